Background: an optimization exercise with open tools, aiming at small area, a short achievable clock period and few clock cycles. Do not read the settings as production practice. The RTL was checked by simulation tests, not by an equivalence proof against the original design. The runs stand in the order in which they began. Some may have run side by side, so a run need not build on the results above it, and the first need not be the original design. Some runs may be left out. An edit can pass the tests and still lose a function that they never use. No activity file was given, so power comes from the tool's default toggle rates.

==> flow/design.v <==
module gbn_sender (
    input  wire       clk,
    input  wire       rst,         
    input  wire       in_valid,
    output wire       in_ready,
    input  wire [1:0] in_op,       
    input  wire [7:0] in_data,
    input  wire       in_last,     
    output wire       tx_valid,
    input  wire       tx_ready,
    output wire [7:0] tx_data,
    output wire       tx_last      
);
    localparam [6:0] MAXPAY = 7'd60;
    localparam [6:0] M      = 7'd127;
    localparam [3:0] W      = 4'd6;
    localparam [3:0] NSLOT  = 4'd8;
    localparam [1:0] OP_SUBMIT  = 2'd0;
    localparam [1:0] OP_ACK     = 2'd1;
    localparam [1:0] OP_TIMEOUT = 2'd2;
    localparam [1:0] OP_EXPIRE  = 2'd3;
    localparam [1:0] S_IN    = 2'd0;   
    localparam [1:0] S_ADMIT = 2'd1;   
    localparam [1:0] S_TX    = 2'd2;   
    reg [7:0]  pay     [0:511];
    reg [5:0]  hdr_len [0:7];
    reg [6:0]  hdr_seq [0:7];
    reg [15:0] hdr_cks [0:7];
    reg [2:0] head;
    reg [3:0] win_cnt;
    reg [3:0] buf_cnt;
    reg [6:0] next_seq;
    reg [6:0] last_ack;
    reg       tmr_armed;
    reg [1:0] state;
    reg [5:0]  frag_len;    
    reg [15:0] frag_sum;    
    reg [5:0]  ack_idx;     
    reg [15:0] ack_sum;
    reg [7:0]  ack_seq;
    reg [15:0] ack_cks;
    reg [2:0] tx_slot;
    reg [5:0] tx_off;
    reg       tx_retx;      
    reg [3:0] tx_left;      
    wire [2:0] tail = head + win_cnt[2:0] + buf_cnt[2:0];
    wire beat = in_valid && in_ready;
    wire [15:0] frag_add  = frag_len[0] ? {8'h00, in_data} : {in_data, 8'h00};
    wire [16:0] frag_raw  = {1'b0, frag_sum} + {1'b0, frag_add};
    wire [15:0] frag_fold = frag_raw[16] ? (frag_raw[15:0] + 16'd1) : frag_raw[15:0];
    wire [5:0]  chunk_len = frag_len + 6'd1;
    wire        chunk_end = (chunk_len == MAXPAY[5:0]) || in_last;
    wire [16:0] seed_raw  = {1'b0, frag_fold} + {1'b0, 2'b00, chunk_len, 1'b0, next_seq};
    wire [15:0] seed_fold = seed_raw[16] ? (seed_raw[15:0] + 16'd1) : seed_raw[15:0];
    wire [15:0] chunk_cks = ~seed_fold;
    wire [15:0] ack_add  = ack_idx[0] ? {8'h00, in_data} : {in_data, 8'h00};
    wire        ack_skip = (ack_idx == 6'd2) || (ack_idx == 6'd3);
    wire [16:0] ack_raw  = {1'b0, ack_sum} + {1'b0, ack_add};
    wire [15:0] ack_fold = ack_skip ? ack_sum :
                           (ack_raw[16] ? (ack_raw[15:0] + 16'd1) : ack_raw[15:0]);
    wire       ack_ok    = (~ack_fold == ack_cks);
    wire [7:0] ack       = ack_seq;
    wire       ack_range = (ack < {1'b0, M});
    wire [7:0] la8       = {1'b0, last_ack};
    wire [8:0] guard_sum = {1'b0, la8} + {2'b00, M} - {1'b0, ack};
    wire       ack_guard = (ack > la8) && (guard_sum <= {5'd0, W});
    wire [7:0] gap       = (ack >= la8) ? (ack - la8) : (ack + {1'b0, M} - la8);
    wire       ack_cum   = ack_ok && ack_range && !ack_guard &&
                           (gap != 8'd0) && (gap <= {4'd0, W});
    reg [7:0] tx_byte;
    wire [5:0] tx_k = tx_off - 6'd4;
    always @(*) begin
        case (tx_off)
            6'd0:    tx_byte = {2'b00, hdr_len[tx_slot]};
            6'd1:    tx_byte = {1'b0, hdr_seq[tx_slot]};
            6'd2:    tx_byte = hdr_cks[tx_slot][15:8];
            6'd3:    tx_byte = hdr_cks[tx_slot][7:0];
            default: tx_byte = (tx_k < hdr_len[tx_slot]) ? pay[{tx_slot, tx_k}] : 8'h00;
        endcase
    end
    assign in_ready = (state == S_IN);
    assign tx_valid = (state == S_TX);
    assign tx_data  = tx_byte;
    assign tx_last  = (tx_off == 6'd63);
    always @(posedge clk) begin
        if (beat && in_op == OP_SUBMIT) begin
            pay[{tail, frag_len}] <= in_data;
            if (chunk_end) begin
                hdr_len[tail] <= chunk_len;
                hdr_seq[tail] <= next_seq;
                hdr_cks[tail] <= chunk_cks;
            end
        end
    end
    always @(posedge clk) begin
        if (rst) begin
            state     <= S_IN;
            head      <= 3'd0;
            win_cnt   <= 4'd0;
            buf_cnt   <= 4'd0;
            next_seq  <= 7'd0;
            last_ack  <= M - 7'd1;
            tmr_armed <= 1'b0;
            frag_len  <= 6'd0;
            frag_sum  <= 16'd0;
            ack_idx   <= 6'd0;
            ack_sum   <= 16'd0;
            ack_seq   <= 8'd0;
            ack_cks   <= 16'd0;
            tx_slot   <= 3'd0;
            tx_off    <= 6'd0;
            tx_retx   <= 1'b0;
            tx_left   <= 4'd0;
        end else begin
            case (state)
            S_IN: if (beat) begin
                case (in_op)
                OP_SUBMIT: begin
                    if (chunk_end) begin
                        frag_len <= 6'd0;
                        frag_sum <= 16'd0;
                        next_seq <= (next_seq == M - 7'd1) ? 7'd0 : next_seq + 7'd1;
                        buf_cnt  <= buf_cnt + 4'd1;
                        state    <= S_ADMIT;
                    end else begin
                        frag_len <= chunk_len;
                        frag_sum <= frag_fold;
                    end
                end
                OP_ACK: begin
                    if (ack_idx == 6'd1) ack_seq <= in_data;
                    if (ack_idx == 6'd2) ack_cks[15:8] <= in_data;
                    if (ack_idx == 6'd3) ack_cks[7:0] <= in_data;
                    ack_sum <= ack_fold;
                    ack_idx <= ack_idx + 6'd1;
                    if (ack_idx == 6'd63) begin
                        ack_sum <= 16'd0;
                        if (ack_cum) begin
                            head     <= head + gap[2:0];
                            win_cnt  <= win_cnt - gap[3:0];
                            last_ack <= ack[6:0];
                        end
                        state <= S_ADMIT;
                    end
                end
                OP_TIMEOUT, OP_EXPIRE: begin
                    if (in_op == OP_EXPIRE) tmr_armed <= 1'b0;
                    if ((in_op == OP_TIMEOUT || tmr_armed) && win_cnt != 4'd0) begin
                        tx_slot <= head;
                        tx_off  <= 6'd0;
                        tx_retx <= 1'b1;
                        tx_left <= win_cnt - 4'd1;
                        state   <= S_TX;
                    end
                end
                endcase
            end
            S_ADMIT: begin
                if (win_cnt < W && buf_cnt != 4'd0) begin
                    tx_slot <= head + win_cnt[2:0];
                    tx_off  <= 6'd0;
                    tx_retx <= 1'b0;
                    win_cnt <= win_cnt + 4'd1;
                    buf_cnt <= buf_cnt - 4'd1;
                    state   <= S_TX;
                end else begin
                    state <= S_IN;
                end
            end
            S_TX: if (tx_ready) begin
                tx_off <= tx_off + 6'd1;
                if (tx_off == 6'd63) begin
                    tmr_armed <= 1'b1;    
                    if (!tx_retx) begin
                        state <= S_ADMIT;
                    end else if (tx_left != 4'd0) begin
                        tx_slot <= tx_slot + 3'd1;
                        tx_left <= tx_left - 4'd1;
                    end else begin
                        state <= S_IN;
                    end
                end
            end
            default: state <= S_IN;
            endcase
        end
    end
endmodule
==> flow/run.sh <==
#!/bin/bash
# synth_recipe.tcl (not shown) runs the flow's synth.tcl, then flattens the netlist and writes it again
# the make line also repeats each setting of config.mk as NAME=value (left out here)
make -C /OpenROAD-flow-scripts/flow DESIGN_CONFIG=/design/flow/config.mk WORK_HOME=/design/flow/orfs CLKGATE_MAP_FILE= SYNTH_SCRIPT=/design/flow/synth_recipe.tcl finish
==> flow/constraint.sdc <==
create_clock -name core_clock -period 10.0 [get_ports {clk}]
set_input_delay 2.0000 -clock core_clock [delete_from_list [all_inputs] [get_ports {clk}]]
set_output_delay 2.0000 -clock core_clock [all_outputs]
set_load 0.01 [all_outputs]
==> flow/config.mk <==
export PLATFORM = sky130hd
export DESIGN_NAME = gbn_sender
export DESIGN_NICKNAME = gbn_sender
export VERILOG_FILES = /design/flow/design.v
export SDC_FILE = /design/flow/constraint.sdc
export NUM_CORES = 4
export LEC_CHECK = 0
export CAP_MARGIN = 20
export CORE_MARGIN = 2
export CORE_UTILIZATION = 40
export SLEW_MARGIN = 20
export SYNTH_MEMORY_MAX_BITS = 8192
==> impl_results.md, run 1 <==
* Share of total power in the clock network at 0.392
* GP Congestion at 0.827
* Area grow syn2layout at 12.5%
* H-tree levels at 5
* Final Util at 0.451
* Status: complete, no violations
* Design Area, Final at 199000 um2
* CTS buffer count at 431
* Setup TNS at 0 ns
* Io pins at 26
* Placed cell area at 185000 um2
* Routed WL at 433000 um
* Crit path top cell by count: mux4_2
* Largest net degree at the start of global routing at 182
* Switch Pwr at 9.68 mW
* Share of cells above drive strength 1 at 0.265
* Warnings, synthesis at 1
* Max-slew headroom at 0.0809
* Clock Latency Late Sink at 1.00 ns
* Max-Cap Viols at 0
* Flop pwr share at 0.498
* Hold path start: tx_left[3]$_SDFFE_PP0P_
* WHS Endpoint: tx_left[3]$_SDFFE_PP0P_
* Height of the die at 669 um
* Final Setup Violations at 0
* Residual DRC at 0
* Worst-path fanout max at 32
* Worst Reg-to-Reg Cells at 27
* Sw frac at 0.234
* Asr flop ratio synth at 0
* Slowest CP cell: dfxtp_4
* Critical path cell sequence: inv_1, ha_1, xor2_4, buf_12, buf_12, mux4_2, mux4_2, mux4_2, mux2_2, a211o_1, clkdlybuf4s50_1
* Wire per inst at 29.6 um
* Global Route Usage Sum at 0.191
* Seq/Total Area, Yosys at 0.748
* Cell leakage power at 59.5 nW
* DR pass1 iterations at 6
* Critical path depth at 11
* Initial antenna violation count at 23
* Port bufs at 25
* CP startpoint kind: flop
* Pwr Density at 208 nW/um2
* Via Count at 83600
* Worst setup margin at 1.27 ns
* 1st-iter DRT viols at 9695
* Slew Viols, Final at 0
* Die width at 669 um
* Most frequent cells in the layout: edfxtp_1, mux4_2, nor2_1, clkbuf_16, nand2_1
* Placement Rows at 244
* Pwr Total at 41.3 mW
* Total gr overflow at 0
* Post-synthesis cell count at 8158
* RSZ-0062 raised after global routing: no
* Final period utilization at 0.873
* Critical path buffers and inverters at 4
* CP Capture Type: primary output
* Comb power frac at 0.110
* Commonest non-fill, non-tap cell in the layout: edfxtp_1
* Via/cell ratio at 5.72
* Worst slew pin tran at 1.38 ns
* Synthesized Nets at 8294
* Clock-pin slew on the worst setup and hold paths at 0.06 ns
* Post-synth top flop: edfxtp_1
* Peak VDD IR at 0.151 mV
* Initial Utilization at 0.401
* Final min period at 8.73 ns
* Largest buffer count on any clock path at 4
* Crit path largest cell delay at 0.75 ns
* Internal at 31.6 mW
* Post-DP HPWL at 259000 um
* Cell count of the worst hold path at 2
* Synth cell types at 95
* #FFs+latches synth at 4441
* Post_cts resized at 0
* Clk root buf: clkbuf_16
* Global-route wire length before repair at 623000 um
* Sink Count at 4441
* CTS tree: built
* Fmax achieved at 115 MHz
* Required @ worst endpoint at 8.00 ns
* Crit path max-delay family: multiplexers
* Non-Filler Instances at 14600
* WHS at 0.468 ns
* Setup bufs post-CTS at 0
* Worst path arrival time at 6.73 ns
* HP Class: reg2reg
* Die outline area at 448000 um2
* DP Cell Count at 13800
* Worst slack, placed at 1.49 ns
* Core area at 441000 um2
* # hold bufs at CTS at 0
* Post-synth EDFFs at 4328
* Antenna Nets Post-Route at 0
* Reg-to-reg startpoint: frag_len[0]$_SDFFE_PP0P_
* Synthesized area at 177000 um2
* Final Hold Fails at 0
* Vias in the first global route at 84900
* Kind of critical path: reg2out
* Skew final at 0.0688 ns
* Reg2Reg Setup Slack at 3.07 ns
* Avg Cell Area, Syn at 21.7 um2
* Worst R2R End: hdr_cks[0][13]$_DFFE_PP_
* Nets at 8468
==> layer usage <==
metal / track usage / share of wire
met5: 0 / 0.000095
met4: 0.0410 / 0.022
met3: 0.0292 / 0.066
met2: 0.315 / 0.49
met1: 0.270 / 0.42
==> synthesized netlist by cell type (16+ instances only) <==
library cell	instances	share of area
nor3_1	35	0.00099
xor2_1	51	0.0025
mux4_2	1418	0.18
clkbuf_1	312	0.0066
o21ai_0	56	0.0016
and2_1	29	0.0010
inv_1	86	0.0018
o211ai_1	18	0.00076
nand2b_1	17	0.00060
dfxtp_1	113	0.013
nor2_1	647	0.014
nand2_1	180	0.0038
o22ai_1	16	0.00057
edfxtp_1	4328	0.73
ha_1	106	0.0075
nor2b_1	26	0.00092
mux2i_1	43	0.0024
a22oi_1	30	0.0013
xnor2_1	64	0.0032
buf_1	132	0.0028
a21oi_1	96	0.0027
nand3_1	57	0.0016
nor4_1	17	0.00060
==> worst max path at each step <==
stage	slack (ns)	startpoint	endpoint
2_1_floorplan	2.87	in_data[0]	hdr_cks[0][14]$_DFFE_PP_
3_3_place_gp	1.41	in_data[0]	hdr_cks[0][14]$_DFFE_PP_
3_5_place_dp	1.49	in_data[0]	hdr_cks[4][13]$_DFFE_PP_
4_1_cts	1.15	tx_off[2]$_SDFFE_PP0P_	tx_data[2]
5_1_grt	1.12	tx_off[2]$_SDFFE_PP0P_	tx_data[2]
6_report	1.27	tx_off[2]$_SDFFE_PP0P_	tx_data[5]
==> power by group through the flow <==
stage                     logic [mW]  registers, mW  clock network (mW)
after floorplan                 2.90           20.9                   0
after global placement          4.54           21.0                   0
after detailed placement        4.61           21.0                   0
after CTS                       4.62           20.6                16.5
after global routing            4.82           20.6                17.1
final                           4.55           20.6                16.2
==> cell type report <==
type                            count  area, um2
Clock inverter                    278       2770
Antenna cell                        5       12.5
Tap cell                         5904       7390
Sequential cell                  4441     132000
Multi-Input combinational cell   3178      42900
Fill cell                       36500     242000
Clock buffer                      525      11300
Inverter                           86        323
Timing Repair Buffer              194       2160
==> worst min-delay path: cells and delay by family (launching register included) <==
| family | cells | cell delay, ns |
|---|---|---|
| flip-flops | 1 | 0.31 |
| AND/OR/NAND/NOR | 1 | 0.06 |
| AO/OA/AOI/OAI | 1 | 0.05 |
==> logic make-up after synthesis <==
family,count (synthesis),share of synthesized area
mux,1476,0.184
compound gates,366,0.0142
flops,4441,0.748
simple gates,1095,0.0272
buf+inv,539,0.0115
fa+ha+maj,121,0.00920
xor+xnor,120,0.00630
==> flip-flops by register name, indices dropped and copies added, names as in the netlist, 6 cells and up, named ones only <==
register,cells
hdr_len,48
tx_off,6
ack_cks,16
hdr_seq,56
ack_idx,6
frag_sum,16
ack_seq,8
next_seq,7
hdr_cks,128
last_ack,7
frag_len,6
pay,4096
ack_sum,16
Testbench counts, summed over its fixed seeds: cycles 434,709.
==> inputs of run 2 (changes only) <==
==> flow/design.v (replaced) <==
module gbn_sender (
    input  wire       clk,
    input  wire       rst,         
    input  wire       in_valid,
    output wire       in_ready,
    input  wire [1:0] in_op,       
    input  wire [7:0] in_data,
    input  wire       in_last,     
    output wire       tx_valid,
    input  wire       tx_ready,
    output wire [7:0] tx_data,
    output wire       tx_last      
);
    localparam [1:0] OP_SUBMIT  = 2'd0;
    localparam [1:0] OP_ACK     = 2'd1;
    localparam [1:0] OP_TIMEOUT = 2'd2;
    localparam [1:0] OP_EXPIRE  = 2'd3;
    localparam integer QD = 4;      
    integer i;
    reg [5:0] ph;
    always @(posedge clk) begin
        if (rst) ph <= 6'd0;
        else     ph <= ph + 6'd1;
    end
    reg       pw_en;
    reg [2:0] pw_slot;
    reg [2:0] pw_k;
    reg [7:0] pw_data;
    reg       hw_en;
    reg [2:0] hw_slot;
    reg [2:0] hw_k;
    reg [7:0] hw_data;
    wire [511:0] taps;    
    genvar gs;
    generate
        for (gs = 0; gs < 8; gs = gs + 1) begin : slot
            wire       p_hit = pw_en && (pw_slot == gs);
            wire       h_hit = hw_en && (hw_slot == gs);
            wire [7:0] we    = ({8{p_hit}} & (8'd1 << pw_k)) | ({8{h_hit}} & (8'd1 << hw_k));
            wire [7:0] wd    = h_hit ? hw_data : pw_data;
            gbn_ring u_ring (
                .clk(clk), .we(we), .wd(wd),
                .taps(taps[gs*64 +: 64])
            );
        end
    endgenerate
    reg [10:0] fq0, fq1;        
    reg [1:0]  f_cnt;
    reg        f_rd;            
    reg        f_wr;            
    reg        in_rdy_q;
    wire        push  = in_valid && in_rdy_q;
    wire [10:0] f_head = f_rd ? fq1 : fq0;
    wire [1:0]  h_op   = f_head[10:9];
    wire        h_last = f_head[8];
    wire [7:0]  h_data = f_head[7:0];
    wire        h_val  = (f_cnt != 2'd0);
    wire        pop;
    wire [1:0] f_cnt_n = f_cnt + {1'b0, push} - {1'b0, pop};
    always @(posedge clk) begin
        if (rst) begin
            f_cnt    <= 2'd0;
            f_rd     <= 1'b0;
            f_wr     <= 1'b0;
            in_rdy_q <= 1'b1;
        end else begin
            if (push) begin
                if (f_wr) fq1 <= {in_op, in_last, in_data};
                else      fq0 <= {in_op, in_last, in_data};
                f_wr <= ~f_wr;
            end
            if (pop) f_rd <= ~f_rd;
            f_cnt    <= f_cnt_n;
            in_rdy_q <= (f_cnt_n != 2'd2);
        end
    end
    assign in_ready = in_rdy_q;
    reg [2:0] head;
    reg [2:0] win;          
    reg [1:0] bufn;         
    reg [6:0] last_ack;
    reg       armed;
    reg [7:0] ready;        
    reg [2:0] jq_start [0:QD-1];
    reg [2:0] jq_cnt   [0:QD-1];
    reg [1:0] jq_rd, jq_wr;
    reg [2:0] jq_n;
    wire      jq_push;
    wire [2:0] jq_push_start, jq_push_cnt;
    wire      jq_pop;
    reg a_v, b_v, c_v;
    reg [1:0] a_op, b_op, c_op;
    reg       t_act;
    reg [2:0] t_slot;
    reg [2:0] t_left;
    reg [2:0]  tail;
    reg [6:0]  next_seq;
    reg [5:0]  frag_len;
    reg [5:0]  ack_idx;
    reg [12:0] acc_h, acc_l;
    reg [7:0]  ack_seq;
    reg [15:0] ack_cks;
    reg busy_tail;
    always @(*) begin
        busy_tail = t_act && ((tail - t_slot) <= t_left);
        for (i = 0; i < QD; i = i + 1)
            if ((jq_n > i[2:0]) && ((tail - jq_start[(jq_rd + i) % QD]) < jq_cnt[(jq_rd + i) % QD]))
                busy_tail = 1'b1;
    end
    wire [2:0] inflight = {2'b0, a_v} + {2'b0, b_v} + {2'b0, c_v};
    wire       qspace   = (jq_n + inflight) < QD;
    wire       hdr_busy;
    wire       sub_in_pipe = (a_v && a_op == OP_SUBMIT) || (b_v && b_op == OP_SUBMIT) ||
                             (c_v && c_op == OP_SUBMIT);
    wire       s_start = (frag_len == 6'd0);
    wire       s_end   = h_last || (frag_len == 6'd59);
    wire [5:0] s_addr  = frag_len + 6'd4;
    wire [5:0] s_off   = s_addr - ph - 6'd2;      
    wire       s_align = (s_off[2:0] == 3'd0);
    reg can_pop;
    always @(*) begin
        case (h_op)
        OP_SUBMIT: can_pop = s_align && (!s_start || !busy_tail) &&
                             (!s_end || (qspace && !hdr_busy && !sub_in_pipe));
        OP_ACK:    can_pop = (ack_idx != 6'd63) || qspace;
        default:   can_pop = qspace;
        endcase
    end
    assign pop = h_val && can_pop;
    wire is_sub = (h_op == OP_SUBMIT);
    wire is_ack = (h_op == OP_ACK);
    wire op_end = is_sub ? s_end : is_ack ? (ack_idx == 6'd63) : 1'b1;
    wire        odd      = is_sub ? frag_len[0] : ack_idx[0];
    wire        skip     = is_ack && (ack_idx == 6'd2 || ack_idx == 6'd3);
    wire        first    = is_sub ? s_start : (ack_idx == 6'd0);
    wire [12:0] base_h   = first ? 13'd0 : acc_h;
    wire [12:0] base_l   = first ? (is_sub ? {6'd0, next_seq} : 13'd0) : acc_l;
    wire [12:0] add_h    = (skip || odd) ? 13'd0 : {5'd0, h_data};
    wire [12:0] add_l    = (skip || !odd) ? 13'd0 : {5'd0, h_data};
    wire [12:0] nx_h     = base_h + add_h + {12'd0, is_sub};
    wire [12:0] nx_l     = base_l + add_l;
    reg [12:0] a_h, a_l;
    reg [2:0]  a_slot;
    reg [5:0]  a_len;
    reg [6:0]  a_seq;
    reg [7:0]  a_ack;
    reg [15:0] a_cks;
    always @(posedge clk) begin
        if (rst) begin
            tail     <= 3'd0;
            next_seq <= 7'd0;
            frag_len <= 6'd0;
            ack_idx  <= 6'd0;
            pw_en    <= 1'b0;
            a_v      <= 1'b0;
        end else begin
            pw_en <= 1'b0;
            a_v   <= 1'b0;
            if (pop) begin
                acc_h <= nx_h;
                acc_l <= nx_l;
                if (op_end) begin
                    a_v  <= 1'b1;
                    a_op <= h_op;
                    a_h  <= nx_h;
                    a_l  <= nx_l;
                end
                case (h_op)
                OP_SUBMIT: begin
                    pw_en   <= 1'b1;
                    pw_slot <= tail;
                    pw_k    <= s_off[5:3];
                    pw_data <= h_data;
                    a_slot  <= tail;
                    a_len   <= frag_len + 6'd1;
                    a_seq   <= next_seq;
                    if (s_end) begin
                        frag_len <= 6'd0;
                        tail     <= tail + 3'd1;
                        next_seq <= (next_seq == 7'd126) ? 7'd0 : next_seq + 7'd1;
                    end else begin
                        frag_len <= frag_len + 6'd1;
                    end
                end
                OP_ACK: begin
                    if (ack_idx == 6'd1) ack_seq <= h_data;
                    if (ack_idx == 6'd2) ack_cks[15:8] <= h_data;
                    if (ack_idx == 6'd3) ack_cks[7:0]  <= h_data;
                    a_ack   <= ack_seq;
                    a_cks   <= ack_cks;
                    ack_idx <= ack_idx + 6'd1;
                end
                default: ;
                endcase
            end
        end
    end
    reg [20:0] b_tot;
    reg [2:0]  b_slot;
    reg [5:0]  b_len;
    reg [6:0]  b_seq;
    reg [7:0]  b_ack;
    reg [15:0] b_cks;
    always @(posedge clk) begin
        if (rst) b_v <= 1'b0;
        else     b_v <= a_v;
        b_op   <= a_op;
        b_tot  <= {a_h + {8'd0, a_l[12:8]}, a_l[7:0]};
        b_slot <= a_slot;
        b_len  <= a_len;
        b_seq  <= a_seq;
        b_ack  <= a_ack;
        b_cks  <= a_cks;
    end
    reg [16:0] c_f1;
    reg [2:0]  c_slot;
    reg [5:0]  c_len;
    reg [6:0]  c_seq;
    reg [7:0]  c_ack;
    reg [15:0] c_ncks;      
    reg [15:0] c_ncksm1;    
    reg        c_pre;       
    reg [2:0]  c_gap;
    wire [7:0] la8       = {1'b0, last_ack};
    wire       b_range   = (b_ack < 8'd127);
    wire [8:0] b_gsum    = {1'b0, la8} + 9'd127 - {1'b0, b_ack};
    wire       b_guard   = (b_ack > la8) && (b_gsum <= 9'd6);
    wire [7:0] b_gap     = (b_ack >= la8) ? (b_ack - la8) : (b_ack + 8'd127 - la8);
    wire       b_pre     = b_range && !b_guard && (b_gap != 8'd0) && (b_gap <= 8'd6);
    always @(posedge clk) begin
        if (rst) c_v <= 1'b0;
        else     c_v <= b_v;
        c_op     <= b_op;
        c_f1     <= {1'b0, b_tot[15:0]} + {12'd0, b_tot[20:16]};
        c_slot   <= b_slot;
        c_len    <= b_len;
        c_seq    <= b_seq;
        c_ack    <= b_ack;
        c_ncks   <= ~b_cks;
        c_ncksm1 <= ~b_cks - 16'd1;
        c_pre    <= b_pre;
        c_gap    <= b_gap[2:0];
    end
    wire [15:0] c_f2    = c_f1[15:0] + {15'd0, c_f1[16]};
    wire        c_ver   = c_f1[16] ? (c_f1[15:0] == c_ncksm1) : (c_f1[15:0] == c_ncks);
    wire        c_cum   = c_ver && c_pre;
    reg        hdr_v;
    reg [2:0]  hdr_slot;
    reg [5:0]  hdr_len;
    reg [6:0]  hdr_seq;
    reg [15:0] hdr_cks;
    reg [1:0]  hdr_i;
    reg        hdr_go;
    reg [2:0]  hdr_k;
    assign hdr_busy = hdr_v;
    reg       p_en;
    reg [2:0] p_start, p_cnt;
    reg [2:0] n_head, n_win;
    reg [1:0] n_buf;
    reg       n_armed;
    reg [2:0] adm;
    always @(*) begin
        p_en    = 1'b0;
        p_start = head;
        p_cnt   = win;
        n_head  = head;
        n_win   = win;
        n_buf   = bufn;
        n_armed = armed;
        adm     = 3'd0;
        if (c_v) begin
            case (c_op)
            OP_SUBMIT: begin
                if (win != 3'd6) begin
                    p_en    = 1'b1;
                    p_start = c_slot;
                    p_cnt   = 3'd1;
                    n_win   = win + 3'd1;
                    n_armed = 1'b1;
                end else begin
                    n_buf   = bufn + 2'd1;
                end
            end
            OP_ACK: begin
                if (c_cum) begin
                    n_head = head + c_gap;
                    adm    = (c_gap < {1'b0, bufn}) ? c_gap : {1'b0, bufn};
                    n_win  = win - c_gap + adm;
                    n_buf  = bufn - adm[1:0];
                    if (adm != 3'd0) begin
                        p_en    = 1'b1;
                        p_start = head + 3'd6;
                        p_cnt   = adm;
                        n_armed = 1'b1;
                    end
                end
            end
            OP_TIMEOUT: begin
                if (win != 3'd0) begin
                    p_en    = 1'b1;
                    n_armed = 1'b1;
                end
            end
            default: begin   
                if (armed) begin
                    if (win != 3'd0) p_en = 1'b1;
                    else             n_armed = 1'b0;
                end
            end
            endcase
        end
    end
    assign jq_push       = p_en;
    assign jq_push_start = p_start;
    assign jq_push_cnt   = p_cnt;
    always @(posedge clk) begin
        if (rst) begin
            head     <= 3'd0;
            win      <= 3'd0;
            bufn     <= 2'd0;
            last_ack <= 7'd126;
            armed    <= 1'b0;
        end else begin
            head  <= n_head;
            win   <= n_win;
            bufn  <= n_buf;
            armed <= n_armed;
            if (c_v && c_op == OP_ACK && c_cum) last_ack <= c_ack[6:0];
        end
    end
    wire [5:0] h_off = 6'd0 - ph - 6'd2;
    always @(posedge clk) begin
        if (rst) begin
            hdr_v  <= 1'b0;
            hdr_go <= 1'b0;
            hdr_i  <= 2'd0;
            hw_en  <= 1'b0;
        end else begin
            hw_en <= 1'b0;
            if (c_v && c_op == OP_SUBMIT) begin
                hdr_v    <= 1'b1;
                hdr_slot <= c_slot;
                hdr_len  <= c_len;
                hdr_seq  <= c_seq;
                hdr_cks  <= ~c_f2;
            end
            if (hdr_v && (hdr_go || h_off[2:0] == 3'd0)) begin
                hw_en   <= 1'b1;
                hw_slot <= hdr_slot;
                hw_k    <= hdr_go ? hdr_k : h_off[5:3];
                hdr_k   <= hdr_go ? hdr_k : h_off[5:3];
                case (hdr_i)
                2'd0: hw_data <= {2'b00, hdr_len};
                2'd1: hw_data <= {1'b0, hdr_seq};
                2'd2: hw_data <= hdr_cks[15:8];
                default: hw_data <= hdr_cks[7:0];
                endcase
                hdr_i  <= hdr_i + 2'd1;
                hdr_go <= (hdr_i != 2'd3);
                if (hdr_i == 2'd3) hdr_v <= 1'b0;
            end
        end
    end
    reg hw_first;
    always @(posedge clk) begin
        if (rst) begin
            ready    <= 8'd0;
            hw_first <= 1'b0;
        end else begin
            hw_first <= hdr_v && !hdr_go && (h_off[2:0] == 3'd0);
            if (hw_en && hw_first) ready[hw_slot] <= 1'b1;
            if (pop && is_sub && s_start) ready[tail] <= 1'b0;
        end
    end
    always @(posedge clk) begin
        if (rst) begin
            jq_rd <= 2'd0;
            jq_wr <= 2'd0;
            jq_n  <= 3'd0;
        end else begin
            if (jq_push) begin
                jq_start[jq_wr] <= jq_push_start;
                jq_cnt[jq_wr]   <= jq_push_cnt;
                jq_wr <= jq_wr + 2'd1;
            end
            if (jq_pop) jq_rd <= jq_rd + 2'd1;
            jq_n <= jq_n + {2'd0, jq_push} - {2'd0, jq_pop};
        end
    end
    reg [5:0] t_addr;
    reg [6:0] t_end;        
    reg       o_v, o_last;
    reg [7:0] o_data;
    wire [5:0] t_off   = t_addr - ph;
    wire       t_have  = t_act && ready[t_slot] && (t_off[2:0] == 3'd0);
    wire [7:0] t_raw   = taps[{t_slot, t_off[5:3], 3'b000} +: 8];
    wire       t_pad   = (t_addr >= 6'd4) && ({1'b0, t_addr} >= t_end);
    wire [7:0] t_byte  = t_pad ? 8'h00 : t_raw;
    wire       o_free  = !o_v || tx_ready;
    wire       t_adv   = o_free && t_have;
    wire       t_done  = t_adv && (t_addr == 6'd63);
    wire       jq_ne   = (jq_n != 3'd0);
    assign jq_pop = jq_ne && (!t_act || (t_done && t_left == 3'd0));
    always @(posedge clk) begin
        if (rst) begin
            t_act  <= 1'b0;
            t_addr <= 6'd0;
            o_v    <= 1'b0;
            o_last <= 1'b0;
        end else begin
            if (o_free) begin
                o_v    <= t_have;
                o_data <= t_byte;
                o_last <= (t_addr == 6'd63);
            end
            if (t_adv) begin
                t_addr <= t_addr + 6'd1;
                if (t_addr == 6'd0) t_end <= {1'b0, t_raw[5:0]} + 7'd4;
            end
            if (jq_pop) begin
                t_act  <= 1'b1;
                t_slot <= jq_start[jq_rd];
                t_left <= jq_cnt[jq_rd] - 3'd1;
            end else if (t_done) begin
                if (t_left != 3'd0) begin
                    t_slot <= t_slot + 3'd1;
                    t_left <= t_left - 3'd1;
                end else begin
                    t_act <= 1'b0;
                end
            end
        end
    end
    assign tx_valid = o_v;
    assign tx_data  = o_data;
    assign tx_last  = o_last;
endmodule
module gbn_ring (
    input  wire        clk,
    input  wire [7:0]  we,
    input  wire [7:0]  wd,
    output wire [63:0] taps
);
    reg [511:0] r;
    integer j;
    always @(posedge clk) begin
        for (j = 0; j < 64; j = j + 1) begin
            if (j % 8 == 0 && we[j / 8]) r[j*8 +: 8] <= wd;
            else                         r[j*8 +: 8] <= r[((j + 1) % 64)*8 +: 8];
        end
    end
    genvar gk;
    generate
        for (gk = 0; gk < 8; gk = gk + 1) begin : tap
            assign taps[gk*8 +: 8] = r[gk*64 +: 8];
        end
    endgenerate
endmodule
==> impl_results.md, run 2 <==
* Placement Rows at 195 (-20%)
* Largest buffer count on any clock path at 4 (unchanged)
* Slowest CP cell: a221oi_1
* Top flop regs: slot.u_ring.r x4096, b_tot x21, c_f1 x17
* Share of total power in the clock network at 0.433 (+0.041)
* Critical Path Start: t_addr[4]$_SDFFE_PP0P_
* Clk root buf: clkbuf_16
* Top post-synthesis cells by area: dfxtp_1, edfxtp_1, a21oi_1, mux4_2, nor2_1
* Port bufs at 25 (unchanged)
* Share of cells above drive strength 1 at 0.118 (-0.147)
* Worst slew pin tran at 1.23 ns (-0.150 ns)
* Peak VDD IR at 0.202 mV (+34%)
* Post-synth top flop: dfxtp_1
* CP startpoint kind: flop
* Worst slack, placed at 4.71 ns (+3.22 ns)
* Global-route wire length before repair at 335000 um (-46%)
* Sw frac at 0.214 (-0.0203)
* Comb power frac at 0.048 (-0.062)
* DP Cell Count at 11200 (-19%)
* Nets at 8042 (-5.0%)
* Seq/Total Area, Yosys at 0.828 (+0.0804)
* Fmax achieved at 189 MHz (+65%)
* Required @ worst endpoint at 10.69 ns (+2.69 ns)
* RSZ-0062 raised after global routing: no
* Height of the die at 536 um (-20%)
* Final min period at 5.30 ns (-3.43 ns)
* Clock-pin slew on the worst setup and hold paths at 0.07 ns (about the same)
* CTS tree: built
* Vias in the first global route at 53400 (-37%)
* Commonest non-fill, non-tap cell in the layout: dfxtp_1
* Max reg flops at 4096 (unchanged)
* CP Capture Type: flop
* Largest net degree at the start of global routing at 72 (-60%)
* Kind of critical path: reg2reg
* Worst path arrival time at 5.99 ns (-0.74 ns)
* Max-Cap Viols at 0 (unchanged)
* Worst-path fanout max at 37 (+16%)
* Reg2Reg Setup Slack at 4.70 ns (+1.63 ns)
* Die outline area at 287000 um2 (-36%)
* WHS at 0.273 ns (-0.195 ns)
* Pwr Density at 277 nW/um2 (+33%)
* Synthesized area at 113000 um2 (-36%)
* Post-synth top area share at 0.764 (+0.0291)
* Slew Viols, Final at 0 (unchanged)
* Leading cell type by number of instances after synthesis: dfxtp_1
* Routed WL at 225000 um (-48%)
* Pwr Total at 36.7 mW (-11%)
* Synth cell types at 76 (-20%)
* Wire per inst at 18.9 um (-36%)
* Asr flop ratio synth at 0 (unchanged)
* GP Congestion at 0.814 (-1.6%)
* Area grow syn2layout at 17.0%
* Residual DRC at 0 (unchanged)
* Placed cell area at 118000 um2 (-36%)
* Max-slew headroom at 0.181 (+0.100)
* Internal at 28.9 mW (-8.8%)
* Via Count at 53300 (-36%)
* Initial Utilization at 0.402 (about the same)
* Cell leakage power at 52.2 nW (-12%)
* Skew final at 0.0858 ns (+0.0170 ns)
* Largest area contributor in the netlist: dfxtp_1
* Critical path cell sequence: ha_1, buf_4, o32ai_1, or2_4, buf_4, mux4_2, a22o_1, a221oi_1, o22ai_1, a211o_1, and2_1
* Final Setup Violations at 0 (unchanged)
* Worst Setup EP: o_data[0]$_SDFFCE_PP0P_
* Non-Filler Instances at 11900 (-18%)
* Post_cts resized at 0 (unchanged)
* Status: complete, no violations
* Initial antenna violation count at 9 (-61%)
* H-tree levels at 5 (unchanged)
* Die width at 536 um (-20%)
* Post-synth EDFFs at 242 (-94%)
* Sink Count at 4564 (+2.8%)
* Total gr overflow at 0 (unchanged)
* 1st-iter DRT viols at 3578 (-63%)
* #FFs+latches synth at 4564 (+2.8%)
* Reg with most FFs: slot.u_ring.r
* Warnings, synthesis at 2 (+1)
* # hold bufs at CTS at 0 (unchanged)
* Final Util at 0.470 (+0.0185)
* Crit path largest cell delay at 0.73 ns (-0.02 ns)
* Crit path top cell by count: buf_4
* Setup bufs post-CTS at 0 (unchanged)
* Reg-to-reg startpoint: t_addr[4]$_SDFFE_PP0P_
* Core area at 282000 um2 (-36%)
* Flop pwr share at 0.520 (+0.022)
* CTS buffer count at 417 (-3.2%)
* Avg Cell Area, Syn at 15.1 um2 (-31%)
* Most frequent cells in the layout: dfxtp_1, nor2_1, a21oi_1, clkbuf_16, edfxtp_1
* HP Class: reg2reg
* Worst Reg-to-Reg Cells at 11 (-59%)
* Worst setup margin at 4.70 ns (+3.43 ns)
* Switch Pwr at 7.86 mW (-19%)
* Worst R2R End: o_data[0]$_SDFFCE_PP0P_
* Global Route Usage Sum at 0.155 (-0.0356)
* Post-DP HPWL at 137000 um (-47%)
* Via/cell ratio at 4.47 (-22%)
* DR pass1 iterations at 5 (-1)
* Clock Latency Late Sink at 0.96 ns (-0.04 ns)
* Commonest cells in the netlist: dfxtp_1, nor2_1, a21oi_1, edfxtp_1, inv_1
* Post-synthesis cell count at 7524 (-7.8%)
* Synthesized Nets at 7698 (-7.2%)
* Antenna Nets Post-Route at 0 (unchanged)
* Setup TNS at 0 ns (unchanged)
* Io pins at 26 (unchanged)
* Final period utilization at 0.530 (-0.343)
* Final Hold Fails at 0 (unchanged)
* Design Area, Final at 133000 um2 (-33%)
-- run 2: changes by cell type in the layout (fill, tap and decap cells not counted), sizes merged, moves of 31 or more --
| cell | delta |
|---|---|
| a21oi | +520 |
| buf | -90 |
| clkbuf | +70 |
| clkinv | -125 |
| dfxtp | +4209 |
| edfxtp | -4086 |
| inv | +92 |
| mux2i | +103 |
| mux4 | -1280 |
| nand2 | -34 |
| nor2 | +31 |
| o22ai | +54 |
-- run 2: per-layer routing --
layer	global-route usage	routed length, um	up-vias
met5	0	0	-
met3	0.0283	10400	403
met2	0.235	99500	1201
li1	-	-	25700
met1	0.223	109000	26000
met4	0.0522	6160	0
-- run 2: worst min-delay path by stage --
stage / from / to / slack (ns) / depth (start not counted)
2_1_floorplan: b_len[0]$_DFF_P_ / c_len[0]$_DFF_P_ / 0.31 / 0
3_3_place_gp: slot[7].u_ring.r[489]$_DFF_P_ / slot[7].u_ring.r[481]$_DFF_P_ / 0.31 / 0
3_5_place_dp: slot[0].u_ring.r[302]$_DFF_P_ / slot[0].u_ring.r[294]$_DFF_P_ / 0.31 / 0
4_1_cts: slot[3].u_ring.r[415]$_DFF_P_ / slot[3].u_ring.r[407]$_DFF_P_ / 0.28 / 0
5_1_grt: slot[2].u_ring.r[472]$_DFF_P_ / slot[2].u_ring.r[464]$_DFF_P_ / 0.29 / 0
6_report: slot[3].u_ring.r[415]$_DFF_P_ / slot[3].u_ring.r[407]$_DFF_P_ / 0.27 / 0
-- run 2: cells by family (layout without fill, tap and decap cells) --
| group | Yosys count | after routing | synth area share |
|---|---|---|---|
| flip-flops | 4564 | 4564 | 0.828 |
| AND/OR/NAND/NOR | 1094 | 1094 | 0.0415 |
| AO/OA/AOI/OAI | 899 | 899 | 0.0449 |
| buffers and inverters | 362 | 1026 | 0.0130 |
| multiplexers | 294 | 294 | 0.0414 |
| adder cells (fa/ha/maj) | 159 | 159 | 0.0192 |
| XOR/XNOR | 152 | 152 | 0.0119 |
| other | 0 | 1 | 0 |
-- run 2: power by group through the flow --
stage               registers, mW  logic, mW  clock network, mW
floorplan                    19.3       1.18                  0
global placement             19.5       1.72                  0
detailed placement           19.5       1.75                  0
CTS                          19.1       1.76               16.2
global route                 19.1       1.92               16.9
finish                       19.1       1.76               15.9
-- run 2: layout make-up --
class                           instances  area (um2)
Clock inverter                        144        1770
Multi-Input combinational cell       2598       18500
Clock buffer                          595       12200
Sequential cell                      4564       93800
Fill cell                           24200      149000
Antenna cell                            1        2.50
Inverter                              175         657
Timing Repair Buffer                  112         961
Tap cell                             3743        4680
-- run 2: critical path, delay by kind of cell, from the launching register on --
family                   cells  cell delay [ns]
AO/OA/AOI/OAI                5             2.27
buffers and inverters        2             0.85
AND/OR/NAND/NOR              2             0.76
flip-flops                   1             0.45
multiplexers                 1             0.39
adder cells (fa/ha/maj)      1             0.28
Testbench counts for the RTL of run 2, summed over its fixed seeds: cycles 248,891.
==> inputs of run 3 (changes only) <==
--- a/flow/design.v
+++ b/flow/design.v
@@ -17,3 +17,3 @@
     localparam [1:0] OP_EXPIRE  = 2'd3;
-    localparam integer QD = 4;      
+    localparam integer QD = 8;      
     integer i;
@@ -46,9 +46,11 @@
     endgenerate
-    reg [10:0] fq0, fq1;        
-    reg [1:0]  f_cnt;
-    reg        f_rd;            
-    reg        f_wr;            
+    localparam integer FD = 8;
+    reg [10:0] fq [0:FD-1];     
+    reg [3:0]  f_cnt;
+    reg [2:0]  f_rd;
+    reg [2:0]  f_wr;
     reg        in_rdy_q;
-    wire        push  = in_valid && in_rdy_q;
-    wire [10:0] f_head = f_rd ? fq1 : fq0;
+    wire        push   = in_valid && in_rdy_q;
+    wire [10:0] f_head = fq[f_rd];
+    wire [10:0] f_nxt  = fq[f_rd + 3'd1];
     wire [1:0]  h_op   = f_head[10:9];
@@ -56,10 +58,13 @@
     wire [7:0]  h_data = f_head[7:0];
-    wire        h_val  = (f_cnt != 2'd0);
+    wire [7:0]  h_data2 = f_nxt[7:0];
+    wire        h_val  = (f_cnt != 4'd0);
+    wire        h_two  = (f_cnt[3:1] != 3'd0);
     wire        pop;
-    wire [1:0] f_cnt_n = f_cnt + {1'b0, push} - {1'b0, pop};
+    wire        pop2;
+    wire [3:0] f_cnt_n = f_cnt + {3'd0, push} - {3'd0, pop} - {3'd0, pop2};
     always @(posedge clk) begin
         if (rst) begin
-            f_cnt    <= 2'd0;
-            f_rd     <= 1'b0;
-            f_wr     <= 1'b0;
+            f_cnt    <= 4'd0;
+            f_rd     <= 3'd0;
+            f_wr     <= 3'd0;
             in_rdy_q <= 1'b1;
@@ -67,9 +72,8 @@
             if (push) begin
-                if (f_wr) fq1 <= {in_op, in_last, in_data};
-                else      fq0 <= {in_op, in_last, in_data};
-                f_wr <= ~f_wr;
+                fq[f_wr] <= {in_op, in_last, in_data};
+                f_wr <= f_wr + 3'd1;
             end
-            if (pop) f_rd <= ~f_rd;
+            f_rd     <= f_rd + {2'd0, pop} + {2'd0, pop2};
             f_cnt    <= f_cnt_n;
-            in_rdy_q <= (f_cnt_n != 2'd2);
+            in_rdy_q <= (f_cnt_n != FD);
         end
@@ -85,4 +89,4 @@
     reg [2:0] jq_cnt   [0:QD-1];
-    reg [1:0] jq_rd, jq_wr;
-    reg [2:0] jq_n;
+    reg [2:0] jq_rd, jq_wr;
+    reg [3:0] jq_n;
     wire      jq_push;
@@ -102,9 +106,17 @@
     reg [15:0] ack_cks;
-    reg busy_tail;
+    reg [7:0] busy_m;
+    reg [7:0] busy_n;
+    integer   jj;
+    reg [2:0] bs;
     always @(*) begin
-        busy_tail = t_act && ((tail - t_slot) <= t_left);
-        for (i = 0; i < QD; i = i + 1)
-            if ((jq_n > i[2:0]) && ((tail - jq_start[(jq_rd + i) % QD]) < jq_cnt[(jq_rd + i) % QD]))
-                busy_tail = 1'b1;
+        for (jj = 0; jj < 8; jj = jj + 1) begin
+            bs = jj[2:0];
+            busy_n[jj] = t_act && ((bs - t_slot) <= t_left);
+            for (i = 0; i < QD; i = i + 1)
+                if ((jq_n > i[3:0]) && ((bs - jq_start[(jq_rd + i) % QD]) < jq_cnt[(jq_rd + i) % QD]))
+                    busy_n[jj] = 1'b1;
+        end
     end
+    always @(posedge clk) busy_m <= rst ? 8'd0 : busy_n;
+    wire busy_tail = busy_m[tail];
     wire [2:0] inflight = {2'b0, a_v} + {2'b0, b_v} + {2'b0, c_v};
@@ -124,3 +136,3 @@
                              (!s_end || (qspace && !hdr_busy && !sub_in_pipe));
-        OP_ACK:    can_pop = (ack_idx != 6'd63) || qspace;
+        OP_ACK:    can_pop = (ack_idx[5:1] != 5'd31) || qspace;
         default:   can_pop = qspace;
@@ -128,6 +140,7 @@
     end
-    assign pop = h_val && can_pop;
+    assign pop  = h_val && can_pop;
+    assign pop2 = pop && (h_op == OP_ACK) && h_two && !ack_idx[0];
     wire is_sub = (h_op == OP_SUBMIT);
     wire is_ack = (h_op == OP_ACK);
-    wire op_end = is_sub ? s_end : is_ack ? (ack_idx == 6'd63) : 1'b1;
+    wire op_end = is_sub ? s_end : is_ack ? (ack_idx == 6'd63 || (pop2 && ack_idx == 6'd62)) : 1'b1;
     wire        odd      = is_sub ? frag_len[0] : ack_idx[0];
@@ -138,3 +151,3 @@
     wire [12:0] add_h    = (skip || odd) ? 13'd0 : {5'd0, h_data};
-    wire [12:0] add_l    = (skip || !odd) ? 13'd0 : {5'd0, h_data};
+    wire [12:0] add_l    = skip ? 13'd0 : pop2 ? {5'd0, h_data2} : !odd ? 13'd0 : {5'd0, h_data};
     wire [12:0] nx_h     = base_h + add_h + {12'd0, is_sub};
@@ -156,4 +169,4 @@
         end else begin
-            pw_en <= 1'b0;
-            a_v   <= 1'b0;
+            pw_en <= pop && is_sub;
+            a_v   <= pop && op_end;
             if (pop) begin
@@ -161,17 +174,4 @@
                 acc_l <= nx_l;
-                if (op_end) begin
-                    a_v  <= 1'b1;
-                    a_op <= h_op;
-                    a_h  <= nx_h;
-                    a_l  <= nx_l;
-                end
                 case (h_op)
                 OP_SUBMIT: begin
-                    pw_en   <= 1'b1;
-                    pw_slot <= tail;
-                    pw_k    <= s_off[5:3];
-                    pw_data <= h_data;
-                    a_slot  <= tail;
-                    a_len   <= frag_len + 6'd1;
-                    a_seq   <= next_seq;
                     if (s_end) begin
@@ -185,8 +185,12 @@
                 OP_ACK: begin
-                    if (ack_idx == 6'd1) ack_seq <= h_data;
-                    if (ack_idx == 6'd2) ack_cks[15:8] <= h_data;
-                    if (ack_idx == 6'd3) ack_cks[7:0]  <= h_data;
-                    a_ack   <= ack_seq;
-                    a_cks   <= ack_cks;
-                    ack_idx <= ack_idx + 6'd1;
+                    if (pop2) begin
+                        if (ack_idx == 6'd0) ack_seq <= h_data2;
+                        if (ack_idx == 6'd2) ack_cks <= {h_data, h_data2};
+                        ack_idx <= ack_idx + 6'd2;
+                    end else begin
+                        if (ack_idx == 6'd1) ack_seq <= h_data;
+                        if (ack_idx == 6'd2) ack_cks[15:8] <= h_data;
+                        if (ack_idx == 6'd3) ack_cks[7:0]  <= h_data;
+                        ack_idx <= ack_idx + 6'd1;
+                    end
                 end
@@ -197,2 +201,15 @@
     end
+    always @(posedge clk) begin
+        a_op    <= h_op;
+        a_h     <= nx_h;
+        a_l     <= nx_l;
+        a_slot  <= tail;
+        a_len   <= frag_len + 6'd1;
+        a_seq   <= next_seq;
+        a_ack   <= ack_seq;
+        a_cks   <= ack_cks;
+        pw_slot <= tail;
+        pw_k    <= s_off[5:3];
+        pw_data <= h_data;
+    end
     reg [20:0] b_tot;
@@ -383,6 +400,6 @@
                 jq_cnt[jq_wr]   <= jq_push_cnt;
-                jq_wr <= jq_wr + 2'd1;
+                jq_wr <= jq_wr + 3'd1;
             end
-            if (jq_pop) jq_rd <= jq_rd + 2'd1;
-            jq_n <= jq_n + {2'd0, jq_push} - {2'd0, jq_pop};
+            if (jq_pop) jq_rd <= jq_rd + 3'd1;
+            jq_n <= jq_n + {3'd0, jq_push} - {3'd0, jq_pop};
         end
@@ -393,3 +410,3 @@
     reg [7:0] o_data;
-    wire [5:0] t_off   = t_addr - ph;
+    reg  [5:0] t_off;       
     wire       t_have  = t_act && ready[t_slot] && (t_off[2:0] == 3'd0);
@@ -401,3 +418,3 @@
     wire       t_done  = t_adv && (t_addr == 6'd63);
-    wire       jq_ne   = (jq_n != 3'd0);
+    wire       jq_ne   = (jq_n != 4'd0);
     assign jq_pop = jq_ne && (!t_act || (t_done && t_left == 3'd0));
@@ -407,2 +424,3 @@
             t_addr <= 6'd0;
+            t_off  <= 6'd0;
             o_v    <= 1'b0;
@@ -415,2 +433,3 @@
             end
+            t_off <= t_adv ? t_off : t_off - 6'd1;
             if (t_adv) begin
==> impl_results.md, run 3 <==
* Synth cell types at 91 (+20%)
* HP Class: reg2reg
* WHS at 0.279 ns (+0.00596 ns)
* Fmax achieved at 167 MHz (-12%)
* Io pins at 26 (unchanged)
* Core area at 303000 um2 (+7.3%)
* Final min period at 6.00 ns (+0.703 ns)
* Via/cell ratio at 4.56 (+2.1%)
* Clock Latency Late Sink at 0.92 ns (-0.04 ns)
* Worst setup margin at 4.00 ns (-0.703 ns)
* Residual DRC at 0 (unchanged)
* Peak VDD IR at 0.175 mV (-13%)
* Seq/Total Area, Yosys at 0.792 (-0.0365)
* Antenna Nets Post-Route at 0 (unchanged)
* Skew final at 0.0882 ns (+0.00247 ns)
* Final period utilization at 0.600 (+0.0703)
* Initial Utilization at 0.402 (about the same)
* Max reg flops at 4096 (unchanged)
* Setup bufs post-CTS at 0 (unchanged)
* Setup TNS at 0 ns (unchanged)
* Worst slack, placed at 3.62 ns (-1.09 ns)
* Most frequent cells in the layout: dfxtp_1, nor2_1, a21oi_1, clkbuf_16, ha_1
* Global-route wire length before repair at 364000 um (+8.5%)
* Clk root buf: clkbuf_16
* Vias in the first global route at 59300 (+11%)
* Nets at 8774 (+9.1%)
* Post-synth top flop: dfxtp_1
* Slowest CP cell: a221oi_1
* Commonest non-fill, non-tap cell in the layout: dfxtp_1
* Cell leakage power at 55.6 nW (+6.6%)
* Die outline area at 308000 um2 (+7.2%)
* Final Hold Fails at 0 (unchanged)
* Final Setup Violations at 0 (unchanged)
* Status: complete, no violations
* CP Capture Type: flop
* Required @ worst endpoint at 10.62 ns (-0.07 ns)
* Top post-synthesis cells by area: dfxtp_1, edfxtp_1, mux4_2, ha_1, a21oi_1
* Largest net degree at the start of global routing at 88 (+22%)
* H-tree levels at 5 (unchanged)
* M3 GR Usage at 0.0258 (-0.00254)
* Top flop regs: slot.u_ring.r x4096, fq x88
* Critical path cell sequence: buf_4, mux4_2, nor3b_1, a31oi_1, a221oi_1, nand2_1, mux2i_1, nor2b_1, ha_1, inv_1, fa_1, nor2b_1, o21ai_0, a21boi_0, o21ai_0, a21boi_0, o211ai_1, xor2_1, nor2_1
* Crit path largest cell delay at 0.69 ns (-0.04 ns)
* GP Congestion at 0.824 (+1.3%)
* Total gr overflow at 0 (unchanged)
* GR Util met1 at 0.218 (-0.00563)
* Max-Cap Viols at 0 (unchanged)
* Slew Viols, Final at 0 (unchanged)
* Largest area contributor in the netlist: dfxtp_1
* #FFs+latches synth at 4678 (+2.5%)
* Port bufs at 25 (unchanged)
* Routed WL at 240000 um (+6.3%)
* Pwr Density at 297 nW/um2 (+7.2%)
* Area grow syn2layout at 16.0%
* Post-DP HPWL at 150000 um (+9.8%)
* Commonest cells in the netlist: dfxtp_1, nor2_1, a21oi_1, ha_1, edfxtp_1
* DR pass1 iterations at 8 (+3)
* # hold bufs at CTS at 0 (unchanged)
* Share of cells above drive strength 1 at 0.126 (+0.00874)
* 1st-iter DRT viols at 3604 (+0.73%)
* CTS buffer count at 405 (-2.9%)
* Reg with most FFs: slot.u_ring.r
* CTS tree: built
* Worst slew pin tran at 1.21 ns (-0.0226 ns)
* RSZ-0062 raised after global routing: no
* Synthesized Nets at 8445 (+9.7%)
* Leading cell type by number of instances after synthesis: dfxtp_1
* Placement Rows at 202 (+3.6%)
* Wire per inst at 18.7 um (-0.94%)
* Global Route Usage Sum at 0.154 (-0.00146)
* Post-synth EDFFs at 253 (+4.5%)
* Post_cts resized at 0 (unchanged)
* Post-synth top area share at 0.729 (-0.0348)
* Post-synthesis cell count at 8154 (+8.4%)
* Largest buffer count on any clock path at 4 (unchanged)
* Synthesized area at 122000 um2 (+7.3%)
* Clock-pin slew on the worst setup and hold paths at 0.06 ns (about the same)
* Die width at 555 um (+3.5%)
* Worst path arrival time at 6.62 ns (+0.63 ns)
* Sink Count at 4678 (+2.5%)
* Kind of critical path: reg2reg
* Met2 Usage GRT at 0.239 (+0.00453)
* CP startpoint kind: flop
* Final Util at 0.466 (-0.00404)
* Worst-path fanout max at 42 (+14%)
* Asr flop ratio synth at 0 (unchanged)
* Via Count at 58400 (+9.5%)
* Height of the die at 555 um (+3.5%)
* Avg Cell Area, Syn at 14.9 um2 (-1.0%)
* Warnings, synthesis at 2 (unchanged)
* Global route hottest layer: met2
* Initial antenna violation count at 6 (-3)
* Max-slew headroom at 0.173 (-0.00792)
## run 3: cells by family (layout without fill, tap and decap cells)
kind of cell,count (synthesis),count (layout),synth area share
AOI/OAI and AO/OA,995,995,0.0482
xor gates and xnor gates,178,178,0.0130
adders and majority gates,276,276,0.0297
buffers and inverters,446,1116,0.0144
DFF,4678,4678,0.792
muxes,457,457,0.0621
other,0,1,0
and+or+nand+nor,1124,1124,0.0410
## run 3: per-layer routing
layer  part of all wire  up-vias
met3              0.040      433
met5           0.000029        -
met4              0.030        2
met2               0.44     1113
li1                   -    28200
met1               0.49    28600
## run 3: through the flow
step           area (um2)  power [mW]  cells
2_1_floorplan      122000        24.4   8154
3_3_place_gp       127000        26.3  12000
3_5_place_dp       127000        26.4  12100
4_1_cts            141000        42.2  12800
5_1_grt            141000        43.7  12800
6_report           141000        41.9  12800
## run 3: path summary, 6_finish.rpt
check	start	end	slack, ns	depth (start not counted)
setup reg to reg	f_rd[0]$_SDFF_PP0_	acc_l[12]$_DFFE_PP_	4.00	19
setup / recovery	f_rd[0]$_SDFF_PP0_	acc_l[12]$_DFFE_PP_	4.00	19
hold / removal	a_seq[0]$_DFF_P_	b_seq[0]$_DFF_P_	0.28	0
hold reg to reg	a_seq[0]$_DFF_P_	b_seq[0]$_DFF_P_	0.28	0
## run 3: layout make-up
cell class	count	area (um2)
timing repair buffer	135	1090
clock inverter	177	2200
inverter	233	875
clock buffer	571	11600
fill	25900	162000
tap	3978	4980
sequential	4678	96200
multi-input combinational	3030	24000
antenna	1	2.50
## run 3: report_power, final
group          total (mW)  switching (mW)  internal, mW
clock                15.8            6.71          9.13
sequential           20.1           0.482          19.7
combinational        5.90            3.67          2.23
total                41.9            10.9          31.0
## run 3: worst max-delay path, delay by kind of cell (launching register included)
| kind | cells | cell delay, ns |
|---|---|---|
| AOI/OAI and AO/OA | 7 | 1.87 |
| muxes | 2 | 1.04 |
| adders and majority gates | 2 | 0.59 |
| and+or+nand+nor | 5 | 1.18 |
| buffers and inverters | 2 | 0.57 |
| xor gates and xnor gates | 1 | 0.17 |
| DFF | 1 | 0.31 |
Testbench counts for the RTL of run 3, summed over its fixed seeds: cycles 240,685.
==> inputs of run 4 (changes only) <==
==> flow/design.v (replaced) <==
module gbn_sender (
    input  wire       clk,
    input  wire       rst,         
    input  wire       in_valid,
    output wire       in_ready,
    input  wire [1:0] in_op,       
    input  wire [7:0] in_data,
    input  wire       in_last,     
    output wire       tx_valid,
    input  wire       tx_ready,
    output wire [7:0] tx_data,
    output wire       tx_last      
);
    localparam [1:0] OP_SUBMIT  = 2'd0;
    localparam [1:0] OP_ACK     = 2'd1;
    localparam [1:0] OP_TIMEOUT = 2'd2;
    localparam [1:0] OP_EXPIRE  = 2'd3;
    localparam integer KB = 2;           
    localparam integer NT = 1 << KB;     
    localparam integer QD = 8;           
    integer i, jj;
    reg [5:0] ph;
    always @(posedge clk) begin
        if (rst) ph <= 6'd0;
        else     ph <= ph + 6'd1;
    end
    reg          pw_en;
    reg [2:0]    pw_slot;
    reg [KB-1:0] pw_k;
    reg [7:0]    pw_data;
    reg          hw_en;
    reg [2:0]    hw_slot;
    reg [KB-1:0] hw_k;
    reg [7:0]    hw_data;
    wire [64*NT-1:0] taps;    
    genvar gs;
    generate
        for (gs = 0; gs < 8; gs = gs + 1) begin : slot
            wire          p_hit = pw_en && (pw_slot == gs);
            wire          h_hit = hw_en && (hw_slot == gs);
            wire [NT-1:0] we = ({NT{p_hit}} & ({{(NT-1){1'b0}}, 1'b1} << pw_k)) |
                               ({NT{h_hit}} & ({{(NT-1){1'b0}}, 1'b1} << hw_k));
            wire [7:0]    wd = h_hit ? hw_data : pw_data;
            gbn_ring #(.KB(KB)) u_ring (
                .clk(clk), .we(we), .wd(wd),
                .taps(taps[gs*8*NT +: 8*NT])
            );
        end
    endgenerate
    reg [10:0] e0, e1;           
    reg        v0, v1;
    reg        in_rdy_q;
    wire       push = in_valid && in_rdy_q;
    wire       pop;
    wire [10:0] in_word = {in_op, in_last, in_data};
    wire [1:0] h_op   = e0[10:9];
    wire       h_last = e0[8];
    wire [7:0] h_data = e0[7:0];
    always @(posedge clk) begin
        if (rst) begin
            v0       <= 1'b0;
            v1       <= 1'b0;
            in_rdy_q <= 1'b1;
        end else begin
            if (!v0 || pop) begin
                e0 <= v1 ? e1 : in_word;
                v0 <= v1 || push;
            end
            if (v1) begin
                if (pop) begin
                    e1 <= in_word;
                    v1 <= push;
                end
            end else begin
                e1 <= in_word;
                v1 <= push && v0 && !pop;
            end
            in_rdy_q <= !(v1 && !pop) && !(v0 && !pop && push);
        end
    end
    assign in_ready = in_rdy_q;
    reg [2:0] head;
    reg [2:0] win;           
    reg [1:0] bufn;          
    reg [6:0] last_ack;
    reg       armed;
    reg [7:0] ready;         
    reg [2:0] jq_start [0:QD-1];
    reg [2:0] jq_cnt   [0:QD-1];
    reg [2:0] jq_rd, jq_wr;
    reg [3:0] jq_n;
    wire      jq_push;
    wire      jq_pop;
    reg [2:0] p_start, p_cnt;
    reg       p_en;
    reg       a_v, b_v, c_v;
    reg [1:0] a_op, b_op, c_op;
    reg       t_act;
    reg [2:0] t_slot;
    reg [2:0] t_left;
    reg [2:0]  tail;
    reg [6:0]  next_seq;
    reg [5:0]  frag_len;
    reg [5:0]  ack_idx;
    reg [12:0] acc_h, acc_l;
    reg [7:0]  ack_seq;
    reg [15:0] ack_cks;
    reg       q_en;
    reg [2:0] q_start, q_cnt;
    reg [3:0] s_cnt [0:7];
    reg [7:0] busy_q;
    wire      t_done;
    reg [2:0] bs;
    reg [3:0] cn;
    always @(posedge clk) begin
        for (jj = 0; jj < 8; jj = jj + 1) begin
            bs = jj[2:0];
            cn = s_cnt[jj] + {3'd0, q_en && ((bs - q_start) < q_cnt)}
                           - {3'd0, t_done && (t_slot == bs)};
            if (rst) cn = 4'd0;
            s_cnt[jj]  <= cn;
            busy_q[jj] <= (cn != 4'd0);
        end
    end
    wire busy_tail = busy_q[tail];
    reg qspace;
    always @(posedge clk) begin
        if (rst) qspace <= 1'b1;
        else     qspace <= ({1'b0, jq_n} + {4'd0, x_v && x_end} + {4'd0, a_v} + {4'd0, b_v} +
                            {4'd0, c_v} + {4'd0, q_en}) < (QD - 1);
    end
    reg        hdr_v;        
    reg        x_v, x_end;
    reg [1:0]  x_op;
    wire       sub_in_pipe = (x_v && x_end && x_op == OP_SUBMIT) ||
                             (a_v && a_op == OP_SUBMIT) || (b_v && b_op == OP_SUBMIT) ||
                             (c_v && c_op == OP_SUBMIT);
    wire       is_sub  = (h_op == OP_SUBMIT);
    wire       is_ack  = (h_op == OP_ACK);
    wire       s_start = (frag_len == 6'd0);
    wire       s_end   = h_last || (frag_len == 6'd59);
    reg  [5:0] s_off;        
    wire       s_align = (s_off[5-KB:0] == 0);
    wire       a_end   = (ack_idx == 6'd63);
    reg can_pop;
    always @(*) begin
        case (h_op)
        OP_SUBMIT: can_pop = s_align && (!s_start || !busy_tail) &&
                             (!s_end || (qspace && !hdr_v && !sub_in_pipe));
        OP_ACK:    can_pop = !a_end || qspace;
        default:   can_pop = qspace;
        endcase
    end
    assign pop = v0 && can_pop;
    wire op_end = is_sub ? s_end : is_ack ? a_end : 1'b1;
    wire        odd    = is_sub ? frag_len[0] : ack_idx[0];
    wire        skip   = is_ack && (ack_idx[5:1] == 5'd1);
    wire        first  = is_sub ? s_start : (ack_idx == 6'd0);
    reg  [7:0]  x_h, x_l;        
    reg         x_inc;           
    reg         x_first;
    reg  [6:0]  x_l0;            
    wire [12:0] nx_h = (x_first ? 13'd0 : acc_h) + {5'd0, x_h} + {12'd0, x_inc};
    wire [12:0] nx_l = (x_first ? {6'd0, x_l0} : acc_l) + {5'd0, x_l};
    always @(posedge clk) begin
        if (rst) x_v <= 1'b0;
        else     x_v <= pop;
        x_end   <= op_end;
        x_op    <= h_op;
        x_h     <= (skip || odd)  ? 8'd0 : h_data;
        x_l     <= (skip || !odd) ? 8'd0 : h_data;
        x_inc   <= is_sub;
        x_first <= first;
        x_l0    <= is_sub ? next_seq : 7'd0;
        if (x_v) begin
            acc_h <= nx_h;
            acc_l <= nx_l;
        end
    end
    reg [2:0]  hdr_slot;
    reg [5:0]  hdr_len;
    reg [6:0]  hdr_seq;
    reg [15:0] hdr_cks;
    reg [6:0]  ap_seq;
    reg [15:0] ap_cks;
    reg        ap_range;
    always @(posedge clk) begin
        if (rst) begin
            tail     <= 3'd0;
            next_seq <= 7'd0;
            frag_len <= 6'd0;
            ack_idx  <= 6'd0;
            pw_en    <= 1'b0;
            s_off    <= 6'd2;
            a_v      <= 1'b0;
        end else begin
            pw_en <= pop && is_sub;
            if (pop && is_sub) s_off <= s_end ? 6'd1 - ph : s_off;
            else               s_off <= s_off - 6'd1;
            a_v   <= x_v && x_end;
            if (pop) begin
                case (h_op)
                OP_SUBMIT: begin
                    if (s_end) begin
                        frag_len <= 6'd0;
                        tail     <= tail + 3'd1;
                        next_seq <= (next_seq == 7'd126) ? 7'd0 : next_seq + 7'd1;
                        hdr_slot <= tail;
                        hdr_len  <= frag_len + 6'd1;
                        hdr_seq  <= next_seq;
                    end else begin
                        frag_len <= frag_len + 6'd1;
                    end
                end
                OP_ACK: begin
                    if (ack_idx == 6'd1) ack_seq <= h_data;
                    if (ack_idx == 6'd2) ack_cks[15:8] <= h_data;
                    if (ack_idx == 6'd3) ack_cks[7:0]  <= h_data;
                    ack_idx <= ack_idx + 6'd1;
                    if (a_end) begin
                        ap_seq   <= ack_seq[6:0];
                        ap_range <= !ack_seq[7] && (ack_seq[6:0] != 7'd127);
                        ap_cks   <= ack_cks;
                    end
                end
                default: ;
                endcase
            end
        end
    end
    reg [12:0] a_h, a_l;
    always @(posedge clk) begin
        a_op    <= x_op;
        a_h     <= nx_h;
        a_l     <= nx_l;
        pw_slot <= tail;
        pw_k    <= s_off[5:6-KB];
        pw_data <= h_data;
    end
    reg [20:0] b_tot;
    always @(posedge clk) begin
        if (rst) b_v <= 1'b0;
        else     b_v <= a_v;
        b_op  <= a_op;
        b_tot <= {a_h + {8'd0, a_l[12:8]}, a_l[7:0]};
    end
    reg [16:0] c_f1;
    always @(posedge clk) begin
        if (rst) c_v <= 1'b0;
        else     c_v <= b_v;
        c_op <= b_op;
        c_f1 <= {1'b0, b_tot[15:0]} + {12'd0, b_tot[20:16]};
    end
    reg       ap_pre;        
    reg [2:0] ap_gap;
    wire [7:0] la8     = {1'b0, last_ack};
    wire [7:0] ak8     = {1'b0, ap_seq};
    wire [8:0] g_sum   = {1'b0, la8} + 9'd127 - {1'b0, ak8};
    wire       g_guard = (ak8 > la8) && (g_sum <= 9'd6);
    wire [7:0] g_gap   = (ak8 >= la8) ? (ak8 - la8) : (ak8 + 8'd127 - la8);
    always @(posedge clk) begin
        ap_pre <= ap_range && !g_guard && (g_gap != 8'd0) && (g_gap <= 8'd6);
        ap_gap <= g_gap[2:0];
    end
    wire [15:0] c_f2  = c_f1[15:0] + {15'd0, c_f1[16]};
    wire        c_cum = (c_f2 == ~ap_cks) && ap_pre;
    reg [2:0] n_head, n_win;
    reg [1:0] n_buf;
    reg       n_armed;
    reg [2:0] adm;
    always @(*) begin
        p_en    = 1'b0;
        p_start = head;
        p_cnt   = win;
        n_head  = head;
        n_win   = win;
        n_buf   = bufn;
        n_armed = armed;
        adm     = (ap_gap < {1'b0, bufn}) ? ap_gap : {1'b0, bufn};
        if (c_v) begin
            case (c_op)
            OP_SUBMIT: begin
                if (win != 3'd6) begin
                    p_en    = 1'b1;
                    p_start = hdr_slot;
                    p_cnt   = 3'd1;
                    n_win   = win + 3'd1;
                    n_armed = 1'b1;
                end else begin
                    n_buf   = bufn + 2'd1;
                end
            end
            OP_ACK: begin
                if (c_cum) begin
                    n_head = head + ap_gap;
                    n_win  = win - ap_gap + adm;
                    n_buf  = bufn - adm[1:0];
                    if (bufn != 2'd0) begin
                        p_en    = 1'b1;
                        p_start = head + 3'd6;
                        p_cnt   = adm;
                        n_armed = 1'b1;
                    end
                end
            end
            OP_TIMEOUT: begin
                if (win != 3'd0) begin
                    p_en    = 1'b1;
                    n_armed = 1'b1;
                end
            end
            default: begin   
                if (armed) begin
                    if (win != 3'd0) p_en = 1'b1;
                    else             n_armed = 1'b0;
                end
            end
            endcase
        end
    end
    always @(posedge clk) begin
        if (rst) q_en <= 1'b0;
        else     q_en <= p_en;
        q_start <= p_start;
        q_cnt   <= p_cnt;
    end
    assign jq_push = q_en;
    always @(posedge clk) begin
        if (rst) begin
            head     <= 3'd0;
            win      <= 3'd0;
            bufn     <= 2'd0;
            last_ack <= 7'd126;
            armed    <= 1'b0;
        end else begin
            head  <= n_head;
            win   <= n_win;
            bufn  <= n_buf;
            armed <= n_armed;
            if (c_v && c_op == OP_ACK && c_cum) last_ack <= ap_seq;
        end
    end
    reg [1:0]    hdr_i;
    reg          hdr_go;
    reg [KB-1:0] hdr_k;
    reg          hw_first;
    wire [5:0]   h_off   = 6'd62 - ph;            
    wire         h_start = hdr_v && !hdr_go && (h_off[5-KB:0] == 0);
    always @(posedge clk) begin
        if (rst) begin
            hdr_v    <= 1'b0;
            hdr_go   <= 1'b0;
            hdr_i    <= 2'd0;
            hw_en    <= 1'b0;
            hw_first <= 1'b0;
        end else begin
            hw_en    <= h_start || hdr_go;
            hw_first <= h_start;
            if (c_v && c_op == OP_SUBMIT) begin
                hdr_v   <= 1'b1;
                hdr_cks <= ~c_f2;
            end
            if (h_start) begin
                hdr_k  <= h_off[5:6-KB];
                hdr_go <= 1'b1;
            end
            if (h_start || hdr_go) begin
                hdr_i <= hdr_i + 2'd1;
                if (hdr_i == 2'd3) begin
                    hdr_go <= 1'b0;
                    hdr_v  <= 1'b0;
                end
            end
        end
    end
    always @(posedge clk) begin
        hw_slot <= hdr_slot;
        hw_k    <= hdr_go ? hdr_k : h_off[5:6-KB];
        case (hdr_i)
        2'd0:    hw_data <= {2'b00, hdr_len};
        2'd1:    hw_data <= {1'b0, hdr_seq};
        2'd2:    hw_data <= hdr_cks[15:8];
        default: hw_data <= hdr_cks[7:0];
        endcase
    end
    always @(posedge clk) begin
        if (rst) begin
            ready <= 8'd0;
        end else begin
            if (hw_first) ready[hw_slot] <= 1'b1;
            if (pop && is_sub && s_start) ready[tail] <= 1'b0;
        end
    end
    always @(posedge clk) begin
        if (rst) begin
            jq_rd <= 3'd0;
            jq_wr <= 3'd0;
            jq_n  <= 4'd0;
        end else begin
            if (jq_push) begin
                jq_start[jq_wr] <= q_start;
                jq_cnt[jq_wr]   <= q_cnt;
                jq_wr <= jq_wr + 3'd1;
            end
            if (jq_pop) jq_rd <= jq_rd + 3'd1;
            jq_n <= jq_n + {3'd0, jq_push} - {3'd0, jq_pop};
        end
    end
    reg [5:0] t_addr;
    reg [5:0] t_off;         
    reg [5:0] t_rem;         
    reg       o_v, o_last, k_v, k_last;
    reg [7:0] o_data, k_data;
    wire       t_have = t_act && ready[t_slot] && (t_off[5-KB:0] == 0);
    wire [7:0] t_raw  = taps[{t_slot, t_off[5:6-KB], 3'b000} +: 8];
    wire       t_pad  = (t_addr[5:2] != 4'd0) && (t_rem == 6'd0);
    wire [7:0] t_byte = t_pad ? 8'h00 : t_raw;
    wire       t_lst  = (t_addr == 6'd63);
    wire       t_adv  = t_have && !k_v;
    assign     t_done = t_adv && t_lst;
    wire       jq_ne  = (jq_n != 4'd0);
    assign jq_pop = jq_ne && (!t_act || (t_done && t_left == 3'd0));
    wire       o_pop  = o_v && tx_ready;
    always @(posedge clk) begin
        if (rst) begin
            t_act  <= 1'b0;
            t_addr <= 6'd0;
            t_off  <= 6'd0;
        end else begin
            t_off <= t_adv ? t_off : t_off - 6'd1;
            if (t_adv) begin
                t_addr <= t_addr + 6'd1;
                if (t_addr == 6'd0)         t_rem <= t_raw[5:0];
                else if (t_addr[5:2] != 4'd0 && t_rem != 6'd0) t_rem <= t_rem - 6'd1;
            end
            if (jq_pop) begin
                t_act  <= 1'b1;
                t_slot <= jq_start[jq_rd];
                t_left <= jq_cnt[jq_rd] - 3'd1;
            end else if (t_done) begin
                if (t_left != 3'd0) begin
                    t_slot <= t_slot + 3'd1;
                    t_left <= t_left - 3'd1;
                end else begin
                    t_act <= 1'b0;
                end
            end
        end
    end
    always @(posedge clk) begin
        if (rst) begin
            o_v <= 1'b0;
            k_v <= 1'b0;
        end else begin
            if (!o_v || o_pop) begin
                o_v    <= k_v || t_adv;
                o_data <= k_v ? k_data : t_byte;
                o_last <= k_v ? k_last : t_lst;
            end
            if (k_v) begin
                if (o_pop) k_v <= 1'b0;
            end else begin
                k_v    <= t_adv && o_v && !o_pop;
                k_data <= t_byte;
                k_last <= t_lst;
            end
        end
    end
    assign tx_valid = o_v;
    assign tx_data  = o_data;
    assign tx_last  = o_last;
endmodule
module gbn_ring #(
    parameter integer KB = 3
) (
    input  wire                 clk,
    input  wire [(1<<KB)-1:0]   we,
    input  wire [7:0]           wd,
    output wire [8*(1<<KB)-1:0] taps
);
    localparam integer NT = 1 << KB;
    localparam integer TS = 64 / NT;
    reg [511:0] r;
    integer j;
    always @(posedge clk) begin
        for (j = 0; j < 64; j = j + 1) begin
            if (j % TS == 0 && we[j / TS]) r[j*8 +: 8] <= wd;
            else                           r[j*8 +: 8] <= r[((j + 1) % 64)*8 +: 8];
        end
    end
    genvar gk;
    generate
        for (gk = 0; gk < NT; gk = gk + 1) begin : tap
            assign taps[gk*8 +: 8] = r[gk*TS*8 +: 8];
        end
    endgenerate
endmodule
--- a/flow/config.mk
+++ b/flow/config.mk
@@ -9,3 +9,5 @@
 export CORE_MARGIN = 2
-export CORE_UTILIZATION = 40
+export CORE_UTILIZATION = 55
+export CTS_CLUSTER_DIAMETER = 100
+export CTS_CLUSTER_SIZE = 25
 export SLEW_MARGIN = 20
==> impl_results.md, run 4 <==
* Required @ worst endpoint at 10.74 ns (+0.12 ns)
* Final Setup Violations at 0 (unchanged)
* Clock-pin slew on the worst setup and hold paths at 0.10 ns (+0.04 ns)
* Most frequent cells in the layout: dfxtp_1, nor2_1, a21oi_1, edfxtp_1, clkbuf_16
* Max-Cap Viols at 0 (unchanged)
* Synthesized area at 109000 um2 (-10%)
* Final min period at 4.57 ns (-1.43 ns)
* GP Congestion at 0.793 (-3.8%)
* CTS buffer count at 202 (-50%)
* HP Class: reg2reg
* Wire per inst at 18.2 um (-2.7%)
* Pwr Density at 241 nW/um2 (-19%)
* Via Count at 44800 (-23%)
* Top flop regs: slot.u_ring.r x4096, s_cnt x32
* Top post-synthesis cells by area: dfxtp_1, edfxtp_1, mux4_2, ha_1, a21oi_1
* # hold bufs at CTS at 0 (unchanged)
* Cell leakage power at 46.9 nW (-16%)
* DR pass1 iterations at 7 (-1)
* Setup bufs post-CTS at 0 (unchanged)
* Die width at 450 um (-19%)
* Largest area contributor in the netlist: dfxtp_1
* Largest net degree at the start of global routing at 54 (-39%)
* Height of the die at 450 um (-19%)
* Routed WL at 175000 um (-27%)
* Synthesized Nets at 6964 (-18%)
* Post-synth EDFFs at 208 (-18%)
* Via/cell ratio at 4.67 (+2.3%)
* Global-route wire length before repair at 266000 um (-27%)
* RSZ-0062 raised after global routing: no
* Post-synth top area share at 0.802 (+0.0726)
* Fmax achieved at 219 MHz (+31%)
* Residual DRC at 0 (unchanged)
* Avg Cell Area, Syn at 16.1 um2 (+8.1%)
* Critical path cell sequence: inv_1, mux2_2, nand4_1, nor2_1, and3_1, ha_1, inv_1, ha_1, fa_1, nor2b_1, or4_1
* Peak VDD IR at 0.206 mV (+18%)
* Area grow syn2layout at 8.27%
* Crit path largest cell delay at 0.80 ns (+0.11 ns)
* Leading cell type by number of instances after synthesis: dfxtp_1
* Asr flop ratio synth at 0 (unchanged)
* Final Hold Fails at 0 (unchanged)
* Antenna Nets Post-Route at 0 (unchanged)
* Core area at 197000 um2 (-35%)
* Post-synthesis cell count at 6778 (-17%)
* Post_cts resized at 0 (unchanged)
* Total gr overflow at 0 (unchanged)
* CTS tree: built
* Slew Viols, Final at 0 (unchanged)
* Largest buffer count on any clock path at 3 (-1)
* Status: complete, no violations
* Placement Rows at 163 (-19%)
* 1st-iter DRT viols at 2966 (-18%)
* Seq/Total Area, Yosys at 0.859 (+0.0673)
* Reg with most FFs: slot.u_ring.r
* Worst path arrival time at 5.31 ns (-1.31 ns)
* Worst slack, placed at 5.50 ns (+1.88 ns)
* Reg2Reg Setup Slack at 5.43 ns (+1.43 ns)
* Max reg flops at 4096 (unchanged)
* Initial Utilization at 0.554 (+0.152)
* Clock Latency Late Sink at 0.88 ns (-0.04 ns)
* Io pins at 26 (unchanged)
* Setup TNS at 0 ns (unchanged)
* Post-DP HPWL at 112000 um (-25%)
* Sink Count at 4580 (-2.1%)
* Kind of critical path: reg2reg
* Warnings, synthesis at 3 (+1)
* Vias in the first global route at 44200 (-25%)
* Critical path buffers and inverters at 2 (unchanged)
* Nets at 7116 (-19%)
* CP Capture Type: flop
* Port bufs at 25 (unchanged)
* Worst slew pin tran at 1.12 ns (-0.0905 ns)
* Commonest non-fill, non-tap cell in the layout: dfxtp_1
* Clk root buf: clkbuf_16
* Slowest CP cell: edfxtp_1
* Final period utilization at 0.457 (-0.143)
* Worst-path fanout max at 11 (-74%)
* Share of cells above drive strength 1 at 0.0641 (-0.0623)
* Synth cell types at 91 (unchanged)
* Crit path max-delay family: simple AND/OR/NAND/NOR gates
* Global Route Usage Sum at 0.174 (+0.0201)
* Worst setup margin at 5.43 ns (+1.43 ns)
* #FFs+latches synth at 4580 (-2.1%)
* Post-synth top flop: dfxtp_1
* CP startpoint kind: flop
* Die outline area at 202000 um2 (-34%)
* Commonest cells in the netlist: dfxtp_1, nor2_1, a21oi_1, edfxtp_1, inv_1
* H-tree levels at 4 (-1)
* Skew final at 0.0593 ns (-0.0289 ns)
* Max-slew headroom at 0.250 (+0.0765)
* Initial antenna violation count at 10 (+4)
==> run 4: changes by cell type after synthesis, moves of 36 or more <==
| cell | before | now |
|---|---|---|
| a21oi_1 | 595 | 323 |
| clkbuf_1 | 131 | 84 |
| dfxtp_1 | 4425 | 4372 |
| edfxtp_1 | 253 | 208 |
| ha_1 | 255 | 149 |
| inv_1 | 232 | 174 |
| mux2i_1 | 203 | 111 |
| mux4_2 | 236 | 96 |
| nor2_1 | 691 | 387 |
| o22ai_1 | 68 | 32 |
==> run 4: power breakdown <==
| part | internal (mW) | switching [mW] | leakage [nW] |
|---|---|---|---|
| Sequential | 18.5 | 0.225 | 37.2 |
| Combinational | 0.389 | 0.455 | 7.00 |
| Clock | 3.72 | 5.22 | 2.68 |
==> run 4: layout make-up <==
cell class	instances	area, um2
Sequential cell	4580	93800
Fill cell	15000	79000
Multi-Input combinational cell	1892	14300
Clock buffer	224	5140
Tap cell	2640	3300
Inverter	177	664
Timing Repair Buffer	77	638
Clock inverter	19	412
Antenna cell	3	7.51
==> run 4: kinds of logic (layout without fill, tap and decap cells) <==
family	after synthesis	count (layout)	synth area share
XOR/XNOR	143	143	0.0131
adder cells (fa/ha/maj)	171	171	0.0211
multiplexers	230	230	0.0323
other	0	3	0
AO/OA/AOI/OAI	548	548	0.0292
flip-flops	4580	4580	0.859
AND/OR/NAND/NOR	800	800	0.0346
buffers and inverters	306	497	0.0109
==> run 4: stage by stage <==
stage / cells / cell area [um2] / util / total power [mW] / hold slack (ns)
final: 9612 / 118000 / 0.599 / 28.5 / 0.290
after CTS: 9609 / 118000 / 0.599 / 28.9 / 0.295
after detailed placement: 9366 / 113000 / 0.571 / 20.0 / 0.312
after global placement: 9366 / 113000 / 0.571 / 20.0 / 0.310
after global routing: 9610 / 118000 / 0.599 / 29.6 / 0.297
after floorplan: 6778 / 109000 / - / 19.7 / 0.310
==> run 4: worst register-to-register path, stage by stage (launching register included) <==
cell and delay [ns]:
edfxtp_1 0.80, inv_1 0.52, mux2_2 0.36, nand4_1 0.35
nor2_1 0.57, and3_1 0.27, ha_1 0.24, inv_1 0.06
ha_1 0.17, fa_1 0.42, nor2b_1 0.16, or4_1 0.52
==> run 4: worst paths after layout <==
| kind | from | endpoint | cells past startpoint |
|---|---|---|---|
| hold reg to reg | slot[6].u_ring.r[311]$_DFF_P_ | slot[6].u_ring.r[303]$_DFF_P_ | 0 |
| setup reg to reg | t_slot[2]$_DFFE_PP_ | busy_q[2]$_DFF_P_ | 11 |
| setup / recovery | t_slot[2]$_DFFE_PP_ | busy_q[2]$_DFF_P_ | 11 |
| hold / removal | slot[6].u_ring.r[311]$_DFF_P_ | slot[6].u_ring.r[303]$_DFF_P_ | 0 |
==> run 4: layer usage <==
metal / GRT usage / share of wire / wire [um]
met5: 0 / 0 / 0
met4: 0.0535 / 0.027 / 4680
met3: 0.0272 / 0.033 / 5820
met2: 0.268 / 0.44 / 76800
met1: 0.253 / 0.50 / 87800
Testbench counts for the RTL of run 4, summed over its fixed seeds: cycles 248,347.
==> inputs of run 5 (changes only) <==
--- a/flow/design.v
+++ b/flow/design.v
@@ -106,3 +106,3 @@
     reg [7:0]  ack_seq;
-    reg [15:0] ack_cks;
+    reg        ack_ff2, ack_ff3;   
     reg       q_en;
@@ -114,3 +114,7 @@
     reg [3:0] cn;
+    reg       d_en;
+    reg [2:0] d_slot;
     always @(posedge clk) begin
+        d_en   <= t_done && !rst;
+        d_slot <= t_slot;
         for (jj = 0; jj < 8; jj = jj + 1) begin
@@ -118,6 +122,6 @@
             cn = s_cnt[jj] + {3'd0, q_en && ((bs - q_start) < q_cnt)}
-                           - {3'd0, t_done && (t_slot == bs)};
+                           - {3'd0, d_en && (d_slot == bs)};
             if (rst) cn = 4'd0;
             s_cnt[jj]  <= cn;
-            busy_q[jj] <= (cn != 4'd0);
+            busy_q[jj] <= !rst && (s_cnt[jj] != 4'd0);
         end
@@ -156,3 +160,2 @@
     wire        odd    = is_sub ? frag_len[0] : ack_idx[0];
-    wire        skip   = is_ack && (ack_idx[5:1] == 5'd1);
     wire        first  = is_sub ? s_start : (ack_idx == 6'd0);
@@ -169,4 +172,4 @@
         x_op    <= h_op;
-        x_h     <= (skip || odd)  ? 8'd0 : h_data;
-        x_l     <= (skip || !odd) ? 8'd0 : h_data;
+        x_h     <= odd  ? 8'd0 : h_data;
+        x_l     <= !odd ? 8'd0 : h_data;
         x_inc   <= is_sub;
@@ -184,3 +187,3 @@
     reg [6:0]  ap_seq;
-    reg [15:0] ap_cks;
+    reg        ap_ff;        
     reg        ap_range;
@@ -216,4 +219,4 @@
                     if (ack_idx == 6'd1) ack_seq <= h_data;
-                    if (ack_idx == 6'd2) ack_cks[15:8] <= h_data;
-                    if (ack_idx == 6'd3) ack_cks[7:0]  <= h_data;
+                    if (ack_idx == 6'd2) ack_ff2 <= (h_data == 8'hFF);
+                    if (ack_idx == 6'd3) ack_ff3 <= (h_data == 8'hFF);
                     ack_idx <= ack_idx + 6'd1;
@@ -222,3 +225,3 @@
                         ap_range <= !ack_seq[7] && (ack_seq[6:0] != 7'd127);
-                        ap_cks   <= ack_cks;
+                        ap_ff    <= ack_ff2 && ack_ff3;
                     end
@@ -247,2 +250,3 @@
     reg [16:0] c_f1;
+    reg        c_u0, c_uff;      
     always @(posedge clk) begin
@@ -252,2 +256,4 @@
         c_f1 <= {1'b0, b_tot[15:0]} + {12'd0, b_tot[20:16]};
+        c_u0  <= (b_tot == 21'd0);
+        c_uff <= (b_tot == 21'h00FFFF);
     end
@@ -265,3 +271,5 @@
     wire [15:0] c_f2  = c_f1[15:0] + {15'd0, c_f1[16]};
-    wire        c_cum = (c_f2 == ~ap_cks) && ap_pre;
+    wire        c_fff = c_f1[16] ? (c_f1[15:0] == 16'hFFFE) : (c_f1[15:0] == 16'hFFFF);
+    wire        c_ver = ap_ff ? c_uff : (!c_u0 && c_fff);
+    wire        c_cum = c_ver && ap_pre;
     reg [2:0] n_head, n_win;
==> flow/flow/run.sh (new file) <==
#!/bin/bash
# Layout flow: the standard flow (standard.sh) unchanged, with the
# resizer's setup repair aiming for a shorter period than the 10 ns clock
# (repair_timing -setup_margin), so the achieved period is pushed down.
# Each tool's output goes to a log file in this folder.
set -o pipefail
cp standard.sh standard_sh.log
export SETUP_SLACK_MARGIN=6.6
bash standard.sh > standard.log 2>&1
==> flow/standard.sh (new file) <==
#!/bin/bash
# synth_recipe.tcl (not shown) runs the flow's synth.tcl, then flattens the netlist and writes it again
# the make line also repeats each setting of config.mk as NAME=value (left out here)
make -C /OpenROAD-flow-scripts/flow DESIGN_CONFIG=/design/flow/config.mk WORK_HOME=/design/flow/orfs CLKGATE_MAP_FILE= SYNTH_SCRIPT=/design/flow/synth_recipe.tcl "${@:-finish}"
--- a/flow/config.mk
+++ b/flow/config.mk
@@ -9,3 +9,3 @@
 export CORE_MARGIN = 2
-export CORE_UTILIZATION = 55
+export CORE_UTILIZATION = 70
 export CTS_CLUSTER_DIAMETER = 100
removed: flow/run.sh
==> impl_results.md, run 5 <==
* CTS tree: built
* Post-synth top area share at 0.811 (+0.00916)
* Largest family of logic cells by synthesized area: simple AND/OR/NAND/NOR gates
* Crit path max-delay family: flip-flops
* Flop pwr share at 0.654 (-0.003)
* Required @ worst endpoint at 8.00 ns (-2.74 ns)
* Largest buffer count on any clock path at 3 (unchanged)
* CTS buffer count at 200 (-0.99%)
* Post-synthesis cell count at 6760 (-0.27%)
* Initial Utilization at 0.703 (+0.150)
* Worst setup margin at 6.47 ns (+1.05 ns)
* Internal at 22.5 mW (-0.39%)
* Port bufs at 25 (unchanged)
* Clock-pin slew on the worst setup and hold paths at 0.10 ns (about the same)
* Final min period at 3.53 ns (-1.05 ns)
* Global Route Usage Sum at 0.233 (+0.0590)
* CP startpoint kind: flop
* Post-synthesis share of cell area spent on full adders, half adders and majority gates at 0.0214 (+0.000328)
* Worst slack, placed at 5.78 ns (+0.279 ns)
* Clk root buf: clkbuf_16
* Peak VDD IR at 0.187 mV (-9.5%)
* Post-DP HPWL at 109000 um (-3.1%)
* Post-synth EDFFs at 179 (-14%)
* CP Capture Type: primary output
* Compound-gate portion of the synthesized area at 0.0285 (-0.000679)
* H-tree levels at 4 (unchanged)
* Final Hold Fails at 0 (unchanged)
* Most frequent cells in the layout: dfxtp_1, nor2_1, a21oi_1, clkbuf_16, edfxtp_1
* Warnings, synthesis at 3 (unchanged)
* Top flop regs: slot.u_ring.r x4096, s_cnt x32
* Worst slew pin tran at 1.05 ns (-0.0614 ns)
* RSZ-0062 raised after global routing: yes
* Core area at 154000 um2 (-22%)
* HP Class: reg2reg
* Initial antenna violation count at 7 (-3)
* Commonest non-fill, non-tap cell in the layout: dfxtp_1
* Via/cell ratio at 5.04 (+8.1%)
* Height of the die at 397 um (-12%)
* Max-slew headroom at 0.296 (+0.0461)
* Final period utilization at 0.353 (-0.105)
* Worst-path fanout max at 1 (-10)
* Seq/Total Area, Yosys at 0.860 (+0.00167)
* Die width at 397 um (-12%)
* Die outline area at 158000 um2 (-22%)
* # hold bufs at CTS at 0 (unchanged)
* Largest net degree at the start of global routing at 57 (+5.6%)
* DR pass1 iterations at 5 (-2)
* Sw frac at 0.207 (about the same)
* Comb power frac at 0.031 (about the same)
* Crit path largest cell delay at 0.50 ns (-0.30 ns)
* Io pins at 26 (unchanged)
* Skew final at 0.0790 ns (+0.0197 ns)
* Leading cell type by number of instances after synthesis: dfxtp_1
* Share of total power in the clock network at 0.315 (+0.002)
* Max reg flops at 4096 (unchanged)
* Simple-Gate Fraction of Synth Area at 0.0351 (+0.000440)
* Slew Viols, Final at 0 (unchanged)
* Final Setup Violations at 0 (unchanged)
* Total gr overflow at 0 (unchanged)
* Setup TNS at 0 ns (unchanged)
* Fmax achieved at 284 MHz (+30%)
* Vias in the first global route at 45700 (+3.4%)
* Global-route wire length before repair at 275000 um (+3.3%)
* Critical path buffers and inverters at 1 (-1)
* Pwr Density at 244 nW/um2 (+0.95%)
* Avg Cell Area, Syn at 16.0 um2 (-0.73%)
* Antenna Nets Post-Route at 0 (unchanged)
* Via Count at 45400 (+1.3%)
* Post-synth top flop: dfxtp_1
* Sink Count at 4557 (-0.50%)
* Switch Pwr at 5.88 mW (-0.37%)
* Mux share of post-synthesis cell area at 0.0332 (+0.000834)
* Max-Cap Viols at 0 (unchanged)
* Critical path cell sequence: buf_2
* Final Util at 0.759 (+0.160)
* XOR/XNOR Fraction of Synth Area at 0.0105 (-0.00260)
* Synth cell types at 73 (-20%)
* Synthesized area at 108000 um2 (-0.99%)
* Placement Rows at 144 (-12%)
* Slowest CP cell: edfxtp_1
* #FFs+latches synth at 4557 (-0.50%)
* Worst path arrival time at 1.53 ns (-3.78 ns)
* Reg with most FFs: slot.u_ring.r
* Largest area contributor in the netlist: dfxtp_1
* Top post-synthesis cells by area: dfxtp_1, edfxtp_1, mux4_2, ha_1, a21oi_1
* Kind of critical path: reg2out
* Commonest cells in the netlist: dfxtp_1, nor2_1, a21oi_1, edfxtp_1, inv_1
* Routed WL at 182000 um (+3.9%)
* Area grow syn2layout at 7.90%
* Status: complete, no violations
* Cell leakage power at 46.3 nW (-1.2%)
* Wire per inst at 20.2 um (+11%)
* 1st-iter DRT viols at 3340 (+13%)
* Nets at 7110 (-0.084%)
* GP Congestion at 0.807 (+1.7%)
* Residual DRC at 0 (unchanged)
* Clock Latency Late Sink at 0.85 ns (-0.03 ns)
* Share of cells above drive strength 1 at 0.0675 (+0.00340)
* Asr flop ratio synth at 0 (unchanged)
* Synthesized Nets at 6947 (-0.24%)
## run 5: layout make-up
type	instances	area (um2)
Sequential cell	4557	93000
Inverter	177	664
Tap cell	2044	2560
Multi-Input combinational cell	1894	14000
Fill cell	8678	37000
Clock inverter	16	377
Timing Repair Buffer	93	838
Clock buffer	222	5130
Antenna cell	7	17.5
## run 5: power by group through the flow
stage / registers [mW] / clock network [mW] / logic (mW)
6_report: 18.6 / 8.97 / 0.871
5_1_grt: 18.6 / 9.76 / 0.946
3_5_place_dp: 19.0 / 0 / 0.800
2_1_floorplan: 18.9 / 0 / 0.617
4_1_cts: 18.6 / 9.15 / 0.845
3_3_place_gp: 19.0 / 0 / 0.778
## run 5: final timing paths
path | slack, ns | endpoint | cells after the start | startpoint
min reg2reg | 0.28 | slot[7].u_ring.r[470]$_DFF_P_ | 0 | slot[7].u_ring.r[478]$_DFF_P_
min | 0.28 | slot[7].u_ring.r[470]$_DFF_P_ | 0 | slot[7].u_ring.r[478]$_DFF_P_
max | 6.47 | tx_last | 1 | o_last$_DFFE_PP_
max reg2reg | 6.63 | ap_pre$_DFF_P_ | 11 | ap_seq[0]$_DFFE_PP_
## run 5: through the flow
stage / std cells / power, mW / instance area (um2) / hold WS, ns
global route: 9003 / 29.3 / 117000 / 0.292
global placement: 8753 / 19.8 / 111000 / 0.309
finish: 9010 / 28.4 / 117000 / 0.284
detailed placement: 8753 / 19.8 / 111000 / 0.312
CTS: 8997 / 28.6 / 117000 / 0.285
floorplan: 6760 / 19.5 / 108000 / 0.310
## run 5: timing repair
action | in CTS | in global routing
cloned | 1 | 0
gates resized for setup | 79 | 19
pin swaps | 0 | 5
setup endpoints to repair | 46 | 67
setup buffers | 5 | 6
## run 5: cell families (layout without fill, tap and decap cells)
logic type,count (synthesis),after routing
AO/OA/AOI/OAI,531,531
XOR/XNOR,129,129
adder cells (fa/ha/maj),172,172
buffers and inverters,309,508
flip-flops,4557,4557
multiplexers,234,234
other,0,7
AND/OR/NAND/NOR,828,828
## run 5: routing by layer
metal  wire (um)  GRT usage
met1       89800      0.356
met2       80500      0.355
met3        7670     0.0337
met4        4000     0.0578
met5          34          0
Testbench counts for the RTL of run 5, summed over its fixed seeds: cycles 248,347.
==> inputs of run 6 (changes only) <==
--- a/flow/design.v
+++ b/flow/design.v
@@ -95,4 +95,4 @@
     reg       p_en;
-    reg       a_v, b_v, c_v;
-    reg [1:0] a_op, b_op, c_op;
+    reg       a_v, c_v;
+    reg [1:0] a_op, c_op;
     reg       t_act;
@@ -104,3 +104,2 @@
     reg [5:0]  ack_idx;
-    reg [12:0] acc_h, acc_l;
     reg [7:0]  ack_seq;
@@ -132,3 +131,3 @@
         if (rst) qspace <= 1'b1;
-        else     qspace <= ({1'b0, jq_n} + {4'd0, x_v && x_end} + {4'd0, a_v} + {4'd0, b_v} +
+        else     qspace <= ({1'b0, jq_n} + {4'd0, x_v && x_end} + {4'd0, a_v} +
                             {4'd0, c_v} + {4'd0, q_en}) < (QD - 1);
@@ -139,4 +138,3 @@
     wire       sub_in_pipe = (x_v && x_end && x_op == OP_SUBMIT) ||
-                             (a_v && a_op == OP_SUBMIT) || (b_v && b_op == OP_SUBMIT) ||
-                             (c_v && c_op == OP_SUBMIT);
+                             (a_v && a_op == OP_SUBMIT) || (c_v && c_op == OP_SUBMIT);
     wire       is_sub  = (h_op == OP_SUBMIT);
@@ -161,8 +159,10 @@
     wire        first  = is_sub ? s_start : (ack_idx == 6'd0);
-    reg  [7:0]  x_h, x_l;        
-    reg         x_inc;           
-    reg         x_first;
-    reg  [6:0]  x_l0;            
-    wire [12:0] nx_h = (x_first ? 13'd0 : acc_h) + {5'd0, x_h} + {12'd0, x_inc};
-    wire [12:0] nx_l = (x_first ? {6'd0, x_l0} : acc_l) + {5'd0, x_l};
+    reg  [7:0]  x_byte;
+    reg         x_odd, x_first, x_ckb;
+    reg  [15:0] acc_s;
+    reg         acc_c, acc_nza, acc_nzo;
+    wire [15:0] x_opnd = x_odd ? {8'd0, x_byte} : {x_byte, 8'd0};
+    wire [16:0] nx_s   = {1'b0, x_first ? 16'd0 : acc_s} + {1'b0, x_opnd} +
+                         {16'd0, !x_first && acc_c};
+    wire        x_nz   = (x_byte != 8'd0);
     always @(posedge clk) begin
@@ -172,10 +172,11 @@
         x_op    <= h_op;
-        x_h     <= odd  ? 8'd0 : h_data;
-        x_l     <= !odd ? 8'd0 : h_data;
-        x_inc   <= is_sub;
+        x_byte  <= h_data;
+        x_odd   <= odd;
         x_first <= first;
-        x_l0    <= is_sub ? next_seq : 7'd0;
+        x_ckb   <= is_ack && (ack_idx[5:1] == 5'd1);
         if (x_v) begin
-            acc_h <= nx_h;
-            acc_l <= nx_l;
+            acc_s   <= nx_s[15:0];
+            acc_c   <= nx_s[16];
+            acc_nza <= (!x_first && acc_nza) || x_nz;
+            acc_nzo <= (!x_first && acc_nzo) || (x_nz && !x_ckb);
         end
@@ -185,3 +186,3 @@
     reg [6:0]  hdr_seq;
-    reg [15:0] hdr_cks;
+    reg [16:0] hdr_f1;       
     reg [6:0]  ap_seq;
@@ -197,3 +198,2 @@
             s_off    <= 6'd2;
-            a_v      <= 1'b0;
         end else begin
@@ -202,3 +202,2 @@
             else               s_off <= s_off - 6'd1;
-            a_v   <= x_v && x_end;
             if (pop) begin
@@ -233,7 +232,3 @@
     end
-    reg [12:0] a_h, a_l;
     always @(posedge clk) begin
-        a_op    <= x_op;
-        a_h     <= nx_h;
-        a_l     <= nx_l;
         pw_slot <= tail;
@@ -242,18 +237,18 @@
     end
-    reg [20:0] b_tot;
+    reg [16:0] c_f;
+    reg        c_nza, c_nzo;
     always @(posedge clk) begin
-        if (rst) b_v <= 1'b0;
-        else     b_v <= a_v;
-        b_op  <= a_op;
-        b_tot <= {a_h + {8'd0, a_l[12:8]}, a_l[7:0]};
-    end
-    reg [16:0] c_f1;
-    reg        c_u0, c_uff;      
-    always @(posedge clk) begin
-        if (rst) c_v <= 1'b0;
-        else     c_v <= b_v;
-        c_op <= b_op;
-        c_f1 <= {1'b0, b_tot[15:0]} + {12'd0, b_tot[20:16]};
-        c_u0  <= (b_tot == 21'd0);
-        c_uff <= (b_tot == 21'h00FFFF);
+        if (rst) begin
+            a_v <= 1'b0;
+            c_v <= 1'b0;
+        end else begin
+            a_v <= x_v && x_end;
+            c_v <= a_v;
+        end
+        a_op  <= x_op;
+        c_op  <= a_op;
+        c_f   <= {1'b0, acc_s} + {16'd0, acc_c} +
+                 ((a_op == OP_SUBMIT) ? {3'd0, hdr_len, 1'b0, hdr_seq} : 17'd0);
+        c_nza <= acc_nza;
+        c_nzo <= acc_nzo;
     end
@@ -270,5 +265,4 @@
     end
-    wire [15:0] c_f2  = c_f1[15:0] + {15'd0, c_f1[16]};
-    wire        c_fff = c_f1[16] ? (c_f1[15:0] == 16'hFFFE) : (c_f1[15:0] == 16'hFFFF);
-    wire        c_ver = ap_ff ? c_uff : (!c_u0 && c_fff);
+    wire        c_fff = c_f[16] ? (c_f[15:0] == 16'hFFFE) : (c_f[15:0] == 16'hFFFF);
+    wire        c_ver = ap_ff ? !c_nzo : (c_nza && c_fff);
     wire        c_cum = c_ver && ap_pre;
@@ -368,3 +362,3 @@
                 hdr_v   <= 1'b1;
-                hdr_cks <= ~c_f2;
+                hdr_f1  <= c_f;
             end
@@ -383,2 +377,3 @@
     end
+    wire [15:0] hdr_cks = ~(hdr_f1[15:0] + {15'd0, hdr_f1[16]});
     always @(posedge clk) begin
==> impl_results.md, run 6 <==
* Slowest CP cell: edfxtp_1
* Reg with most FFs: slot.u_ring.r
* GP Congestion at 0.806 (-0.11%)
* Compound-gate portion of the synthesized area at 0.0305 (+0.00196)
* Largest buffer count on any clock path at 3 (unchanged)
* WHS Endpoint: slot[1].u_ring.r[233]$_DFF_P_
* Final Util at 0.762 (+0.00274)
* Seq/Total Area, Yosys at 0.861 (about the same)
* DR pass1 iterations at 6 (+1)
* Largest net degree at the start of global routing at 75 (+32%)
* XOR/XNOR Fraction of Synth Area at 0.00916 (-0.00129)
* Area grow syn2layout at 7.74%
* CTS tree: built
* Share of cells above drive strength 1 at 0.0654 (-0.00211)
* Kind of critical path: reg2out
* Clk root buf: clkbuf_16
* Height of the die at 393 um (-0.90%)
* Synthesized area at 106000 um2 (-1.8%)
* Commonest non-fill, non-tap cell in the layout: dfxtp_1
* Worst path arrival time at 1.54 ns (about the same)
* Reg-to-reg startpoint: a_op[1]$_DFF_P_
* Post-synth top flop: dfxtp_1
* Final Hold Fails at 0 (unchanged)
* Worst R2R End: c_f[14]$_DFF_P_
* RSZ-0062 raised after global routing: yes
* Largest family of logic cells by synthesized area: simple AND/OR/NAND/NOR gates
* Crit path max-delay family: flip-flops
* Hold path start: slot[1].u_ring.r[241]$_DFF_P_
* Synthesized Nets at 6807 (-2.0%)
* Post-synthesis share of cell area spent on full adders, half adders and majority gates at 0.0218 (+0.000325)
* #FFs+latches synth at 4479 (-1.7%)
* Routed WL at 170000 um (-6.6%)
* Critical path buffers and inverters at 1 (unchanged)
* Peak VDD IR at 0.300 mV (+60%)
* HP Class: reg2reg
* Fill count at 8798 (+1.4%)
* Post-DP HPWL at 105000 um (-3.8%)
* Reg2Reg Setup Slack at 6.76 ns (+0.13 ns)
* CTS buffer count at 197 (-1.5%)
* Port bufs at 25 (unchanged)
* Antenna cell count at 0 (-7)
* Cell count of the worst hold path at 0 (unchanged)
* Leading cell type by number of instances after synthesis: dfxtp_1
* Nets at 6953 (-2.2%)
* Setup TNS at 0 ns (unchanged)
* Final period utilization at 0.354 (+0.00194)
* Avg Cell Area, Syn at 16.0 um2 (+0.26%)
* Initial antenna violation count at 5 (-2)
* Clock Latency Late Sink at 0.86 ns (about the same)
* CP Capture Type: primary output
* Commonest cells in the netlist: dfxtp_1, nor2_1, a21oi_1, edfxtp_1, inv_1
* Sink Count at 4479 (-1.7%)
* Synth cell types at 73 (unchanged)
* Die width at 393 um (-0.90%)
* Required @ worst endpoint at 8.00 ns (about the same)
* Critical path cell sequence: buf_2
* Post-synth EDFFs at 173 (-3.4%)
* Simple-Gate Fraction of Synth Area at 0.0346 (-0.000472)
* Final min period at 3.54 ns (+0.0194 ns)
* Post-synth top area share at 0.812 (+0.00140)
* Core area at 150000 um2 (-2.3%)
* Top post-synthesis cells by area: dfxtp_1, edfxtp_1, mux4_2, ha_1, a21oi_1
* Status: complete, no violations
* H-tree levels at 4 (unchanged)
* Die outline area at 155000 um2 (-1.8%)
* Max reg flops at 4096 (unchanged)
* Antenna Nets Post-Route at 0 (unchanged)
* Post-synthesis cell count at 6620 (-2.1%)
* Residual DRC at 0 (unchanged)
* Fmax achieved at 282 MHz (-0.55%)
* Via Count at 43900 (-3.3%)
* Crit path largest cell delay at 0.52 ns (+0.02 ns)
* Max-Cap Viols at 0 (unchanged)
* Clock-pin slew on the worst setup and hold paths at 0.10 ns (about the same)
* 1st-iter DRT viols at 2483 (-26%)
* # hold bufs at CTS at 0 (unchanged)
* Largest area contributor in the netlist: dfxtp_1
* Top flop regs: slot.u_ring.r x4096, s_cnt x32
* Final Setup Violations at 0 (unchanged)
* Wire per inst at 19.3 um (-4.6%)
* Mux share of post-synthesis cell area at 0.0326 (-0.000554)
* Via/cell ratio at 4.98 (-1.2%)
* Initial Utilization at 0.707 (+0.00360)
* Global-route wire length before repair at 257000 um (-6.7%)
* Pwr Density at 242 nW/um2 (-0.69%)
* Most frequent cells in the layout: dfxtp_1, nor2_1, a21oi_1, clkbuf_16, edfxtp_1
* Global Route Usage Sum at 0.220 (-0.0131)
* Asr flop ratio synth at 0 (unchanged)
* Cell leakage power at 45.4 nW (-1.9%)
* Total gr overflow at 0 (unchanged)
* Skew final at 0.0491 ns (-0.0299 ns)
* Vias in the first global route at 43600 (-4.5%)
* CP startpoint kind: flop
* Worst slew pin tran at 1.16 ns (+0.102 ns)
* Placement Rows at 142 (-1.4%)
* Warnings, synthesis at 3 (unchanged)
* Slew Viols, Final at 0 (unchanged)
* Worst-path fanout max at 1 (unchanged)
* Max-slew headroom at 0.229 (-0.0671)
* Worst Reg-to-Reg Cells at 11 (unchanged)
* Io pins at 26 (unchanged)
-- run 6: changes by cell type after synthesis, moves of 7 or more --
cell and delta:
dfxtp_1 -72, nand2_1 -36, inv_1 -24, nand3_1 -15, nor2_1 +11, o21ai_0 +9, xnor2_1 -9, xor2_1 -9
and2_1 +8, and3_1 +8, buf_1 -7, or3_1 -7
-- run 6: power breakdown --
part,switching (mW),internal (mW)
logic,0.412,0.335
registers,0.151,18.0
clock network,5.10,3.64
total,5.66,22.0
-- run 6: cell type report --
type	instances	area, um2	area share
Inverter	153	574	0.00502
Clock inverter	15	382	0.00334
Tap cell	2016	2520	0.0221
Timing Repair Buffer	79	682	0.00596
Multi-Input combinational cell	1856	13700	0.120
Clock buffer	219	5030	0.0440
Sequential cell	4479	91400	0.799
-- run 6: how the worst max path moves through the flow --
stage / endpoint / depth (start not counted) / from
floorplan: jq_cnt[0][0]$_DFFE_PP_ / 3 / rst
global placement: o_data[6]$_DFFE_PP_ / 4 / rst
detailed placement: o_data[6]$_DFFE_PP_ / 4 / rst
CTS: tx_last / 1 / o_last$_DFFE_PP_
global route: tx_last / 1 / o_last$_DFFE_PP_
finish: tx_last / 1 / o_last$_DFFE_PP_
-- run 6: metal layers --
layer  track usage  share of wire  vias to the layer above
met3        0.0401          0.043                      251
met1         0.324           0.49                    21200
met5             0       0.000047                        -
met2         0.336           0.44                      730
met4        0.0633          0.025                        2
li1              -              -                    21700
-- run 6: cells by family (layout without fill, tap and decap cells) --
| group | count (synthesis) | in the layout |
|---|---|---|
| buffers and inverters | 285 | 466 |
| AOI/OAI and AO/OA | 552 | 552 |
| and+or+nand+nor | 798 | 798 |
| adders and majority gates | 172 | 172 |
| DFF | 4479 | 4479 |
| muxes | 223 | 223 |
| xor gates and xnor gates | 111 | 111 |
-- run 6: per-stage QoR --
stage	hold slack [ns]	instances	power, mW	worst slack (ns)	instance area [um2]
finish	0.289	8817	27.7	6.46	114000
global route	0.291	8817	28.6	6.40	114000
floorplan	0.310	6620	19.1	6.53	106000
CTS	0.279	8813	27.9	6.41	114000
detailed placement	0.312	8573	19.3	5.63	109000
global placement	0.310	8573	19.3	5.68	109000
-- run 6: timing repair --
item | CTS | global route
endpoints found under the setup margin | 52 | 42
pin swaps | 0 | 5
resized for setup | 75 | 16
setup buffers | 6 | 4
Testbench counts for the RTL of run 6, summed over its fixed seeds: cycles 248,315.
==> inputs of run 7 (changes only) <==
--- a/flow/config.mk
+++ b/flow/config.mk
@@ -10,4 +10,4 @@
 export CORE_UTILIZATION = 70
-export CTS_CLUSTER_DIAMETER = 100
-export CTS_CLUSTER_SIZE = 25
+export CTS_CLUSTER_DIAMETER = 150
+export CTS_CLUSTER_SIZE = 30
 export SLEW_MARGIN = 20
==> impl_results.md, run 7 <==
* Flop pwr share at 0.673 (+0.016)
* Total gr overflow at 0 (unchanged)
* Final Hold Fails at 0 (unchanged)
* CP Capture Type: primary output
* Critical path cell sequence: buf_2
* Port bufs at 25 (unchanged)
* Worst-path fanout max at 1 (unchanged)
* Post-synth top flop: dfxtp_1
* Pwr Density at 238 nW/um2 (-1.6%)
* Share of total power in the clock network at 0.299 (-0.017)
* Internal at 21.5 mW (-2.2%)
* Fmax achieved at 283 MHz (+0.33%)
* Height of the die at 393 um (unchanged)
* Via Count at 43700 (-0.43%)
* Sw frac at 0.204 (-0.000581)
* Synthesized Nets at 6807 (unchanged)
* Required @ worst endpoint at 8.00 ns (about the same)
* Reg with most FFs: slot.u_ring.r
* Via/cell ratio at 4.98 (about the same)
* Max-slew headroom at 0.248 (+0.0193)
* Sink Count at 4479 (unchanged)
* Global-route wire length before repair at 256000 um (-0.35%)
* Residual DRC at 0 (unchanged)
* Design Area, Final at 114000 um2 (-0.72%)
* Peak VDD IR at 0.207 mV (-31%)
* Share of cells above drive strength 1 at 0.0612 (-0.00427)
* Post-synth EDFFs at 173 (unchanged)
* Final Setup Violations at 0 (unchanged)
* Wire per inst at 19.2 um (-0.38%)
* Worst slew pin tran at 1.13 ns (-0.0290 ns)
* Initial antenna violation count at 6 (+1)
* Synth cell types at 73 (unchanged)
* Crit path largest cell delay at 0.53 ns (about the same)
* Switch Pwr at 5.52 mW (-2.6%)
* Most frequent cells in the layout: dfxtp_1, nor2_1, a21oi_1, edfxtp_1, clkbuf_16
* Initial Utilization at 0.707 (unchanged)
* Comb power frac at 0.028 (about the same)
* Skew final at 0.0437 ns (-0.00533 ns)
* Final period utilization at 0.353 (-0.00115)
* Warnings, synthesis at 3 (unchanged)
* Placement Rows at 142 (unchanged)
* Global Route Usage Sum at 0.219 (-0.00108)
* CTS tree: built
* Antenna Nets Post-Route at 0 (unchanged)
* 1st-iter DRT viols at 2401 (-3.3%)
* Nets at 6922 (-0.45%)
* Die outline area at 155000 um2 (unchanged)
* Core area at 150000 um2 (unchanged)
* Status: complete, no violations
* Post-synthesis cell count at 6620 (unchanged)
* DR pass1 iterations at 8 (+2)
* Clock-pin slew on the worst setup and hold paths at 0.11 ns (about the same)
* GP Congestion at 0.806 (unchanged)
* Synthesized area at 106000 um2 (unchanged)
* HP Class: reg2reg
* Top flop regs: slot.u_ring.r x4096, s_cnt x32
* RSZ-0062 raised after global routing: yes
* Top post-synthesis cells by area: dfxtp_1, edfxtp_1, mux4_2, ha_1, a21oi_1
* Clk root buf: clkbuf_16
* Max reg flops at 4096 (unchanged)
* # hold bufs at CTS at 0 (unchanged)
* Placed cell area at 109000 um2 (unchanged)
* #FFs+latches synth at 4479 (unchanged)
* CTS buffer count at 167 (-15%)
* Die width at 393 um (unchanged)
* Critical path buffers and inverters at 1 (unchanged)
* Asr flop ratio synth at 0 (unchanged)
* Kind of critical path: reg2out
* Io pins at 26 (unchanged)
* Worst slack, placed at 5.63 ns (unchanged)
* Leading cell type by number of instances after synthesis: dfxtp_1
* H-tree levels at 4 (unchanged)
* Commonest cells in the netlist: dfxtp_1, nor2_1, a21oi_1, edfxtp_1, inv_1
* Slew Viols, Final at 0 (unchanged)
* Worst path arrival time at 1.53 ns (about the same)
* Crit path max-delay family: flip-flops
* Largest buffer count on any clock path at 3 (unchanged)
* Largest area contributor in the netlist: dfxtp_1
* Seq/Total Area, Yosys at 0.861 (unchanged)
* CP startpoint kind: flop
* Max-Cap Viols at 0 (unchanged)
* Clock Latency Late Sink at 0.84 ns (-0.02 ns)
* Commonest non-fill, non-tap cell in the layout: dfxtp_1
* Cell leakage power at 45.0 nW (-0.85%)
* Area grow syn2layout at 6.97%
* Avg Cell Area, Syn at 16.0 um2 (unchanged)
* Routed WL at 169000 um (-0.73%)
* Setup TNS at 0 ns (unchanged)
* Worst setup margin at 6.47 ns (+0.0115 ns)
* Largest net degree at the start of global routing at 75 (unchanged)
* Slowest CP cell: edfxtp_1
* Final min period at 3.53 ns (-0.0115 ns)
* Post-synth top area share at 0.812 (unchanged)
* Final Util at 0.756 (-0.00547)
* Vias in the first global route at 43400 (-0.48%)
* Post-DP HPWL at 105000 um (unchanged)
-- run 7: cell counts after synthesis --
No cell type changed its count.
-- run 7: repair_timing --
item / 4_1_cts / 5_1_grt
pin swaps: 0 / 4
setup buffers: 6 / 3
resized for setup: 77 / 14
setup endpoints to repair: 55 / 62
-- run 7: power by group through the flow --
stage                     clock [mW]  combinational (mW)  sequential (mW)
after floorplan                    0               0.564             18.5
after global placement             0               0.695             18.6
after detailed placement           0               0.702             18.6
after CTS                       8.28               0.750             18.2
after global routing            8.90               0.811             18.2
final                           8.09               0.747             18.2
-- run 7: final timing paths --
kind | start | to | slack (ns) | cells past startpoint
worst max-delay path | o_last$_DFFE_PP_ | tx_last | 6.47 | 1
worst min-delay path | slot[7].u_ring.r[150]$_DFF_P_ | slot[7].u_ring.r[142]$_DFF_P_ | 0.31 | 0
worst max register to register | a_op[0]$_DFF_P_ | c_f[14]$_DFF_P_ | 6.74 | 11
worst min register to register | slot[7].u_ring.r[150]$_DFF_P_ | slot[7].u_ring.r[142]$_DFF_P_ | 0.31 | 0
-- run 7: cell type report --
class | count | area, um2
sequential | 4479 | 91400
fill | 8953 | 36600
multi-input combinational | 1856 | 13700
clock buffer | 189 | 4300
tap | 2016 | 2520
timing repair buffer | 78 | 674
inverter | 153 | 574
clock inverter | 14 | 297
antenna | 1 | 2.50
-- run 7: kinds of logic after synthesis --
family | synth area share
AO/OA/AOI/OAI | 0.0305
XOR/XNOR | 0.00916
adder cells (fa/ha/maj) | 0.0218
buffers and inverters | 0.0103
flip-flops | 0.861
multiplexers | 0.0326
AND/OR/NAND/NOR | 0.0346
-- run 7: metrics by stage --
stage               instances  power (mW)  hold WS, ns
detailed placement       8573        19.3        0.312
floorplan                6620        19.1        0.310
global placement         8573        19.3        0.310
CTS                      8782        27.2        0.310
global route             8785        27.9        0.313
finish                   8786        27.0        0.313
-- run 7: worst register-to-register path, stage by stage (launching register included) --
cell	delay (ns)
dfxtp_1	0.34
nor2_1	0.15
and2_1	0.22
fa_1	0.42
fa_1	0.42
a21o_1	0.19
a211oi_1	0.23
nor2_1	0.10
o41ai_1	0.33
o21ai_0	0.25
o41ai_2	0.38
xnor2_1	0.16
-- run 7: layer usage --
metal	vias to the layer above	part of all wire	global-route usage
li1	21600	-	-
met1	21200	0.49	0.326
met2	648	0.44	0.333
met3	246	0.038	0.0365
met4	2	0.026	0.0626
met5	-	0.000047	0
==> inputs of run 8 (changes only) <==
--- a/flow/design.v
+++ b/flow/design.v
@@ -17,4 +17,6 @@
     localparam [1:0] OP_EXPIRE  = 2'd3;
-    localparam integer KB = 2;           
+    localparam integer KB = 0;           
     localparam integer NT = 1 << KB;     
+    localparam integer KW = 2;           
+    localparam integer NW = 1 << KW;     
     localparam integer QD = 8;           
@@ -28,3 +30,3 @@
     reg [2:0]    pw_slot;
-    reg [KB-1:0] pw_k;
+    reg [KW-1:0] pw_k;
     reg [7:0]    pw_data;
@@ -32,3 +34,3 @@
     reg [2:0]    hw_slot;
-    reg [KB-1:0] hw_k;
+    reg [KW-1:0] hw_k;
     reg [7:0]    hw_data;
@@ -40,6 +42,6 @@
             wire          h_hit = hw_en && (hw_slot == gs);
-            wire [NT-1:0] we = ({NT{p_hit}} & ({{(NT-1){1'b0}}, 1'b1} << pw_k)) |
-                               ({NT{h_hit}} & ({{(NT-1){1'b0}}, 1'b1} << hw_k));
+            wire [NW-1:0] we = ({NW{p_hit}} & ({{(NW-1){1'b0}}, 1'b1} << pw_k)) |
+                               ({NW{h_hit}} & ({{(NW-1){1'b0}}, 1'b1} << hw_k));
             wire [7:0]    wd = h_hit ? hw_data : pw_data;
-            gbn_ring #(.KB(KB)) u_ring (
+            gbn_ring #(.KB(KB), .KW(KW)) u_ring (
                 .clk(clk), .we(we), .wd(wd),
@@ -144,3 +146,3 @@
     reg  [5:0] s_off;        
-    wire       s_align = (s_off[5-KB:0] == 0);
+    wire       s_align = (s_off[5-KW:0] == 0);
     wire       a_end   = (ack_idx == 6'd63);
@@ -234,3 +236,3 @@
         pw_slot <= tail;
-        pw_k    <= s_off[5:6-KB];
+        pw_k    <= s_off[5:6-KW];
         pw_data <= h_data;
@@ -346,6 +348,6 @@
     reg          hdr_go;
-    reg [KB-1:0] hdr_k;
+    reg [KW-1:0] hdr_k;
     reg          hw_first;
     wire [5:0]   h_off   = 6'd62 - ph;            
-    wire         h_start = hdr_v && !hdr_go && (h_off[5-KB:0] == 0);
+    wire         h_start = hdr_v && !hdr_go && (h_off[5-KW:0] == 0);
     always @(posedge clk) begin
@@ -365,3 +367,3 @@
             if (h_start) begin
-                hdr_k  <= h_off[5:6-KB];
+                hdr_k  <= h_off[5:6-KW];
                 hdr_go <= 1'b1;
@@ -380,3 +382,3 @@
         hw_slot <= hdr_slot;
-        hw_k    <= hdr_go ? hdr_k : h_off[5:6-KB];
+        hw_k    <= hdr_go ? hdr_k : h_off[5:6-KW];
         case (hdr_i)
@@ -416,4 +418,4 @@
     reg [7:0] o_data, k_data;
-    wire       t_have = t_act && ready[t_slot] && (t_off[5-KB:0] == 0);
-    wire [7:0] t_raw  = taps[{t_slot, t_off[5:6-KB], 3'b000} +: 8];
+    wire       t_have = t_act && ready[t_slot] && (t_off == 6'd0);
+    wire [7:0] t_raw  = taps[{t_slot, 3'b000} +: 8];
     wire       t_pad  = (t_addr[5:2] != 4'd0) && (t_rem == 6'd0);
@@ -476,6 +478,7 @@
 module gbn_ring #(
-    parameter integer KB = 3
+    parameter integer KB = 2,
+    parameter integer KW = 3
 ) (
     input  wire                 clk,
-    input  wire [(1<<KB)-1:0]   we,
+    input  wire [(1<<KW)-1:0]   we,
     input  wire [7:0]           wd,
@@ -485,2 +488,3 @@
     localparam integer TS = 64 / NT;
+    localparam integer WS = 64 / (1 << KW);
     reg [511:0] r;
@@ -489,3 +493,3 @@
         for (j = 0; j < 64; j = j + 1) begin
-            if (j % TS == 0 && we[j / TS]) r[j*8 +: 8] <= wd;
+            if (j % WS == 0 && we[j / WS]) r[j*8 +: 8] <= wd;
             else                           r[j*8 +: 8] <= r[((j + 1) % 64)*8 +: 8];
==> impl_results.md, run 8 <==
* Total gr overflow at 0 (unchanged)
* Clock Latency Late Sink at 0.83 ns (about the same)
* Final Hold Fails at 0 (unchanged)
* Kind of critical path: reg2out
* Placement Rows at 141 (-0.70%)
* Global Route Usage Sum at 0.213 (-0.00575)
* Reg with most FFs: slot.u_ring.r
* Final min period at 3.59 ns (+0.0560 ns)
* Post-synth EDFFs at 173 (unchanged)
* Final period utilization at 0.359 (+0.00560)
* Synthesized Nets at 6731 (-1.1%)
* Asr flop ratio synth at 0 (unchanged)
* Post-synth top flop: dfxtp_1
* CP startpoint kind: flop
* Fill count at 8642 (-3.5%)
* Largest area contributor in the netlist: dfxtp_1
* Commonest cells in the netlist: dfxtp_1, nor2_1, a21oi_1, edfxtp_1, inv_1
* Critical path cell sequence: buf_2
* Post-DP HPWL at 95900 um (-8.3%)
* Height of the die at 391 um (-0.69%)
* Clk root buf: clkbuf_16
* Setup TNS at 0 ns (unchanged)
* Residual DRC at 0 (unchanged)
* Leading cell type by number of instances after synthesis: dfxtp_1
* Max reg flops at 4096 (unchanged)
* Reg2Reg Setup Slack at 6.83 ns (+0.09 ns)
* Pwr Total at 26.8 mW (-0.89%)
* Die width at 391 um (-0.69%)
* Slowest CP cell: edfxtp_1
* Synth cell types at 70 (-4.1%)
* Cell leakage power at 44.7 nW (-0.87%)
* Fmax achieved at 279 MHz (-1.6%)
* Crit path largest cell delay at 0.56 ns (+0.03 ns)
* Routed WL at 161000 um (-4.6%)
* Worst path arrival time at 1.59 ns (+0.06 ns)
* WHS at 0.311 ns (-0.00145 ns)
* Post-synthesis cell count at 6547 (-1.1%)
* Top flop regs: slot.u_ring.r x4096, s_cnt x32
* Worst slew pin tran at 1.18 ns (+0.0561 ns)
* CTS tree: built
* Share of cells above drive strength 1 at 0.0519 (-0.00927)
* Warnings, synthesis at 3 (unchanged)
* Max-Cap Viols at 0 (unchanged)
* Vias in the first global route at 42700 (-1.5%)
* GP Congestion at 0.849 (+5.4%)
* Status: complete, no violations
* Area grow syn2layout at 7.01% (about the same)
* Max-slew headroom at 0.211 (-0.0375)
* Required @ worst endpoint at 8.00 ns (about the same)
* 1st-iter DRT viols at 2440 (+1.6%)
* Initial Utilization at 0.707 (about the same)
* Critical path buffers and inverters at 1 (unchanged)
* Commonest non-fill, non-tap cell in the layout: dfxtp_1
* Die outline area at 153000 um2 (-1.4%)
* Final Setup Violations at 0 (unchanged)
* Global-route wire length before repair at 247000 um (-3.4%)
* DR pass1 iterations at 8 (unchanged)
* Worst-path fanout max at 1 (unchanged)
* #FFs+latches synth at 4479 (unchanged)
* CTS buffer count at 167 (unchanged)
* Slew Viols, Final at 0 (unchanged)
* Nets at 6857 (-0.94%)
* Sink Count at 4479 (unchanged)
* Crit path max-delay family: flip-flops
* HP Class: reg2reg
* Largest net degree at the start of global routing at 82 (+9.3%)
* Port bufs at 25 (unchanged)
* Post-synth top area share at 0.824 (+0.0115)
* FF/Latch Area at 91400 um2 (about the same)
* Skew final at 0.0382 ns (-0.00557 ns)
* Peak VDD IR at 0.223 mV (+7.6%)
* CP Capture Type: primary output
* Via/cell ratio at 4.97 (about the same)
* Synthesized area at 105000 um2 (-1.4%)
* Via Count at 43000 (-1.7%)
* Design Area, Final at 112000 um2 (-1.4%)
* Clock-pin slew on the worst setup and hold paths at 0.10 ns (about the same)
* Area of the multi-input gates at 12400 um2 (-10%)
* Avg Cell Area, Syn at 16.0 um2 (-0.30%)
* Wire per inst at 18.6 um (-3.0%)
* Antenna Nets Post-Route at 0 (unchanged)
* Io pins at 26 (unchanged)
* Largest buffer count on any clock path at 3 (unchanged)
* Pwr Density at 239 nW/um2 (+0.48%)
* Placed cell area at 107000 um2 (-1.4%)
* Seq/Total Area, Yosys at 0.873 (+0.0122)
* Initial antenna violation count at 11 (+5)
* Core area at 148000 um2 (-1.4%)
* RSZ-0062 raised after global routing: yes
* Top post-synthesis cells by area: dfxtp_1, edfxtp_1, ha_1, a21oi_1, nor2_1
* Most frequent cells in the layout: dfxtp_1, nor2_1, a21oi_1, edfxtp_1, clkbuf_16
* H-tree levels at 4 (unchanged)
-- run 8: layout make-up --
| type | count | share of cell area |
|---|---|---|
| Tap cell | 1930 | 0.0216 |
| Clock buffer | 192 | 0.0391 |
| Inverter | 154 | 0.00516 |
| Antenna cell | 4 | 0.0000894 |
| Clock inverter | 10 | 0.00190 |
| Timing Repair Buffer | 75 | 0.00549 |
| Multi-Input combinational cell | 1796 | 0.110 |
| Sequential cell | 4479 | 0.816 |
-- run 8: through the flow --
stage / utilization / cells / setup WS [ns]
final: 0.757 / 8640 / 6.41
after global placement: 0.725 / 8424 / 5.77
after floorplan: - / 6547 / 6.45
after global routing: 0.757 / 8636 / 6.36
after CTS: 0.756 / 8635 / 6.36
after detailed placement: 0.725 / 8424 / 5.64
-- run 8: metal layers --
metal,global-route usage,share of wire,up-vias
met5,0,0,-
met4,0.0600,0.026,0
met3,0.0305,0.039,246
met2,0.321,0.43,685
met1,0.324,0.50,20700
li1,-,-,21300
-- run 8: worst reg2reg max path, cell delays in order, from the launching register on --
cell	delay, ns
dfxtp_2	0.54
mux4_2	0.54
mux2_2	0.30
nand3_2	0.11
a31oi_1	0.22
nand2b_1	0.27
a21oi_1	0.83
-- run 8: where the power goes --
group	internal, mW	switching (mW)
Sequential	18.0	0.113
Combinational	0.240	0.315
Clock	3.17	4.92
Total	21.5	5.35
-- run 8: kinds of logic after synthesis --
logic type	Yosys count	share of synthesized area
XOR/XNOR	112	0.00937
buffers and inverters	272	0.00986
flip-flops	4479	0.873
AO/OA/AOI/OAI	556	0.0312
AND/OR/NAND/NOR	795	0.0347
adder cells (fa/ha/maj)	169	0.0217
multiplexers	164	0.0198
-- run 8: repair_timing --
item | in CTS | in global routing
pin swaps | 2 | 1
hold buffers | 0 | 0
setup endpoints to repair | 67 | 73
setup buffers | 9 | 0
gates resized for setup | 55 | 15
-- run 8: path summary, 6_finish.rpt --
| path | to | cells after the start | from |
|---|---|---|---|
| min | slot[6].u_ring.r[490]$_DFF_P_ | 0 | slot[6].u_ring.r[498]$_DFF_P_ |
| max reg2reg | e1[0]$_DFFE_PP_ | 6 | tail[0]$_SDFFE_PP0P_ |
| min reg2reg | slot[6].u_ring.r[490]$_DFF_P_ | 0 | slot[6].u_ring.r[498]$_DFF_P_ |
| max | tx_data[6] | 1 | o_data[6]$_DFFE_PP_ |
Testbench counts for the RTL of run 8, summed over its fixed seeds: cycles 249,259.

-- what the ideal ports hide --
In the flow no input, the clock included, has a driving cell. The finished layouts below were timed again as built, in two steps.
Step 1: set_driving_cell puts a clkbuf_16 on clk and a buf_2 on each other input, an assumption about the parent block.
Step 2 moves the port delays by t, midway between the first and last clock arrival at a register: inputs arrive t later, outputs are due t later. That takes back most of the time a late clock gives input paths.
Slacks: no drivers / after step 1 / after step 2; pairs: no drivers / after step 1.
run | shift t [ns] | setup WS [ns] | hold slack, ns | worst setup path after step 2 | latest minus earliest clock arrival (ns)
run 1 | 1.081 | 1.274 / 1.157 / 1.268 | 0.468 / 0.468 / 0.468 | input to register | 0.076 / 0.076
run 2 | 1.014 | 4.702 / 4.702 / 4.702 | 0.273 / 0.273 / 0.273 | register to register | 0.096 / 0.097
run 3 | 0.970 | 3.999 / 3.999 / 3.999 | 0.279 / 0.279 / 0.279 | register to register | 0.088 / 0.089
run 4 | 0.937 | 5.429 / 5.429 / 5.429 | 0.290 / 0.290 / 0.290 | register to register | 0.070 / 0.070
run 5 | 0.885 | 6.475 / 6.394 / 5.926 | 0.284 / 0.284 / 0.284 | input to register | 0.083 / 0.083
run 6 | 0.912 | 6.455 / 6.376 / 5.875 | 0.289 / 0.289 / 0.289 | input to register | 0.052 / 0.052
run 7 | 0.901 | 6.467 / 6.383 / 5.895 | 0.313 / 0.313 / 0.313 | input to register | 0.050 / 0.051
run 8 | 0.889 | 6.411 / 6.327 / 6.046 | 0.311 / 0.311 / 0.311 | input to register | 0.040 / 0.041
After both steps every run listed still meets setup and hold. The setup slack of run 6, which loses most, moves by -0.079 ns with the drivers and by -0.580 ns with both steps.
